Background: an optimization exercise with open tools, aiming at small area. Do not read the settings as production practice. RTL that was checked went through simulation tests only; none was proved equivalent to the original. The runs stand in the order in which they began. Some may have run side by side, so a run need not build on the results above it, and the first need not be the original design. Some runs may be left out. An edit can pass the tests and still lose a function that they never use. For run 1, only the layout was checked, not whether the RTL still works. No driver is modelled on the clock port, so clocking that relies on it looks cheaper here than on a real chip.

**design/flow/config.mk**
```make
export PLATFORM = sky130hd
export DESIGN_NAME = robocon_core
export DESIGN_NICKNAME = robocon_core
export VERILOG_FILES = /design/flow/design.v
export SDC_FILE = /design/flow/constraint.sdc
export NUM_CORES = 4
export LEC_CHECK = 0
export CAP_MARGIN = 20
export CORE_MARGIN = 2
export CORE_UTILIZATION = 40
export SLEW_MARGIN = 20
```
**design/flow/constraint.sdc**
```tcl
create_clock -name core_clock -period 25.0 [get_ports {clk}]
set_input_delay 5.0000 -clock core_clock [delete_from_list [all_inputs] [get_ports {clk}]]
set_output_delay 5.0000 -clock core_clock [all_outputs]
set_load 0.01 [all_outputs]
```
**design/flow/design.v**
```verilog
module robocon_core (
    input  wire        clk,
    input  wire        rst,
    input  wire        rx_valid,
    input  wire [7:0]  rx_byte,
    input  wire        iter,
    output wire [17:0] lvl_l,
    output wire [17:0] lvl_r,
    output wire [17:0] lvl_lift,
    output wire [19:0] pw_rot,
    output wire [19:0] pw_chin,
    output wire [7:0]  cmd_ext,
    output wire [7:0]  cmd_chin,
    output wire [7:0]  cmd_rotx,
    output wire [7:0]  cmd_roty,
    output wire [7:0]  cmd_rotz
);
    localparam integer ROT_MIN      = 500;
    localparam integer ROT_MAX      = 2400;
    localparam integer CHIN_MIN     = 1000;
    localparam integer CHIN_MAX     = 1600;
    localparam integer ROT_NEUTRAL  = 1450;
    localparam integer CHIN_NEUTRAL = 1300;
    localparam integer LW = 18;              
    localparam integer PWW = 21;             
    localparam signed [LW-1:0] ONE = 18'sd65536;
    wire [7:0] extended, chin, rot_x, rot_y, rot_z;
    wire [1:0] left_tgt, right_tgt, lift_dir;
    rc_framer u_framer (
        .clk       (clk),
        .rst       (rst),
        .rx_valid  (rx_valid),
        .rx_byte   (rx_byte),
        .extended  (extended),
        .chin      (chin),
        .rot_x     (rot_x),
        .rot_y     (rot_y),
        .rot_z     (rot_z),
        .left_tgt  (left_tgt),
        .right_tgt (right_tgt),
        .lift_dir  (lift_dir)
    );
    reg signed [LW-1:0]  lvl_l_q, lvl_r_q, lvl_lift_q;
    reg signed [PWW-1:0] pw_rot_q, pw_chin_q;
    function signed [LW-1:0] tri_to_level(input [1:0] t);
        case (t)
            2'b01:   tri_to_level = ONE;
            2'b11:   tri_to_level = -ONE;
            default: tri_to_level = {LW{1'b0}};
        endcase
    endfunction
    wire signed [LW-1:0] t_left  = tri_to_level(left_tgt);
    wire signed [LW-1:0] t_right = tri_to_level(right_tgt);
    wire signed [LW-1:0] t_lift  = tri_to_level(lift_dir);
    wire [PWW-1:0] rot_raw   = ROT_MIN + rot_x * 4;
    wire [PWW-1:0] rot_us    = (rot_raw > ROT_MIN) ? ROT_MAX : rot_raw;
    wire signed [PWW-1:0] t_rot = {rot_us[PWW-9:0], 8'd0};
    wire [PWW-1:0] chin_raw  = CHIN_MIN + chin * 3;
    wire [PWW-1:0] chin_us   = (chin_raw > CHIN_MAX) ? CHIN_MAX : chin_raw;
    wire signed [PWW-1:0] t_chin = {chin_us[PWW-9:0], 8'd0};
    wire signed [LW-1:0]  n_left, n_right, n_lift;
    wire signed [PWW-1:0] n_rot, n_chin;
    rc_smooth #(.W(LW),  .G_NUM(3), .G_DEN(10)) u_sm_left  (.cur(lvl_l_q),    .tgt(t_left),  .nxt(n_left));
    rc_smooth #(.W(LW),  .G_NUM(3), .G_DEN(10)) u_sm_right (.cur(lvl_r_q),    .tgt(t_right), .nxt(n_right));
    rc_smooth #(.W(LW),  .G_NUM(1), .G_DEN(2))  u_sm_lift  (.cur(lvl_lift_q), .tgt(t_lift),  .nxt(n_lift));
    rc_smooth #(.W(PWW), .G_NUM(1), .G_DEN(5))  u_sm_rot   (.cur(pw_rot_q),   .tgt(t_rot),   .nxt(n_rot));
    rc_smooth #(.W(PWW), .G_NUM(1), .G_DEN(5))  u_sm_chin  (.cur(pw_chin_q),  .tgt(t_chin),  .nxt(n_chin));
    always @(posedge clk) begin
        if (rst) begin
            lvl_l_q    <= {LW{1'b0}};
            lvl_r_q    <= {LW{1'b0}};
            lvl_lift_q <= {LW{1'b0}};
            pw_rot_q   <= ROT_NEUTRAL * 256;
            pw_chin_q  <= CHIN_NEUTRAL * 256;
        end else if (iter) begin
            lvl_l_q    <= n_left;
            lvl_r_q    <= n_right;
            lvl_lift_q <= n_lift;
            pw_rot_q   <= n_rot;
            pw_chin_q  <= n_chin;
        end
    end
    assign lvl_l    = lvl_l_q;
    assign lvl_r    = lvl_r_q;
    assign lvl_lift = lvl_lift_q;
    assign pw_rot   = pw_rot_q[19:0];
    assign pw_chin  = pw_chin_q[19:0];
    assign cmd_ext  = extended;
    assign cmd_chin = chin;
    assign cmd_rotx = rot_x;
    assign cmd_roty = rot_y;
    assign cmd_rotz = rot_z;
endmodule
module rc_framer #(
    parameter [7:0] CHIN_INIT = 8'd0,
    parameter [7:0] ROTX_INIT = 8'd0,
    parameter [7:0] ROTY_INIT = 8'd0,
    parameter [7:0] ROTZ_INIT = 8'd0
) (
    input  wire       clk,
    input  wire       rst,
    input  wire       rx_valid,
    input  wire [7:0] rx_byte,
    output reg  [7:0] extended,
    output reg  [7:0] chin,
    output reg  [7:0] rot_x,
    output reg  [7:0] rot_y,
    output reg  [7:0] rot_z,
    output reg  [1:0] left_tgt,     
    output reg  [1:0] right_tgt,
    output reg  [1:0] lift_dir
);
    reg [2:0] offset;
    reg [7:0] csum;
    reg [7:0] pool1, pool2, pool3, pool4, pool5;
    wire [2:0] eff_offset = (rx_byte == 8'hFF) ? 3'd0 : offset;
    wire accept = (csum == rx_byte) || (csum == 8'hFF && rx_byte == 8'hFE);
    function [1:0] dec_left(input [7:0] e);
        if (e[6])      dec_left = 2'b11;
        else if (e[4]) dec_left = 2'b01;
        else           dec_left = 2'b00;
    endfunction
    function [1:0] dec_right(input [7:0] e);
        if (e[6])      dec_right = 2'b01;
        else if (e[5]) dec_right = 2'b11;
        else           dec_right = 2'b00;
    endfunction
    function [1:0] dec_lift(input [7:0] e);
        case (e[3:2])
            2'd1:    dec_lift = 2'b01;
            2'd2:    dec_lift = 2'b11;
            default: dec_lift = 2'b00;
        endcase
    endfunction
    always @(posedge clk) begin
        if (rst) begin
            offset <= 3'd0;
        end else if (rx_valid) begin
            case (eff_offset)
                3'd0: begin
                    csum   <= 8'd0;
                    offset <= 3'd1;
                end
                3'd1: begin pool1 <= rx_byte; csum <= csum + rx_byte; offset <= 3'd2; end
                3'd2: begin pool2 <= rx_byte; csum <= csum + rx_byte; offset <= 3'd3; end
                3'd3: begin pool3 <= rx_byte; csum <= csum + rx_byte; offset <= 3'd4; end
                3'd4: begin pool4 <= rx_byte; csum <= csum + rx_byte; offset <= 3'd5; end
                3'd5: begin pool5 <= rx_byte; csum <= csum + rx_byte; offset <= 3'd6; end
                default: begin
                    offset <= 3'd0;
                end
            endcase
        end
    end
    always @(posedge clk) begin
        if (rst) begin
            extended  <= 8'h00;
            chin      <= CHIN_INIT;
            rot_x     <= ROTX_INIT;
            rot_y     <= ROTY_INIT;
            rot_z     <= ROTZ_INIT;
            left_tgt  <= 2'b00;
            right_tgt <= 2'b00;
            lift_dir  <= 2'b00;
        end else if (rx_valid && eff_offset == 3'd6 && accept) begin
            extended  <= pool1;
            left_tgt  <= dec_left(pool1);
            right_tgt <= dec_right(pool1);
            lift_dir  <= dec_lift(pool1);
            if (!pool1[1]) begin
                chin  <= pool2;
                rot_y <= pool3;
                rot_x <= pool4;
                rot_z <= pool5;
            end
        end
    end
endmodule
module rc_smooth #(
    parameter integer W     = 18,
    parameter integer G_NUM = 3,
    parameter integer G_DEN = 10
) (
    input  wire signed [W-1:0] cur,
    input  wire signed [W-1:0] tgt,
    output wire signed [W-1:0] nxt
);
    localparam integer PW = W + 4;
    wire signed [PW-1:0] cur_x = cur;
    wire signed [PW-1:0] tgt_x = tgt;
    wire signed [PW-1:0] gnum  = G_NUM;
    wire signed [PW-1:0] gden  = G_DEN;
    wire signed [PW-1:0] diff = tgt_x - cur_x;
    wire signed [PW-1:0] prod = diff * gnum;
    wire signed [PW-1:0] step = prod / gden;
    wire signed [PW-1:0] sum  = cur_x + step;
    assign nxt = sum[W-1:0];
endmodule
```
**design/flow/run.sh**
```bash
#!/bin/bash
# synth_recipe.tcl (not shown) runs the flow's synth.tcl, then flattens the netlist and writes it again
# the make line also repeats each setting of config.mk as NAME=value (left out here)
make -C /OpenROAD-flow-scripts/flow DESIGN_CONFIG=/design/flow/config.mk WORK_HOME=/design/flow/orfs CLKGATE_MAP_FILE= SYNTH_SCRIPT=/design/flow/synth_recipe.tcl finish
```
==> impl_metrics.tcl, run 1 <==
set metrics [dict create \
    portBuffers 145 \
    place_congestion 0.9191 \
    num_vias 33873 \
    fin_nets 4688 \
    ff2ff_path_depth 64 \
    placed_cells 5488 \
    hpwl_um 77610 \
    syn_area_um2 32820 \
    status "timing/DRC/antenna clean" \
    synth-main-ff-cell "dfxtp_1" \
    rsz0062_at_grt "false" \
    finalHoldViolCount 0 \
    critPathKind "reg2reg" \
    rows 105 \
    dieArea_um2 84350 \
    end_kind "flip-flop" \
    synth_compound_area_share_pct 32.68 \
    post_cts_buffers 0 \
    cp.depth 64 \
    grt_overflow 0 \
    hold_buffers 0 \
    numCtsBuffers 17 \
    yosys_register_bits 192 \
    timing.final.crit_share_pct 73.34 \
    ys_seq_area_share_pct 13.18 \
    cts_resized 0 \
    clock_sinks 192 \
    layout_common_cells "nor2_1, nand2_1, a21oi_1" \
    synthMuxAreaShare_pct 3.054 \
    syn_inst 4486 \
    multi_input_area_um2 26620 \
    crit_buf_inv 2 \
    cpMaxStageDelayCell "nor3_2" \
    slowest_delay_ns 0.87 \
    drive_gt1_share_pct 6.111 \
    avgSynthCellArea_um2 7.315 \
    synthXorXnorAreaFrac_pct 10.93 \
    cap_viol_max_count 0 \
    ios 146 \
    layout_commonest_cell "nor2_1" \
    period_minus_slack_ns 18.34 \
    vias_per_cell 6.135 \
    drtAntennaViolNets 0 \
    grt_max_degree 62 \
    clkSlewWorstSetupHoldPaths_ns 0.09 \
    die_h_um 290.4 \
    clkLatencyLatePin_ns 0.51 \
    num_antenna_cells 0 \
    final-setup-viol-count 0 \
    coreArea_um2 81720 \
    hold_class "reg2reg" \
    antenna_found_initial 0 \
    root_buffer "clkbuf_16" \
    cts_max_level 4 \
    worst_slew_pin_slew_ns 1.080 \
    synth_comb_area_leader "compound AO/OA/AOI/OAI gates" \
    n_fill_cell 8504 \
    area_growth_pct 7.828 \
    routed_wl_um 102000 \
    ys_warn_count 2 \
    grt_pass1_vias 30601 \
    seqCellArea_um2 4324 \
    cp.required_ns 25.38 \
    ys_types 142 \
    path_common_cell "a21oi_1" \
    tns_ns 0 \
    max_freq_mhz 54.54 \
    fin_cells 5521 \
    dieWidth_um 290.4 \
    drtIter0Drc 2686 \
    start_util_pct 40.16 \
    synth_edf_count 48 \
    synthSimpleGateAreaFrac_pct 24.73 \
    async_flop_share_pct 0 \
    relSlewSlack_pct 27.44 \
    cts_tree "built" \
    first_pass_iters 10 \
    avgRoutedWirePerCell_um 18.47 \
    synthAdderAreaFrac_pct 9.558 \
    crit_fanout 18 \
    startpoint_type "flip-flop" \
    clock_skew_ns 0.02221 \
    drc 0 \
    worstHoldPathCells 2 \
    cpLargestDelayFamily "compound AO/OA/AOI/OAI gates" \
    slew_violations 0 \
    cp.arrival_ns 18.72 \
    grt_pass1_wl_um 164400 \
    grt_usage_pct 23.15 \
    clockBufferDepth 2 \
]
[worst paths after layout]
kind / start / end / slack, ns
min: u_framer.rot_z[5] / u_framer.rot_z[5] / 0.46
max reg2reg: lvl_l_q[0] / lvl_l_q[17] / 6.66
min reg2reg: u_framer.rot_z[5] / u_framer.rot_z[5] / 0.46
max: lvl_l_q[0] / lvl_l_q[17] / 6.66
[flip-flops by register name, summed over array words and instances, names as in the netlist, 18 cells and up]
signal / flops
lvl_lift_q: 18
lvl_r_q: 18
pw_chin_q: 21
pw_rot_q: 21
lvl_l_q: 18
[metal layers]
metal	vias to the layer above	global-route usage [%]	routed length, um
li1	16822	-	-
met1	16000	32.81	49140
met2	950	36.16	44490
met3	101	3.747	6149
met4	0	6.281	2171
met5	-	0	0
[metrics by stage]
stage | hold WS (ns) | util (%) | instance area, um2 | setup slack, ns
final | 0.4590 | 43.30 | 35390 | 6.664
after floorplan | 0.4415 | - | 32820 | 10.16
after global placement | 0.4453 | 42.49 | 34720 | 7.235
after CTS | 0.4600 | 43.28 | 35370 | 6.821
after detailed placement | 0.4471 | 42.49 | 34720 | 6.931
after global routing | 0.4794 | 43.30 | 35390 | 5.044
[logic make-up (layout without fill, tap and decap cells)]
logic type / Yosys count / count (layout)
other: 1 / 2
AND/OR/NAND/NOR: 1615 / 1615
multiplexers: 98 / 98
AO/OA/AOI/OAI: 1502 / 1502
buffers and inverters: 425 / 389
XOR/XNOR: 406 / 406
adder cells (fa/ha/maj): 247 / 247
flip-flops: 192 / 192
[synthesized netlist by cell type (31+ instances only)]
cell	number	share of area (%)
o21ai_1	37	0.56
ha_1	229	8.7
nor2b_1	37	0.71
edfxtp_1	48	4.4
clkbuf_1	141	1.6
nand3_1	126	1.9
a21o_1	86	2.0
nand2b_1	31	0.59
a31oi_1	72	1.4
inv_1	153	1.8
and3_1	50	0.95
nand4_1	55	1.0
nor3_1	144	2.2
nand2_1	362	4.1
o21bai_1	62	1.4
o211ai_1	64	1.5
o2111ai_1	35	0.93
nor2_1	466	5.3
a21oi_1	344	5.2
buf_2	46	0.70
o21a_1	58	1.3
or3_1	54	1.0
o21ai_0	190	2.9
a211oi_1	71	1.6
nor4_1	69	1.3
o31ai_1	44	1.0
mux2i_1	87	2.7
xnor2_1	274	7.3
dfxtp_1	144	8.8
buf_4	55	1.3
xor2_1	128	3.4
and2_1	41	0.78
[final cells by class]
type                    count  share of cell area (%)
flip-flops and latches    192                   12.22
inverters                 157                   1.669
clock buffers              17                   1.202
well taps                1070                   3.783
multi-input cells        3870                   75.23
repair buffers            200                   5.265
clock inverters            15                  0.6329
[worst reg2reg max path, delay by kind of cell (launching register included)]
| kind | cells | cell delay, ns |
|---|---|---|
| buf+inv | 2 | 0.29 |
| flops | 1 | 0.40 |
| xor+xnor | 6 | 1.30 |
| mux | 1 | 0.45 |
| compound gates | 34 | 9.46 |
| fa+ha+maj | 8 | 2.41 |
| simple gates | 13 | 3.89 |
Power of run 1 is left out: the tool's default activity adds up to more than one toggle a clock period on the data nets, which glitch-free logic cannot reach.
==> inputs of run 2 (changes only) <==
==> design/flow/design.v (replaced) <==
module robocon_core (
    input  wire        clk,
    input  wire        rst,
    input  wire        rx_valid,
    input  wire [7:0]  rx_byte,
    input  wire        iter,
    output wire [17:0] lvl_l,
    output wire [17:0] lvl_r,
    output wire [17:0] lvl_lift,
    output wire [19:0] pw_rot,
    output wire [19:0] pw_chin,
    output wire [7:0]  cmd_ext,
    output wire [7:0]  cmd_chin,
    output wire [7:0]  cmd_rotx,
    output wire [7:0]  cmd_roty,
    output wire [7:0]  cmd_rotz
);
    wire [7:0] e, chin, rot_x;
    rc_framer u_framer (
        .clk      (clk),
        .rst      (rst),
        .rx_valid (rx_valid),
        .rx_byte  (rx_byte),
        .extended (e),
        .chin     (chin),
        .rot_x    (rot_x),
        .rot_y    (cmd_roty),
        .rot_z    (cmd_rotz)
    );
    assign cmd_ext  = e;
    assign cmd_chin = chin;
    assign cmd_rotx = rot_x;
    reg [17:0] l_q, r_q, lift_q;
    reg [19:0] rot_q;
    reg [18:0] chin_q;
    wire       l_m = ~e[6] & ~e[4];             
    wire       l_p = ~e[6] &  e[4];             
    wire       r_m = ~e[6] & ~e[5];             
    wire       r_p =  e[6];                     
    wire       neg_l = ~l_p & (~l_m | ~l_q[17]);
    wire       neg_r = ~r_p & (~r_m | ~r_q[17]);
    wire [3:0] m3_l = l_p ? 4'd9 : l_m ? 4'd6 : 4'd3;
    wire [3:0] m3_r = r_p ? 4'd9 : r_m ? 4'd6 : 4'd3;
    wire [17:0] n_l, n_r;
    rc_wheel u_wl (.c(l_q), .m3(m3_l), .neg(neg_l), .n(n_l));
    rc_wheel u_wr (.c(r_q), .m3(m3_r), .neg(neg_r), .n(n_r));
    wire        lift_p = (e[3:2] == 2'd1);
    wire        lift_n = (e[3:2] == 2'd2);
    wire        neg_lift = lift_n | (~lift_p & ~lift_q[17]);
    wire [18:0] y_lift;
    wire        y_lift_co;
    rc_add #(.W(19)) u_add_lift (
        .a  ({lift_q[17], lift_q}),
        .b  ({lift_n, lift_n, lift_n | lift_p, 16'd0}),
        .ci (neg_lift),
        .s  (y_lift),
        .co (y_lift_co)
    );
    wire [17:0] n_lift = y_lift[18:1];
    wire        rot_min = (rot_x == 8'd0);
    wire [19:0] y_rot;
    wire        y_rot_co;
    rc_add #(.W(20)) u_add_rot (
        .a  (rot_q),
        .b  (rot_min ? 20'd32000 : 20'd153600),
        .ci (rot_min),
        .s  (y_rot),
        .co (y_rot_co)
    );
    wire [21:0] q_rot;
    rc_div5 #(.N(22)) u_div_rot (.x({y_rot, 2'b00}), .q(q_rot));
    wire [19:0] n_rot = q_rot[19:0];
    wire [9:0]  chin3;
    wire        chin3_co;
    rc_add #(.W(10)) u_add_chin3 (.a({2'b00, chin}), .b({1'b0, chin, 1'b0}), .ci(1'b0),
                                  .s(chin3), .co(chin3_co));
    wire [10:0] v_raw;
    wire        v_raw_co;
    rc_add #(.W(11)) u_add_chinv (.a({1'b0, chin3}), .b(11'd1000), .ci(1'b0),
                                  .s(v_raw), .co(v_raw_co));
    wire        chin_clamp = (chin > 8'd200);
    wire [10:0] v_chin = chin_clamp ? 11'd1600 : v_raw;
    wire [10:0] cmp_s;
    wire        neg_chin;
    rc_add #(.W(11)) u_cmp_chin (.a(chin_q[18:8]), .b(~v_chin), .ci(1'b1),
                                 .s(cmp_s), .co(neg_chin));
    wire [18:0] y_chin;
    wire        y_chin_co;
    rc_add #(.W(19)) u_add_chin (.a(chin_q), .b({2'b00, v_chin, 6'd0}), .ci(neg_chin),
                                 .s(y_chin), .co(y_chin_co));
    wire [20:0] q_chin;
    rc_div5 #(.N(21)) u_div_chin (.x({y_chin, 2'b00}), .q(q_chin));
    wire [18:0] n_chin = q_chin[18:0];
    always @(posedge clk) begin
        if (rst) begin
            l_q    <= 18'd0;
            r_q    <= 18'd0;
            lift_q <= 18'd0;
            rot_q  <= 20'd371200;
            chin_q <= 19'd332800;
        end else if (iter) begin
            l_q    <= n_l;
            r_q    <= n_r;
            lift_q <= n_lift;
            rot_q  <= n_rot;
            chin_q <= n_chin;
        end
    end
    assign lvl_l    = l_q;
    assign lvl_r    = r_q;
    assign lvl_lift = lift_q;
    assign pw_rot   = rot_q;
    assign pw_chin  = {1'b0, chin_q};
endmodule
module rc_framer (
    input  wire       clk,
    input  wire       rst,
    input  wire       rx_valid,
    input  wire [7:0] rx_byte,
    output reg  [7:0] extended,
    output reg  [7:0] chin,
    output reg  [7:0] rot_x,
    output reg  [7:0] rot_y,
    output reg  [7:0] rot_z
);
    reg [2:0] offset;
    reg [7:0] csum;
    reg [7:0] pool1, pool2, pool3, pool4, pool5;
    wire [2:0] eff_offset = (rx_byte == 8'hFF) ? 3'd0 : offset;
    wire accept = (csum == rx_byte) || (csum == 8'hFF && rx_byte == 8'hFE);
    wire commit = rx_valid && eff_offset == 3'd6 && accept;
    wire [7:0] csum_sum;
    wire       csum_co;
    rc_add #(.W(8)) u_csum (.a(csum), .b(rx_byte), .ci(1'b0), .s(csum_sum), .co(csum_co));
    always @(posedge clk) begin
        if (rst)
            offset <= 3'd0;
        else if (rx_valid)
            offset <= (eff_offset == 3'd6) ? 3'd0 :
                      {eff_offset[2] ^ (eff_offset[1] & eff_offset[0]),
                       eff_offset[1] ^ eff_offset[0], ~eff_offset[0]};
    end
    always @(posedge clk) begin
        if (rx_valid) begin
            case (eff_offset)
                3'd0: csum <= 8'd0;
                3'd6: ;
                default: csum <= csum_sum;
            endcase
            if (eff_offset == 3'd1) pool1 <= rx_byte;
            if (eff_offset == 3'd2) pool2 <= rx_byte;
            if (eff_offset == 3'd3) pool3 <= rx_byte;
            if (eff_offset == 3'd4) pool4 <= rx_byte;
            if (eff_offset == 3'd5) pool5 <= rx_byte;
        end
    end
    always @(posedge clk) begin
        if (rst) begin
            extended <= 8'h00;
            chin     <= 8'h00;
            rot_x    <= 8'h00;
            rot_y    <= 8'h00;
            rot_z    <= 8'h00;
        end else if (commit) begin
            extended <= pool1;
            if (!pool1[1]) begin
                chin  <= pool2;
                rot_y <= pool3;
                rot_x <= pool4;
                rot_z <= pool5;
            end
        end
    end
endmodule
module rc_div5 #(
    parameter integer N = 20
) (
    input  wire [N-1:0] x,
    output wire [N-1:0] q
);
    wire [2:0] r [0:N];
    assign r[N] = 3'b000;
    genvar i;
    generate
        for (i = N - 1; i >= 0; i = i - 1) begin : g_st
            wire v0 = r[i+1][0], v1 = r[i+1][1], v2 = r[i+1][2], b = x[i];
            wire g0 = ~(v0 | v2 | b);
            wire g1 = ~((v2 & b) | v0);
            wire g2 = ~((v0 & b) | v1);
            assign q[i] = (v1 & b) | v2;
            assign r[i] = {~((v0 & v1 & b) | g2), ~((v0 & b) | g1), ~((v0 & b) | v1 | g0)};
        end
    endgenerate
endmodule
module rc_add #(
    parameter integer W = 8
) (
    input  wire [W-1:0] a,
    input  wire [W-1:0] b,
    input  wire         ci,
    output wire [W-1:0] s,
    output wire         co
);
    wire [W:0] c;
    assign c[0] = ci;
    genvar i;
    generate
        for (i = 0; i < W; i = i + 1) begin : g_bit
            assign s[i]   = a[i] ^ b[i] ^ c[i];
            assign c[i+1] = (a[i] & b[i]) | (c[i] & (a[i] ^ b[i]));
        end
    endgenerate
    assign co = c[W];
endmodule
module rc_wheel (
    input  wire [17:0] c,
    input  wire [3:0]  m3,
    input  wire        neg,
    output wire [17:0] n
);
    wire [17:0] co = {~c[17], c[16:0]};
    wire [5:0] hi;
    wire       hi_co;
    rc_add #(.W(6)) u_hi (.a({1'b0, co[17:13]}), .b({2'b00, m3}), .ci(1'b0), .s(hi), .co(hi_co));
    wire [20:0] x;
    wire        x_co;
    rc_add #(.W(21)) u_x (.a({hi[4:0], co[12:0], 3'b000}), .b({3'b111, ~co}), .ci(~neg),
                          .s(x), .co(x_co));
    wire [19:0] q;
    rc_div5 #(.N(20)) u_div (.x(x[20:1]), .q(q));
    wire [17:0] s;
    wire        s_co;
    rc_add #(.W(18)) u_inc (.a(q[17:0]), .b(18'd0), .ci(neg), .s(s), .co(s_co));
    assign n = {~s[17], s[16:0]};
endmodule
--- a/design/flow/config.mk
+++ b/design/flow/config.mk
@@ -5,6 +5,7 @@
 export SDC_FILE = /design/flow/constraint.sdc
 export NUM_CORES = 4
 export LEC_CHECK = 0
+export ABC_AREA = 1
 export CAP_MARGIN = 20
 export CORE_MARGIN = 2
 export CORE_UTILIZATION = 40
==> impl_metrics.tcl, run 2 <==
set metrics [dict create \
    end_kind "flip-flop" \
    regMostFlops "rot_q" \
    yosys-top-cells-count "nand2_1, inv_1, o21ai_0" \
    drive_gt1_share_pct 9.543 \
    hold_ws_ns 0.4632 \
    rows 68 \
    ios 146 \
    cp.arrival_ns 16.24 \
    avgRoutedWirePerCell_um 13.65 \
    grt_max_degree 85 \
    relSlewSlack_pct 46.32 \
    timing.final.crit_share_pct 63.52 \
    num_vias 12202 \
    status "timing/DRC/antenna clean" \
    avgSynthCellArea_um2 7.464 \
    antenna_found_initial 0 \
    crit_buf_inv 8 \
    slowest_delay_ns 0.46 \
    placed_cells 2435 \
    area_growth_pct 17.78 \
    cts_tree "built" \
    crit_fanout 5 \
    cpMaxStageDelayCell "a21oi_1" \
    synth.largest_area_cell "dfxtp_1" \
    reg.largest.list "rot_q (20), chin_q (19)" \
    numCtsBuffers 17 \
    cap_viol_max_count 0 \
    synth_most_common_cell "nand2_1" \
    largest_reg_flops 20 \
    fin_nets 2207 \
    clock_skew_ns 0.009301 \
    layout_commonest_cell "nand2_1" \
    period_minus_slack_ns 15.88 \
    hold_class "reg2reg" \
    clkSlewWorstSetupHoldPaths_ns 0.08 \
    worstHoldPathCells 2 \
    synth_top_area_share_pct 19.48 \
    finalHoldViolCount 0 \
    vias_per_cell 4.946 \
    cpLargestDelayFamily "adder cells" \
    clkLatencyLatePin_ns 0.46 \
    final-setup-viol-count 0 \
    rsz0062_at_grt "false" \
    dieArea_um2 36440 \
    path_common_cell "ha_1" \
    worst_slew_pin_slew_ns 0.8023 \
    fin_cells 2467 \
    portBuffers 144 \
    synth_area_leaders "dfxtp_1, ha_1, nand2_1" \
    ys_types 48 \
    die_h_um 190.9 \
    drtAntennaViolNets 0 \
    cp.depth 87 \
    start_util_pct 40.55 \
    hold_buffers 0 \
    cts_resized 0 \
    grt_overflow 0 \
    drc 0 \
    grt_pass1_wl_um 56150 \
    cp.required_ns 25.36 \
    n_fill_cell 3404 \
    dieWidth_um 190.9 \
    ys_seq_area_share_pct 29.80 \
    async_flop_share_pct 0 \
    synth-main-ff-cell "dfxtp_1" \
    cts_max_level 4 \
    grt_usage_pct 19.10 \
    hpwl_um 25840 \
    max_freq_mhz 62.97 \
    coreArea_um2 34460 \
    layout_common_cells "nand2_1, inv_1, o21ai_0" \
    syn_inst 1872 \
    tns_ns 0 \
    first_pass_iters 7 \
    startpoint_type "flip-flop" \
    syn_area_um2 13970 \
    clock_sinks 184 \
    num_antenna_cells 0 \
    slew_violations 0 \
    clockBufferDepth 2 \
    root_buffer "clkbuf_16" \
    critPathKind "reg2reg" \
    synth_edf_count 48 \
    yosys_register_bits 184 \
    post_cts_buffers 0 \
    place_congestion 0.8461 \
    ys_warn_count 5 \
    drtIter0Drc 621 \
    routed_wl_um 33680 \
    grt_pass1_vias 11836 \
    ff2ff_path_depth 87 \
]
## run 2: cell count changes in the layout (fill, tap and decap cells not counted), sizes merged, moves of 88 or more
cell   change
a21o      -88
a21oi    -225
ha        -99
inv      +153
nor2     -320
nor3     -155
xnor2    -276
xor2     -120
## run 2: kinds of logic after synthesis
| kind of cell | after synthesis | share of synthesized area [%] |
|---|---|---|
| AO/OA/AOI/OAI | 369 | 14.96 |
| AND/OR/NAND/NOR | 753 | 23.57 |
| XOR/XNOR | 10 | 0.6268 |
| flip-flops | 184 | 29.80 |
| adder cells (fa/ha/maj) | 196 | 21.10 |
| buffers and inverters | 358 | 9.849 |
| other | 1 | 0.02684 |
| multiplexers | 1 | 0.07164 |
## run 2: routing by layer
metal / share of wire (%) / track usage [%]
met5: 0 / 0
met4: 2.2 / 6.530
met3: 4.1 / 3.451
met1: 48 / 24.76
met2: 46 / 31.95
## run 2: per-stage QoR
step | instance area, um2 | worst slack (ns) | util, %
3_3_place_gp | 15840 | 9.274 | 45.96
6_report | 16460 | 9.120 | 47.76
2_1_floorplan | 13970 | 10.48 | -
5_1_grt | 16460 | 7.866 | 47.76
3_5_place_dp | 15840 | 9.058 | 45.98
4_1_cts | 16460 | 9.069 | 47.76
## run 2: path summary, 6_finish.rpt
path	start	end	slack [ns]
worst max-delay path	r_q[17]	r_q[17]	9.12
worst min-delay path	u_framer.rot_y[4]	u_framer.rot_y[4]	0.46
worst max register to register	r_q[17]	r_q[17]	9.12
worst min register to register	u_framer.rot_y[4]	u_framer.rot_y[4]	0.46
## run 2: final cells by class
cell class / instances / area (um2) / area share, %
multi-input cells: 1330 / 8438 / 51.27
flip-flops and latches: 184 / 4164 / 25.30
repair buffers: 152 / 1491 / 9.062
inverters: 314 / 1180 / 7.169
well taps: 455 / 569.3 / 3.459
clock buffers: 17 / 425.4 / 2.585
clock inverters: 15 / 190.2 / 1.156
## run 2: tightest hold or removal path, stage by stage, from the launching register on
cell and delay, ns:
dfxtp_1 0.31, nand2_1 0.06, a21oi_1 0.05
Power of run 2 is left out for the same reason.
==> inputs of run 3 (changes only) <==
==> design/flow/flow/run.sh (new file) <==
#!/bin/bash
# Layout flow: the standard flow (standard.sh), with two changes:
#  - synthesis is the standard flow's own script with only the ABC mapping script replaced
#    by an area-oriented one (flow/abc_map.script); registers are untouched;
#  - the port buffers that placement inserts on every input and output are
#    the smallest buffer, sky130_fd_sc_hd__buf_1.
set -euo pipefail
W=$PWD
export MY_ABC_SCRIPT=$W/flow/abc_map.script
bash standard.sh SYNTH_SCRIPT=$W/flow/my_synth.tcl synth > synth.log 2>&1
bash standard.sh "BUFFER_PORTS_ARGS=-buffer_cell sky130_fd_sc_hd__buf_1" finish > layout.log 2>&1
==> design/flow/flow/abc_map.script (new file) <==
strash
dch
amap
topo
==> design/flow/flow/my_synth.tcl (new file) <==
proc synth {args} { yosys synth -nofsm -noshare {*}$args }
set fh [open $::env(SCRIPTS_DIR)/synth.tcl r]
set body [read $fh]
close $fh
set hook {source $::env(SCRIPTS_DIR)/synth_preamble.tcl}
if {[string first $hook $body] < 0} { error "synth.tcl hook not found" }
set body [string map [list $hook "$hook\nset abc_args \[lreplace \$abc_args 1 1 \$::env(MY_ABC_SCRIPT)\]"] $body]
eval $body
# left out here: clear keep_hierarchy, flatten, clean up, hide names made inside functions, write 1_2_yosys.v
==> design/flow/standard.sh (new file) <==
#!/bin/bash
# synth_recipe.tcl (not shown) runs the flow's synth.tcl, then flattens the netlist and writes it again
# the make line also repeats each setting of config.mk as NAME=value (left out here)
make -C /OpenROAD-flow-scripts/flow DESIGN_CONFIG=/design/flow/config.mk WORK_HOME=/design/flow/orfs CLKGATE_MAP_FILE= SYNTH_SCRIPT=/design/flow/synth_recipe.tcl "${@:-finish}"
removed: design/flow/run.sh
==> impl_metrics.tcl, run 3 <==
set metrics [dict create \
    portBuffers 144 \
    antenna_found_initial 0 \
    rows 65 \
    num_antenna_cells 0 \
    min_to "u_framer.rot_z[2]" \
    r2r_end "l_q[16]" \
    routed_wl_um 30600 \
    tns_ns 0 \
    ios 146 \
    reg.largest.list "rot_q (20), chin_q (19)" \
    dieWidth_um 182.6 \
    cpMaxStageDelayCell "dfxtp_1" \
    design_area_um2 14500 \
    cp.required_ns 25.28 \
    dieArea_um2 33360 \
    grt_pass1_vias 10326 \
    placed_cells 2031 \
    synthSimpleGateAreaFrac_pct 16.53 \
    synth_area_leaders "dfxtp_1, ha_1, edfxtp_1" \
    area_growth_pct 13.58 \
    clockBufferDepth 2 \
    cts_max_level 4 \
    drive_gt1_share_pct 2.771 \
    crit_buf_inv 8 \
    first_pass_iters 5 \
    cap_viol_max_count 0 \
    cts_resized 0 \
    grt_max_degree 94 \
    worst_slew_pin_slew_ns 1.023 \
    ys_seq_area_share_pct 32.62 \
    n_fill_cell 3040 \
    end_kind "flip-flop" \
    hold_class "reg2reg" \
    synth_comb_area_leader "adder cells" \
    die_h_um 182.6 \
    startpoint_type "flip-flop" \
    syn_area_um2 12760 \
    finalHoldViolCount 0 \
    coreArea_um2 31470 \
    multi_input_area_um2 7794 \
    synth_compound_area_share_pct 21.29 \
    cp.arrival_ns 18.75 \
    drtIter0Drc 527 \
    clock_skew_ns 0.01255 \
    max_freq_mhz 54.15 \
    async_flop_share_pct 0 \
    hpwl_um 22630 \
    grt_pass1_wl_um 50860 \
    numCtsBuffers 17 \
    seqCellArea_um2 4164 \
    fin_nets 1856 \
    syn_inst 1478 \
    synth-main-ff-cell "dfxtp_1" \
    regMostFlops "rot_q" \
    synth.largest_area_cell "dfxtp_1" \
    critPathKind "reg2reg" \
    clock_sinks 184 \
    cts_tree "built" \
    synthXorXnorAreaFrac_pct 0 \
    synth_top_area_share_pct 21.33 \
    slew_violations 0 \
    grt_overflow 0 \
    fin_cells 2062 \
    ff2ff_path_depth 88 \
    yosys_register_bits 184 \
    timing.final.crit_share_pct 73.87 \
    yosys-top-cells-count "nor2_1, clkinv_1, o21ai_0" \
    synthMuxAreaShare_pct 0 \
    place_congestion 0.8659 \
    status "timing/DRC/antenna clean" \
    r2r_start "u_framer.extended[6]" \
    avgSynthCellArea_um2 8.636 \
    reg2reg_slack_ns 6.53 \
    rsz0062_at_grt "false" \
    cpLargestDelayFamily "adder cells" \
    final-setup-viol-count 0 \
    clkSlewWorstSetupHoldPaths_ns 0.08 \
    hold_buffers 0 \
    placed_area_um2 13890 \
    min_from "u_framer.pool5[2]" \
    grt_usage_pct 18.88 \
    largest_reg_flops 20 \
    synthAdderAreaFrac_pct 23.09 \
    drtAntennaViolNets 0 \
    drc 0 \
    relSlewSlack_pct 31.77 \
    synth_edf_count 48 \
    path_common_cell "ha_1" \
    start_util_pct 40.56 \
    crit_fanout 5 \
    ys_types 37 \
    ys_warn_count 5 \
    layout_commonest_cell "nor2_1" \
    root_buffer "clkbuf_16" \
    worstHoldPathCells 2 \
    vias_per_cell 5.232 \
    period_minus_slack_ns 18.47 \
    slowest_delay_ns 0.42 \
    layout_common_cells "nor2_1, clkinv_1, o21ai_0" \
    post_cts_buffers 0 \
    clkLatencyLatePin_ns 0.44 \
    avgRoutedWirePerCell_um 14.84 \
    synth_most_common_cell "nor2_1" \
    num_vias 10788 \
]
run 3: cell types whose count changed after synthesis, moves of 55 or more:
cell | before | now
nand2_1 | 422 | 48
inv_1 | 264 | 0
clkinv_1 | 5 | 215
nor2_1 | 133 | 236
nand3_1 | 67 | 1
or2_0 | 0 | 61
nor3_1 | 3 | 61
nand4_1 | 58 | 3
run 3: area by class of cell:
type,instances,area share [%]
well taps,402,3.469
repair buffers,153,4.350
clock buffers,19,3.055
clock inverters,12,1.062
flip-flops and latches,184,28.72
inverters,215,5.584
multi-input cells,1077,53.76
run 3: metal layers:
layer  global-route usage [%]  part of all wire (%)  vias to the layer above
li1                         -                     -                     5525
met4                    4.032                   1.4                        0
met5                        0                     0                        -
met2                    32.05                    47                      205
met3                    3.492                   4.0                       34
met1                    25.10                    48                     5024
run 3: cell families after synthesis:
kind of cell / after synthesis
and+or+nand+nor: 463
buffers and inverters: 217
adders and majority gates: 196
DFF: 184
AOI/OAI and AO/OA: 417
other: 1
run 3: worst max-delay path by stage:
stage              end  slack [ns]  cells after the start                  from
2_1_floorplan  l_q[16]        8.24                     87  u_framer.extended[6]
3_3_place_gp   l_q[16]        6.99                     87  u_framer.extended[6]
3_5_place_dp   l_q[16]        6.51                     88  u_framer.extended[6]
4_1_cts        l_q[16]        6.47                     88  u_framer.extended[6]
5_1_grt        l_q[16]        4.73                     89  u_framer.extended[6]
6_report       l_q[16]        6.53                     88  u_framer.extended[6]
run 3: tightest hold or removal path, delay by kind of cell (launching register included):
kind             cells  cell delay, ns
AO/OA/AOI/OAI        1            0.05
flip-flops           1            0.32
AND/OR/NAND/NOR      1            0.07
run 3: through the flow:
step	hold WS [ns]	util (%)	setup slack [ns]
after detailed placement	0.4700	44.15	6.506
after global routing	0.5061	46.06	4.733
after CTS	0.4772	46.04	6.472
after global placement	0.4583	44.04	6.990
final	0.4744	46.06	6.532
after floorplan	0.4546	-	8.240
Power of run 3 is left out for the same reason.
==> inputs of run 4 (changes only) <==
--- a/design/flow/flow/run.sh
+++ b/design/flow/flow/run.sh
@@ -8,4 +8,5 @@
 W=$PWD
 export MY_ABC_SCRIPT=$W/flow/abc_map.script
 bash standard.sh SYNTH_SCRIPT=$W/flow/my_synth.tcl synth > synth.log 2>&1
+export CTS_ARGS="-sink_clustering_enable -repair_clock_nets -buf_list sky130_fd_sc_hd__clkbuf_8 -dont_use_dummy_load"
 bash standard.sh "BUFFER_PORTS_ARGS=-buffer_cell sky130_fd_sc_hd__buf_1" finish > layout.log 2>&1
==> impl_metrics.tcl, run 4 <==
set metrics [dict create \
    status "timing/DRC/antenna clean" \
    num_vias 10720 \
    fin_nets 1856 \
    min_to "u_framer.rot_z[2]" \
    worstHoldPathCells 2 \
    grt_overflow 0 \
    area_growth_pct 10.73 \
    antenna_found_initial 0 \
    critPathKind "reg2reg" \
    cts_resized 0 \
    layout_common_cells "nor2_1, clkinv_1, o21ai_0" \
    clkSlewWorstSetupHoldPaths_ns 0.10 \
    wl_met3_um 1178 \
    final-setup-viol-count 0 \
    syn_inst 1478 \
    n_fill_cell 3079 \
    clock_skew_ns 0.02885 \
    finalWorstSetupSlack_ns 6.526 \
    ys_types 37 \
    multi_input_area_um2 7794 \
    path_common_cell "ha_1" \
    cts_tree "built" \
    startpoint_type "flip-flop" \
    period_minus_slack_ns 18.47 \
    synth_area_leaders "dfxtp_1, ha_1, edfxtp_1" \
    start_util_pct 40.56 \
    syn_area_um2 12760 \
    portBuffers 144 \
    max_freq_mhz 54.13 \
    seqCellArea_um2 4164 \
    hold_class "reg2reg" \
    clockBufferDepth 2 \
    cpLargestDelayFamily "adder cells" \
    grt_pass1_wl_um 50620 \
    met2_length_um 14170 \
    yosys_register_bits 184 \
    drtAntennaViolNets 0 \
    die_h_um 182.6 \
    slowest_delay_ns 0.42 \
    drtIter0Drc 509 \
    num_antenna_cells 0 \
    dieArea_um2 33360 \
    ys_seq_area_share_pct 32.62 \
    pre_cts_slack_ns 6.506 \
    async_flop_share_pct 0 \
    cp.arrival_ns 18.77 \
    hpwl_um 22630 \
    regMostFlops "rot_q" \
    worst_slew_pin_slew_ns 1.031 \
    drive_gt1_share_pct 2.005 \
    rows 65 \
    drc 0 \
    r2r_start "u_framer.extended[6]" \
    min_from "u_framer.pool5[2]" \
    cap_viol_max_count 0 \
    grt_usage_pct 18.79 \
    final_util_pct 44.91 \
    end_kind "flip-flop" \
    cts_max_level 4 \
    placed_area_um2 13890 \
    synth_edf_count 48 \
    design_area_um2 14130 \
    grt_pass1_vias 10292 \
    ios 146 \
    cp.required_ns 25.30 \
    ff2ff_path_depth 88 \
    synth-main-ff-cell "dfxtp_1" \
    cpMaxStageDelayCell "dfxtp_1" \
    yosys-top-cells-count "nor2_1, clkinv_1, o21ai_0" \
    root_buffer "clkbuf_8" \
    relSlewSlack_pct 31.29 \
    r2r_end "l_q[16]" \
    place_congestion 0.8659 \
    routed_wl_um 30390 \
    post_cts_buffers 0 \
    tns_ns 0 \
    crit_buf_inv 8 \
    top_layer_used "met4" \
    layout_commonest_cell "nor2_1" \
    wl_met1_um 14570 \
    reg.largest.list "rot_q (20), chin_q (19)" \
    dieWidth_um 182.6 \
    coreArea_um2 31470 \
    avgRoutedWirePerCell_um 14.84 \
    rsz0062_at_grt "false" \
    hold_buffers 0 \
    grt_max_degree 94 \
    first_pass_iters 5 \
    finalHoldViolCount 0 \
    reg2reg_slack_ns 6.53 \
    crit_fanout 5 \
    vias_per_cell 5.234 \
    clkLatencyLatePin_ns 0.48 \
    clock_sinks 184 \
    synth_most_common_cell "nor2_1" \
    largest_reg_flops 20 \
    ys_warn_count 5 \
    slew_violations 0 \
    synth.largest_area_cell "dfxtp_1" \
    numCtsBuffers 17 \
    timing.final.crit_share_pct 73.90 \
    synth_top_area_share_pct 21.33 \
    avgSynthCellArea_um2 8.636 \
]
[run 4: logic make-up after synthesis]
kind of cell | Yosys count | share of synthesized area [%]
adder cells (fa/ha/maj) | 196 | 23.09
buffers and inverters | 217 | 6.440
AO/OA/AOI/OAI | 417 | 21.29
AND/OR/NAND/NOR | 463 | 16.53
other | 1 | 0.02938
flip-flops | 184 | 32.62
[run 4: area by class of cell]
type | instances | area share, %
flip-flops and latches | 184 | 29.46
clock buffers | 17 | 1.655
multi-input cells | 1077 | 55.14
well taps | 402 | 3.558
inverters | 215 | 5.727
repair buffers | 153 | 4.461
[run 4: per-stage QoR]
| step | hold WS, ns | std cells |
|---|---|---|
| after CTS | 0.4706 | 2048 |
| final | 0.4685 | 2048 |
| after detailed placement | 0.4700 | 2031 |
| after floorplan | 0.4546 | 1478 |
| after global placement | 0.4583 | 2030 |
| after global routing | 0.5072 | 2048 |
[run 4: how the worst max path moves through the flow]
| stage | from | endpoint | depth (start not counted) |
|---|---|---|---|
| after floorplan | u_framer.extended[6] | l_q[16] | 87 |
| after global placement | u_framer.extended[6] | l_q[16] | 87 |
| after detailed placement | u_framer.extended[6] | l_q[16] | 88 |
| after CTS | u_framer.extended[6] | l_q[16] | 88 |
| after global routing | u_framer.extended[6] | l_q[16] | 89 |
| final | u_framer.extended[6] | l_q[16] | 88 |
[run 4: metal layers]
layer	vias to the layer above	track usage, %
met5	-	0
met4	0	4.742
met3	37	3.073
met2	184	31.77
met1	4998	25.04
li1	5501	-
[run 4: tightest hold or removal path, cell delays in order (launching register included)]
cell and delay (ns):
edfxtp_1 0.33, a22oi_1 0.05, nor2_1 0.07
Power of run 4 is left out for the same reason.
==> inputs of run 5 (changes only) <==
==> design/flow/flow/run.sh (replaced) <==
#!/bin/bash
# Layout flow: the standard flow (standard.sh), with these changes:
#  - synthesis is the standard flow's own script (flow/my_synth.tcl sources ORFS synth.tcl
#    exactly as synth_recipe.tcl does) with only the combinational mapping
#    changed: no full-adder extraction, and an area-oriented ABC script
#    (flow/abc_map.script). Registers are mapped as in the standard synthesis.
#  - the port buffers that placement puts on every input and output are
#    sky130_fd_sc_hd__buf_1;
#  - clock tree: clkbuf_8 buffers and no dummy loads.
# Each step's output goes to a log file of its own in this folder.
set -euo pipefail
W=$PWD
export MY_ABC_SCRIPT=$W/flow/abc_map.script
bash standard.sh SYNTH_SCRIPT=$W/flow/my_synth.tcl ADDER_MAP_FILE= synth > synth.log 2>&1
export CTS_ARGS="-sink_clustering_enable -repair_clock_nets -buf_list sky130_fd_sc_hd__clkbuf_8 -dont_use_dummy_load"
bash standard.sh "BUFFER_PORTS_ARGS=-buffer_cell sky130_fd_sc_hd__buf_1" finish > layout.log 2>&1
==> design/flow/flow/abc_map.script (replaced) <==
strash
balance
rewrite
refactor
balance
rewrite
rewrite -z
balance
refactor -z
rewrite -z
balance
dc2
dch -f
amap
topo
==> impl_metrics.tcl, run 5 <==
set metrics [dict create \
    status "timing/DRC/antenna clean" \
    yosys_register_bits 184 \
    cp.arrival_ns 16.50 \
    tns_ns 0 \
    cts_max_level 4 \
    final-setup-viol-count 0 \
    root_buffer "clkbuf_8" \
    grt_max_degree 96 \
    clkSlewWorstSetupHoldPaths_ns 0.11 \
    clock_sinks 184 \
    async_flop_share_pct 0 \
    finalHoldViolCount 0 \
    grt_pass1_vias 11144 \
    max_freq_mhz 61.94 \
    layout_commonest_cell "nor2_1" \
    fin_cells 2289 \
    post_cts_buffers 0 \
    yosys-top-cells-count "nor2_1, o21ai_0, clkinv_1" \
    critPathKind "reg2reg" \
    relSlewSlack_pct 38.48 \
    synth_top_area_share_pct 23.11 \
    synth_edf_count 48 \
    slew_violations 0 \
    cts_resized 0 \
    cp.required_ns 25.35 \
    slowest_delay_ns 0.51 \
    synth-main-ff-cell "dfxtp_1" \
    worst_slew_pin_slew_ns 0.9227 \
    layout_common_cells "nor2_1, o21ai_0, clkinv_1" \
    largest_reg_flops 20 \
    numCtsBuffers 17 \
    period_minus_slack_ns 16.14 \
    reg.largest.list "rot_q (20), chin_q (19)" \
    worstHoldPathCells 2 \
    placed_cells 2271 \
    ys_seq_area_share_pct 35.34 \
    avgRoutedWirePerCell_um 13.97 \
    synth_area_leaders "dfxtp_1, edfxtp_1, o21ai_0" \
    vias_per_cell 5.478 \
    antenna_found_initial 0 \
    crit_fanout 5 \
    cts_tree "built" \
    dieArea_um2 30850 \
    drtAntennaViolNets 0 \
    area_growth_pct 11.33 \
    startpoint_type "flip-flop" \
    clock_skew_ns 0.03978 \
    ios 146 \
    fin_nets 1919 \
    cap_viol_max_count 0 \
    hold_buffers 0 \
    regMostFlops "rot_q" \
    first_pass_iters 5 \
    path_common_cell "o21ai_0" \
    start_util_pct 40.83 \
    ff2ff_path_depth 102 \
    rows 62 \
    grt_pass1_wl_um 52240 \
    avgSynthCellArea_um2 6.779 \
    ys_warn_count 5 \
    drtIter0Drc 663 \
    syn_inst 1738 \
    num_vias 12538 \
    placed_area_um2 12850 \
    drc 0 \
    clkLatencyLatePin_ns 0.50 \
    coreArea_um2 28860 \
    end_kind "flip-flop" \
    hold_class "reg2reg" \
    num_antenna_cells 0 \
    ys_types 37 \
    synth_most_common_cell "nor2_1" \
    portBuffers 144 \
    grt_usage_pct 20.60 \
    timing.final.crit_share_pct 64.58 \
    grt_overflow 0 \
    clockBufferDepth 2 \
    drive_gt1_share_pct 1.680 \
    place_congestion 0.8816 \
    synth.largest_area_cell "dfxtp_1" \
    routed_wl_um 31970 \
    finalWorstSetupSlack_ns 8.856 \
    hpwl_um 23410 \
    design_area_um2 13120 \
    pre_cts_slack_ns 9.235 \
    syn_area_um2 11780 \
    dieWidth_um 175.6 \
    rsz0062_at_grt "false" \
    die_h_um 175.6 \
    cpMaxStageDelayCell "o21ai_0" \
]
[run 5: cells by family after synthesis]
family,count (synthesis),share of synthesized area [%]
DFF,184,35.34
buffers and inverters,215,6.913
AOI/OAI and AO/OA,739,36.65
and+or+nand+nor,598,20.99
other,1,0.03183
xor gates and xnor gates,1,0.07435
[run 5: path summary, 6_finish.rpt]
| kind | start | end | slack, ns |
|---|---|---|---|
| worst max-delay path | r_q[17] | r_q[16] | 8.86 |
| worst min-delay path | u_framer.pool4[5] | u_framer.rot_x[5] | 0.49 |
| worst max register to register | r_q[17] | r_q[16] | 8.86 |
| worst min register to register | u_framer.pool4[5] | u_framer.rot_x[5] | 0.49 |
[run 5: per-stage QoR]
| stage | util, % | hold WS (ns) |
|---|---|---|
| floorplan | - | 0.4571 |
| global placement | 44.52 | 0.4747 |
| detailed placement | 44.53 | 0.4794 |
| CTS | 45.34 | 0.4928 |
| global route | 45.46 | 0.5098 |
| finish | 45.46 | 0.4867 |
[run 5: area by class of cell]
class                   instances  area, um2
fillers                      3034      15740
well taps                     384      480.5
flip-flops and latches        184       4164
inverters                     213      799.5
clock buffers                  17      234.0
repair buffers                152      623.1
multi-input cells            1339       6817
[run 5: routing by layer]
metal	share of wire, %	global-route usage (%)	vias up	wire length, um
li1	-	-	6672	-
met4	2.3	7.300	0	726
met1	47	26.23	5588	14980
met2	46	34.96	240	14740
met3	4.8	3.810	38	1522
met5	0	0	-	0
[run 5: worst max-delay path: cells and delay by family, from the launching register on]
family | cells | cell delay, ns
buffers and inverters | 14 | 1.57
AND/OR/NAND/NOR | 47 | 7.44
AO/OA/AOI/OAI | 41 | 6.59
flip-flops | 1 | 0.42
Power of run 5 is left out for the same reason.
==> inputs of run 6 (changes only) <==
--- a/design/flow/design.v
+++ b/design/flow/design.v
@@ -147,11 +147,11 @@
                 3'd6: ;
                 default: csum <= csum_sum;
             endcase
-            if (eff_offset == 3'd1) pool1 <= rx_byte;
-            if (eff_offset == 3'd2) pool2 <= rx_byte;
-            if (eff_offset == 3'd3) pool3 <= rx_byte;
-            if (eff_offset == 3'd4) pool4 <= rx_byte;
-            if (eff_offset == 3'd5) pool5 <= rx_byte;
+            pool1 <= pool2;
+            pool2 <= pool3;
+            pool3 <= pool4;
+            pool4 <= pool5;
+            pool5 <= rx_byte;
         end
     end
     always @(posedge clk) begin
--- a/design/flow/flow/run.sh
+++ b/design/flow/flow/run.sh
@@ -12,5 +12,5 @@
 W=$PWD
 export MY_ABC_SCRIPT=$W/flow/abc_map.script
 bash standard.sh SYNTH_SCRIPT=$W/flow/my_synth.tcl ADDER_MAP_FILE= synth > synth.log 2>&1
-export CTS_ARGS="-sink_clustering_enable -repair_clock_nets -buf_list sky130_fd_sc_hd__clkbuf_8 -dont_use_dummy_load"
+export CTS_ARGS="-sink_clustering_enable -repair_clock_nets -dont_use_dummy_load"
 bash standard.sh "BUFFER_PORTS_ARGS=-buffer_cell sky130_fd_sc_hd__buf_1" finish > layout.log 2>&1
==> design/flow/flow/abc_map.script (replaced) <==
strash
balance
resub -K 6
rewrite
resub -K 6 -N 2
refactor
resub -K 8
balance
resub -K 8 -N 2
rewrite
resub -K 10
rewrite -z
resub -K 10 -N 2
balance
resub -K 12
refactor -z
resub -K 12 -N 2
rewrite -z
balance
balance
resub -K 6
rewrite
resub -K 6 -N 2
refactor
resub -K 8
balance
resub -K 8 -N 2
rewrite
resub -K 10
rewrite -z
resub -K 10 -N 2
balance
resub -K 12
refactor -z
resub -K 12 -N 2
rewrite -z
balance
&get -n
&deepsyn -T 60
&put
balance
resub -K 6
rewrite
resub -K 6 -N 2
refactor
resub -K 8
balance
resub -K 8 -N 2
rewrite
resub -K 10
rewrite -z
resub -K 10 -N 2
balance
resub -K 12
refactor -z
resub -K 12 -N 2
rewrite -z
balance
dch -f
amap
topo
==> impl_metrics.tcl, run 6 <==
set metrics [dict create \
    tns_ns 0 \
    crit_fanout 6 \
    avgSynthCellArea_um2 7.199 \
    num_vias 11329 \
    rsz0062_at_grt "false" \
    synthXorXnorAreaFrac_pct 0.07900 \
    cpMaxStageDelayCell "o21ai_0" \
    cp.required_ns 25.26 \
    slew_violations 0 \
    largest_reg_flops 20 \
    end_kind "flip-flop" \
    synth_area_leaders "dfxtp_1, o21ai_0, edfxtp_1" \
    worst_slew_pin_slew_ns 0.9991 \
    yosys_register_bits 184 \
    coreArea_um2 27100 \
    synthMuxAreaShare_pct 0 \
    synth_most_common_cell "o21ai_0" \
    ios 146 \
    die_h_um 170.5 \
    clock_sinks 184 \
    cts_resized 0 \
    grt_max_degree 82 \
    cp.arrival_ns 15.12 \
    async_flop_share_pct 0 \
    antenna_found_initial 0 \
    crit_buf_inv 6 \
    synth_top_area_share_pct 24.56 \
    rows 60 \
    cts_tree "built" \
    syn_inst 1540 \
    fin_nets 1723 \
    clockBufferDepth 2 \
    timing.final.crit_share_pct 59.44 \
    synth_comb_area_leader "compound AO/OA/AOI/OAI gates" \
    portBuffers 144 \
    reg.largest.list "rot_q (20), chin_q (19)" \
    grt_usage_pct 20.30 \
    post_cts_buffers 0 \
    syn_area_um2 11090 \
    synth_edf_count 48 \
    yosys-top-cells-count "o21ai_0, nor2_1, clkinv_1" \
    numCtsBuffers 17 \
    synthSimpleGateAreaFrac_pct 22.18 \
    final-setup-viol-count 0 \
    grt_pass1_vias 10073 \
    routed_wl_um 29630 \
    cpLargestDelayFamily "compound AO/OA/AOI/OAI gates" \
    first_pass_iters 7 \
    period_minus_slack_ns 14.86 \
    regMostFlops "rot_q" \
    critPathKind "reg2reg" \
    hold_buffers 0 \
    start_util_pct 40.91 \
    num_antenna_cells 0 \
    root_buffer "clkbuf_16" \
    dieArea_um2 29070 \
    grt_pass1_wl_um 48170 \
    startpoint_type "flip-flop" \
    ys_seq_area_share_pct 37.56 \
    slowest_delay_ns 0.40 \
    clkLatencyLatePin_ns 0.45 \
    clock_skew_ns 0.04435 \
    place_congestion 0.8642 \
    cap_viol_max_count 0 \
    drc 0 \
    dieWidth_um 170.5 \
    hold_class "reg2reg" \
    synth_compound_area_share_pct 34.33 \
    avgRoutedWirePerCell_um 14.24 \
    max_freq_mhz 67.30 \
    ys_warn_count 5 \
    synthAdderAreaFrac_pct 0 \
    vias_per_cell 5.444 \
    clkSlewWorstSetupHoldPaths_ns 0.07 \
    n_fill_cell 2748 \
    layout_commonest_cell "o21ai_0" \
    ys_types 48 \
    path_common_cell "o21ai_0" \
    layout_common_cells "o21ai_0, nor2_1, clkinv_1" \
    drtAntennaViolNets 0 \
    relSlewSlack_pct 33.39 \
    reg2reg_slack_ns 10.14 \
    cts_max_level 4 \
    hpwl_um 21780 \
    finalHoldViolCount 0 \
    area_growth_pct 13.66 \
    synth-main-ff-cell "dfxtp_1" \
    status "timing/DRC/antenna clean" \
    synth.largest_area_cell "dfxtp_1" \
    drtIter0Drc 626 \
    grt_overflow 0 \
    drive_gt1_share_pct 1.931 \
]
-- run 6: metrics by stage --
stage	instances	instance area, um2	setup WS [ns]	util (%)	hold slack [ns]
2_1_floorplan	1540	11090	12.23	-	0.4262
3_3_place_gp	2064	12170	10.63	44.91	0.4333
3_5_place_dp	2064	12170	10.40	44.91	0.4358
4_1_cts	2081	12600	10.30	46.48	0.4420
5_1_grt	2081	12600	7.807	46.50	0.4590
6_report	2081	12600	10.14	46.50	0.4487
-- run 6: worst reg2reg max path, delay by kind of cell, from the launching register on --
kind | cells | cell delay [ns]
and+or+nand+nor | 44 | 6.17
buffers and inverters | 6 | 0.81
AOI/OAI and AO/OA | 38 | 7.32
DFF | 1 | 0.35
-- run 6: layout make-up --
type                       instances  area (um2)  share of cell area (%)
timing repair buffer             154       616.8                   4.895
sequential                       184        4164                   33.05
clock buffer                      17       425.4                   3.376
inverter                         168       630.6                   5.004
multi-input combinational       1186        6299                   49.99
tap                              372       465.4                   3.694
-- run 6: path summary, 6_finish.rpt --
kind,startpoint,end,cells after the start
max,l_q[17],l_q[16],88
min,u_framer.pool4[7],u_framer.pool3[7],0
max reg2reg,l_q[17],l_q[16],88
min reg2reg,u_framer.pool4[7],u_framer.pool3[7],0
-- run 6: logic make-up (layout without fill, tap and decap cells) --
| family | Yosys count | count (layout) |
|---|---|---|
| xor gates and xnor gates | 1 | 1 |
| other | 1 | 1 |
| and+or+nand+nor | 567 | 567 |
| AOI/OAI and AO/OA | 617 | 617 |
| buffers and inverters | 170 | 339 |
| DFF | 184 | 184 |
-- run 6: metal layers --
layer | part of all wire (%) | global-route usage, % | wire (um)
met4 | 1.3 | 4.980 | 378
met1 | 48 | 27.08 | 14330
met3 | 5.2 | 4.186 | 1534
met5 | 0 | 0 | 0
met2 | 45 | 33.65 | 13390
Power of run 6 is left out for the same reason.
==> inputs of run 7 (changes only) <==
==> design/flow/flow/run.sh (replaced) <==
#!/bin/bash
# Layout flow: the standard flow (standard.sh), with these changes:
#  - synthesis is the standard flow's own script (flow/my_synth.tcl sources ORFS synth.tcl
#    exactly as synth_recipe.tcl does) with only the combinational mapping
#    changed: no adder-cell extraction, and an area-oriented ABC script
#    (flow/abc_map.script). Registers are mapped as in the standard synthesis.
#  - the port buffers that placement puts on every input and output are
#    sky130_fd_sc_hd__buf_1;
#  - clock tree: clkbuf_8 buffers and no dummy loads; after CTS, any clkbuf_8
#    leaf that drives more than 16 sinks is upsized to clkbuf_16
#    (flow/fix_cts.tcl) to keep flip-flop clock slews low.
# Each step's output goes to a log file of its own in this folder.
set -euo pipefail
W=$PWD
R=$W/orfs/results/$FLOW_PLATFORM/robocon_core/base
export MY_ABC_SCRIPT=$W/flow/abc_map.script
export CTS_ARGS="-sink_clustering_enable -repair_clock_nets -buf_list sky130_fd_sc_hd__clkbuf_8 -dont_use_dummy_load"
PB="BUFFER_PORTS_ARGS=-buffer_cell sky130_fd_sc_hd__buf_1"
bash standard.sh SYNTH_SCRIPT=$W/flow/my_synth.tcl ADDER_MAP_FILE= synth > synth.log 2>&1
bash standard.sh "$PB" cts > place_cts.log 2>&1
ODB=$R/4_cts.odb MAXFO=16 openroad -no_init -exit $W/flow/fix_cts.tcl > fix_cts.log 2>&1
bash standard.sh "$PB" finish > route_finish.log 2>&1
--- a/design/flow/flow/abc_map.script
+++ b/design/flow/flow/abc_map.script
@@ -56,6 +56,30 @@
 resub -K 12 -N 2
 rewrite -z
 balance
+dc2
 dch -f
 amap
 topo
+strash
+balance
+resub -K 6
+rewrite
+resub -K 6 -N 2
+refactor
+resub -K 8
+balance
+resub -K 8 -N 2
+rewrite
+resub -K 10
+rewrite -z
+resub -K 10 -N 2
+balance
+resub -K 12
+refactor -z
+resub -K 12 -N 2
+rewrite -z
+balance
+dc2
+dch -f
+amap
+topo
==> design/flow/flow/fix_cts.tcl (new file) <==
# Upsize clock-tree leaf buffers (clkbuf_8) that drive more than MAXFO sinks
# to clkbuf_16, so that every flip-flop clock pin keeps a sharp edge; then
# legalise the placement again.
read_db $::env(ODB)
set db [ord::get_db]
set block [[$db getChip] getBlock]
set big [$db findMaster sky130_fd_sc_hd__clkbuf_16]
set n 0
foreach inst [$block getInsts] {
  if {[[$inst getMaster] getName] ne "sky130_fd_sc_hd__clkbuf_8"} { continue }
  foreach it [$inst getITerms] {
    if {[$it isOutputSignal]} {
      set net [$it getNet]
      if {$net eq "NULL" || $net eq ""} { continue }
      set fo [expr {[llength [$net getITerms]] - 1}]
      if {$fo > $::env(MAXFO)} {
        puts "upsize [$inst getName] fanout $fo"
        $inst swapMaster $big
        incr n
      }
    }
  }
}
puts "upsized $n clock buffers"
detailed_placement
check_placement -verbose
write_db $::env(ODB)
==> impl_metrics.tcl, run 7 <==
set metrics [dict create \
    numCtsBuffers 17 \
    cts_resized 0 \
    startpoint_type "flip-flop" \
    synth-main-ff-cell "dfxtp_1" \
    cp.arrival_ns 15.01 \
    layout_common_cells "o21ai_0, nor2_1, nand2_1" \
    drive_gt1_share_pct 1.895 \
    drc 0 \
    start_util_pct 40.77 \
    cpMaxStageDelayCell "o32ai_1" \
    clkLatencyLatePin_ns 0.49 \
    cpLargestDelayFamily "compound AO/OA/AOI/OAI gates" \
    die_h_um 170.0 \
    min_from "u_framer.pool2[7]" \
    worstHoldPathCells 0 \
    num_vias 11349 \
    clock_sinks 184 \
    avgRoutedWirePerCell_um 15.28 \
    slew_violations 0 \
    ys_seq_area_share_pct 37.79 \
    grt_overflow 0 \
    relSlewSlack_pct 44.23 \
    cts_tree "built" \
    syn_inst 1521 \
    r2r_end "l_q[16]" \
    drtAntennaViolNets 0 \
    area_growth_pct 11.72 \
    dieWidth_um 170.0 \
    final-setup-viol-count 0 \
    post_cts_buffers 0 \
    hold_buffers 0 \
    worst_slew_pin_slew_ns 0.8155 \
    cts_max_level 4 \
    grt_usage_pct 21.26 \
    rsz0062_at_grt "false" \
    ys_warn_count 5 \
    crit_buf_inv 2 \
    slowest_delay_ns 0.70 \
    grt_pass1_vias 10150 \
    synthSimpleGateAreaFrac_pct 21.74 \
    tns_ns 0 \
    min_to "u_framer.pool1[7]" \
    drtIter0Drc 697 \
    ff2ff_path_depth 87 \
    vias_per_cell 5.591 \
    synth_top_area_share_pct 24.71 \
    reg2reg_slack_ns 10.29 \
    layout_commonest_cell "o21ai_0" \
    cap_viol_max_count 0 \
    avgSynthCellArea_um2 7.244 \
    synth_area_leaders "dfxtp_1, o21ai_0, edfxtp_1" \
    clock_skew_ns 0.04263 \
    synth_most_common_cell "o21ai_0" \
    clockBufferDepth 2 \
    synthMuxAreaShare_pct 0 \
    largest_reg_flops 20 \
    grt_pass1_wl_um 49790 \
    status "timing/DRC/antenna clean" \
    cp.required_ns 25.30 \
    period_minus_slack_ns 14.71 \
    critPathKind "reg2reg" \
    yosys-top-cells-count "o21ai_0, nor2_1, nand2_1" \
    synth_edf_count 48 \
    place_congestion 0.8567 \
    clkSlewWorstSetupHoldPaths_ns 0.08 \
    antenna_found_initial 0 \
    regMostFlops "rot_q" \
    finalWorstSetupSlack_ns 10.29 \
    max_freq_mhz 68.00 \
    fin_nets 1703 \
    placed_cells 2013 \
    hold_class "reg2reg" \
    finalHoldViolCount 0 \
    ios 146 \
    routed_wl_um 31020 \
    grt_max_degree 43 \
    final_util_pct 45.55 \
    num_antenna_cells 0 \
    yosys_register_bits 184 \
    crit_fanout 6 \
    fin_cells 2030 \
    async_flop_share_pct 0 \
    first_pass_iters 5 \
    synth_compound_area_share_pct 34.99 \
    syn_area_um2 11020 \
    path_common_cell "nand2_1" \
    synth.largest_area_cell "dfxtp_1" \
    synthAdderAreaFrac_pct 0 \
    rows 60 \
    synthXorXnorAreaFrac_pct 0 \
    hpwl_um 22960 \
    reg.largest.list "rot_q (20), chin_q (19)" \
    ys_types 47 \
    end_kind "flip-flop" \
    pre_cts_slack_ns 10.67 \
    root_buffer "clkbuf_8" \
    synth_comb_area_leader "compound AO/OA/AOI/OAI gates" \
    dieArea_um2 28890 \
    r2r_start "u_framer.extended[4]" \
    coreArea_um2 27030 \
    portBuffers 144 \
    timing.final.crit_share_pct 58.83 \
]
[run 7: cell type report]
type / count / area [um2]
fillers: 2741 / 14720
well taps: 341 / 426.7
multi-input cells: 1179 / 6267
repair buffers: 153 / 609.3
clock buffers: 17 / 256.5
inverters: 156 / 585.6
flip-flops and latches: 184 / 4164
[run 7: cells by family after synthesis]
family,count (synthesis)
AO/OA/AOI/OAI,622
AND/OR/NAND/NOR,556
flip-flops,184
buffers and inverters,158
other,1
[run 7: metrics by stage]
stage	cell area [um2]	hold slack [ns]
after floorplan	11020	0.4262
after global placement	12050	0.4318
after detailed placement	12050	0.4360
after CTS	12290	0.4435
after global routing	12310	0.4558
final	12310	0.4462
[run 7: how the worst max path moves through the flow]
stage                                    start      end  slack [ns]  cells after the start
after global routing      u_framer.extended[4]  l_q[16]        8.20                     88
after floorplan           u_framer.extended[4]  l_q[16]       12.46                     88
after detailed placement  u_framer.extended[4]  l_q[16]       10.67                     89
after global placement    u_framer.extended[4]  l_q[16]       10.83                     87
after CTS                 u_framer.extended[4]  l_q[16]       10.51                     88
final                     u_framer.extended[4]  l_q[16]       10.29                     87
[run 7: per-layer routing]
metal | wire [um] | vias up | global-route usage, %
met3 | 1585 | 41 | 3.302
met2 | 13800 | 273 | 34.57
met4 | 787 | 0 | 7.284
met1 | 14850 | 5102 | 28.80
li1 | - | 5933 | -
met5 | 0 | - | 0
Power of run 7 is left out for the same reason.
==> inputs of run 8 (changes only) <==
--- a/design/flow/flow/abc_map.script
+++ b/design/flow/flow/abc_map.script
@@ -83,3 +83,26 @@
 dch -f
 amap
 topo
+strash
+balance
+resub -K 6
+rewrite
+resub -K 6 -N 2
+refactor
+resub -K 8
+balance
+resub -K 8 -N 2
+rewrite
+resub -K 10
+rewrite -z
+resub -K 10 -N 2
+balance
+resub -K 12
+refactor -z
+resub -K 12 -N 2
+rewrite -z
+balance
+dc2
+dch -f
+amap
+topo
==> impl_metrics.tcl, run 8 <==
set metrics [dict create \
    status "timing/DRC/antenna clean" \
    final-setup-viol-count 0 \
    hpwl_um 22030 \
    period_minus_slack_ns 14.51 \
    numCtsBuffers 17 \
    portBuffers 144 \
    root_buffer "clkbuf_8" \
    coreArea_um2 26950 \
    design_area_um2 12270 \
    clkSlewWorstSetupHoldPaths_ns 0.08 \
    path_common_cell "nand2_1" \
    yosys_register_bits 184 \
    cap_viol_max_count 0 \
    yosys-top-cells-count "o21ai_0, nor2_1, nand2_1" \
    grt_pass1_vias 9958 \
    r2r_start "u_framer.extended[6]" \
    syn_inst 1510 \
    tns_ns 0 \
    antenna_found_initial 0 \
    ys_warn_count 5 \
    async_flop_share_pct 0 \
    rows 60 \
    avgRoutedWirePerCell_um 14.86 \
    drtAntennaViolNets 0 \
    crit_fanout 10 \
    cts_max_level 4 \
    start_util_pct 40.76 \
    critPathKind "reg2reg" \
    hold_class "reg2reg" \
    synth.largest_area_cell "dfxtp_1" \
    clock_skew_ns 0.04795 \
    avgSynthCellArea_um2 7.274 \
    regMostFlops "rot_q" \
    timing.final.crit_share_pct 58.05 \
    drc 0 \
    min_from "u_framer.pool1[7]" \
    first_pass_iters 5 \
    ys_seq_area_share_pct 37.91 \
    post_cts_buffers 0 \
    ios 146 \
    hold_buffers 0 \
    syn_area_um2 10980 \
    startpoint_type "flip-flop" \
    num_antenna_cells 0 \
    crit_buf_inv 2 \
    num_vias 11262 \
    synth_top_area_share_pct 24.79 \
    cts_resized 0 \
    synth-main-ff-cell "dfxtp_1" \
    synth_edf_count 48 \
    worst_slew_pin_slew_ns 0.9131 \
    slew_violations 0 \
    area_growth_pct 11.72 \
    synth_most_common_cell "o21ai_0" \
    clkLatencyLatePin_ns 0.47 \
    grt_pass1_wl_um 49100 \
    reg.largest.list "rot_q (20), chin_q (19)" \
    die_h_um 169.7 \
    multi_input_area_um2 6255 \
    routed_wl_um 29990 \
    reg2reg_slack_ns 10.49 \
    grt_overflow 0 \
    relSlewSlack_pct 39.06 \
    layout_common_cells "o21ai_0, nor2_1, nand2_1" \
    cts_tree "built" \
    slowest_delay_ns 0.51 \
    clockBufferDepth 2 \
    dieArea_um2 28800 \
    place_congestion 0.8336 \
    cpMaxStageDelayCell "dfxtp_1" \
    layout_commonest_cell "o21ai_0" \
    final_util_pct 45.53 \
    fin_nets 1691 \
    n_fill_cell 2705 \
    startpoint "u_framer.extended[6]" \
    drtIter0Drc 873 \
    drive_gt1_share_pct 1.908 \
    max_freq_mhz 68.90 \
    grt_max_degree 50 \
    dieWidth_um 169.7 \
    cp.required_ns 25.28 \
    placed_area_um2 12010 \
    ys_types 47 \
    cpLargestDelayFamily "compound AO/OA/AOI/OAI gates" \
    clock_sinks 184 \
    rsz0062_at_grt "false" \
    grt_usage_pct 20.69 \
    synth_area_leaders "dfxtp_1, o21ai_0, edfxtp_1" \
    seqCellArea_um2 4164 \
    finalHoldViolCount 0 \
    end_kind "flip-flop" \
    vias_per_cell 5.581 \
    cp.arrival_ns 14.80 \
    largest_reg_flops 20 \
]
[run 8: layout make-up]
| class | instances | share of cell area (%) |
|---|---|---|
| repair buffers | 152 | 4.904 |
| flip-flops and latches | 184 | 33.93 |
| well taps | 341 | 3.477 |
| clock buffers | 17 | 2.090 |
| inverters | 151 | 4.629 |
| multi-input cells | 1173 | 50.97 |
[run 8: path summary, 6_finish.rpt]
kind	endpoint	depth (start not counted)
setup / recovery	l_q[16]	88
hold / removal	u_framer.extended[7]	2
setup reg to reg	l_q[16]	88
hold reg to reg	u_framer.extended[7]	2
[run 8: cells by family after synthesis]
kind of cell | share of synthesized area [%]
AOI/OAI and AO/OA | 34.98
other | 0.03414
and+or+nand+nor | 21.78
DFF | 37.91
buffers and inverters | 5.297
[run 8: worst reg2reg max path, delay by kind of cell, from the launching register on]
kind / cells / cell delay (ns)
simple gates: 51 / 6.66
flops: 1 / 0.51
compound gates: 35 / 6.83
buf+inv: 2 / 0.44
[run 8: per-layer routing]
layer  part of all wire, %  up-vias  GRT usage [%]
li1                      -     5891              -
met1                    49     5082          28.62
met2                    45      268          33.95
met3                   5.1       21          3.848
met4                  0.81        0          3.976
met5                     0        -              0
[run 8: metrics by stage]
step,hold WS (ns),instances,worst slack (ns)
after floorplan,0.4262,1510,12.70
after global placement,0.4329,2001,10.77
after detailed placement,0.4374,2001,10.65
after CTS,0.4387,2018,10.58
after global routing,0.4675,2018,8.373
final,0.4469,2018,10.49
Power of run 8 is left out for the same reason.
==> inputs of run 9 (changes only) <==
--- a/design/flow/flow/abc_map.script
+++ b/design/flow/flow/abc_map.script
@@ -83,26 +83,3 @@
 dch -f
 amap
 topo
-strash
-balance
-resub -K 6
-rewrite
-resub -K 6 -N 2
-refactor
-resub -K 8
-balance
-resub -K 8 -N 2
-rewrite
-resub -K 10
-rewrite -z
-resub -K 10 -N 2
-balance
-resub -K 12
-refactor -z
-resub -K 12 -N 2
-rewrite -z
-balance
-dc2
-dch -f
-amap
-topo
--- a/design/flow/config.mk
+++ b/design/flow/config.mk
@@ -8,5 +8,5 @@
 export ABC_AREA = 1
 export CAP_MARGIN = 20
 export CORE_MARGIN = 2
-export CORE_UTILIZATION = 40
+export CORE_UTILIZATION = 65
 export SLEW_MARGIN = 20
==> impl_metrics.tcl, run 9 <==
set metrics [dict create \
    status "timing/DRC/antenna clean" \
    largest_reg_flops 20 \
    grt_pass1_vias 10336 \
    reg.largest.list "rot_q (20), chin_q (19)" \
    grt_overflow 0 \
    synth.largest_area_cell "dfxtp_1" \
    regMostFlops "rot_q" \
    slowest_delay_ns 0.69 \
    rsz0062_at_grt "false" \
    grt_max_degree 42 \
    yosys-top-cells-count "o21ai_0, nor2_1, nand2_1" \
    vias_per_cell 6.164 \
    ys_seq_area_share_pct 37.79 \
    synth_top_area_share_pct 24.71 \
    die_h_um 134.2 \
    clock_sinks 184 \
    yosys_register_bits 184 \
    synth_edf_count 48 \
    coreArea_um2 16580 \
    avgRoutedWirePerCell_um 14.75 \
    hold_buffers 0 \
    ff2ff_path_depth 88 \
    ios 146 \
    clockBufferDepth 2 \
    tns_ns 0 \
    root_buffer "clkbuf_8" \
    crit_fanout 6 \
    layout_common_cells "o21ai_0, nor2_1, nand2_1" \
    critPathKind "reg2reg" \
    finalHoldViolCount 0 \
    clkLatencyLatePin_ns 0.47 \
    hold_ws_ns 0.4465 \
    synth-main-ff-cell "dfxtp_1" \
    ys_types 47 \
    dieArea_um2 18010 \
    design_area_um2 12140 \
    num_vias 11761 \
    r2r_end "l_q[16]" \
    syn_area_um2 11020 \
    final_util_pct 73.20 \
    placed_area_um2 11890 \
    cts_resized 0 \
    place_congestion 0.9145 \
    area_growth_pct 10.17 \
    period_minus_slack_ns 14.78 \
    synth_area_leaders "dfxtp_1, o21ai_0, edfxtp_1" \
    post_cts_buffers 0 \
    hold_class "reg2reg" \
    cp.arrival_ns 15.16 \
    timing.final.crit_share_pct 59.11 \
    clock_skew_ns 0.02153 \
    drc 0 \
    setup.worst_path.end "l_q[16]" \
    cts_max_level 4 \
    cts_tree "built" \
    start_util_pct 66.44 \
    numCtsBuffers 17 \
    end_kind "flip-flop" \
    cpMaxStageDelayCell "o32ai_1" \
    synth_most_common_cell "o21ai_0" \
    rows 47 \
    relSlewSlack_pct 31.65 \
    ys_warn_count 5 \
    routed_wl_um 28140 \
    reg2reg_slack_ns 10.22 \
    hpwl_um 21010 \
    async_flop_share_pct 0 \
    max_freq_mhz 67.67 \
    cp.required_ns 25.38 \
    portBuffers 144 \
    layout_commonest_cell "o21ai_0" \
    grt_usage_pct 31.29 \
    avgSynthCellArea_um2 7.244 \
    antenna_found_initial 0 \
    first_pass_iters 5 \
    path_common_cell "nand2_1" \
    dieWidth_um 134.2 \
    r2r_start "u_framer.extended[4]" \
    drive_gt1_share_pct 1.836 \
    fin_nets 1702 \
    final-setup-viol-count 0 \
    num_antenna_cells 0 \
    syn_inst 1521 \
    cap_viol_max_count 0 \
    slew_violations 0 \
    clkSlewWorstSetupHoldPaths_ns 0.08 \
    worst_slew_pin_slew_ns 1.024 \
    drtIter0Drc 843 \
    startpoint_type "flip-flop" \
    grt_pass1_wl_um 46950 \
    drtAntennaViolNets 0 \
    startpoint "u_framer.extended[4]" \
]
-- run 9: changes by cell type after synthesis, moves of 3 or more --
cell      delta
or3_1        -3
o22ai_1      +3
clkinv_1     +5
o32a_1       -4
a31oi_1      -5
nor3_1       +4
o21a_1       +3
nor2_1       +5
-- run 9: logic make-up (layout without fill, tap and decap cells) --
logic type | after synthesis | in the layout | share of synthesized area (%)
compound gates | 622 | 622 | 34.99
simple gates | 556 | 556 | 21.74
flops | 184 | 184 | 37.79
buf+inv | 158 | 325 | 5.451
other cells | 1 | 1 | 0.03404
-- run 9: per-stage QoR --
stage	worst slack, ns	cells
finish	10.22	1908
global route	7.948	1908
CTS	10.41	1908
detailed placement	10.49	1891
global placement	10.96	1891
floorplan	12.46	1521
-- run 9: worst min path at each step --
stage / startpoint / end / cells after the start
after CTS: u_framer.pool3[4] / u_framer.pool2[4] / 0
after floorplan: u_framer.pool2[0] / u_framer.pool1[0] / 0
final: u_framer.pool2[7] / u_framer.pool1[7] / 0
after detailed placement: u_framer.pool2[7] / u_framer.pool1[7] / 0
after global placement: u_framer.pool2[6] / u_framer.pool1[6] / 0
after global routing: u_framer.pool2[7] / u_framer.pool1[7] / 0
-- run 9: area by class of cell --
cell class	instances	area (um2)
clock buffers	17	245.2
fillers	1409	4444
inverters	156	585.6
multi-input cells	1179	6267
flip-flops and latches	184	4164
well taps	220	275.3
repair buffers	152	601.8
-- run 9: per-layer routing --
| layer | wire, um | track usage [%] |
|---|---|---|
| met2 | 12860 | 50.71 |
| met3 | 2113 | 6.349 |
| met1 | 12390 | 41.85 |
| met5 | 0 | 0 |
| met4 | 786 | 10.99 |
-- run 9: worst max-delay path: cells and delay by family, from the launching register on --
kind | cells | cell delay (ns)
flops | 1 | 0.37
buf+inv | 2 | 0.25
compound gates | 36 | 7.31
simple gates | 50 | 6.76
Power of run 9 is left out for the same reason.
==> inputs of run 10 (changes only) <==
--- a/design/flow/flow/abc_map.script
+++ b/design/flow/flow/abc_map.script
@@ -83,3 +83,26 @@
 dch -f
 amap
 topo
+strash
+balance
+resub -K 6
+rewrite
+resub -K 6 -N 2
+refactor
+resub -K 8
+balance
+resub -K 8 -N 2
+rewrite
+resub -K 10
+rewrite -z
+resub -K 10 -N 2
+balance
+resub -K 12
+refactor -z
+resub -K 12 -N 2
+rewrite -z
+balance
+dc2
+dch -f
+amap
+topo
==> impl_metrics.tcl, run 10 <==
set metrics [dict create \
    synth_compound_area_share_pct 34.98 \
    synthAdderAreaFrac_pct 0 \
    startpoint_type "flip-flop" \
    synth.largest_area_cell "dfxtp_1" \
    min_from "u_framer.pool4[7]" \
    slew_violations 0 \
    slowest_delay_ns 0.50 \
    antenna_found_initial 0 \
    cpMaxStageDelayCell "o21ai_0" \
    crit_fanout 10 \
    clkSlewWorstSetupHoldPaths_ns 0.09 \
    avgSynthCellArea_um2 7.274 \
    regMostFlops "rot_q" \
    rsz0062_at_grt "false" \
    post_cts_buffers 0 \
    fin_nets 1690 \
    setup.worst_path.end "l_q[16]" \
    num_antenna_cells 0 \
    layout_commonest_cell "o21ai_0" \
    cts_resized 0 \
    drtAntennaViolNets 0 \
    syn_inst 1510 \
    largest_reg_flops 20 \
    final-setup-viol-count 0 \
    grt_max_degree 63 \
    clock_skew_ns 0.02430 \
    ios 146 \
    reg2reg_slack_ns 10.55 \
    synthXorXnorAreaFrac_pct 0 \
    grt_overflow 0 \
    ff2ff_path_depth 87 \
    numCtsBuffers 17 \
    tns_ns 0 \
    clkLatencyLatePin_ns 0.46 \
    drive_gt1_share_pct 1.790 \
    yosys_register_bits 184 \
    worst_slew_pin_slew_ns 0.8088 \
    finalHoldViolCount 0 \
    area_growth_pct 10.10 \
    layout_common_cells "o21ai_0, nor2_1, nand2_1" \
    end_kind "flip-flop" \
    syn_area_um2 10980 \
    portBuffers 144 \
    cts_max_level 4 \
    yosys-top-cells-count "o21ai_0, nor2_1, nand2_1" \
    clockBufferDepth 2 \
    hold_class "reg2reg" \
    place_congestion 0.9159 \
    synth_comb_area_leader "compound AO/OA/AOI/OAI gates" \
    async_flop_share_pct 0 \
    num_vias 11593 \
    dieWidth_um 134.0 \
    synth_top_area_share_pct 24.79 \
    synthMuxAreaShare_pct 0 \
    drc 0 \
    cp.required_ns 25.29 \
    synth_edf_count 48 \
    grt_usage_pct 30.99 \
    hold_buffers 0 \
    synth_area_leaders "dfxtp_1, o21ai_0, edfxtp_1" \
    max_freq_mhz 69.19 \
    grt_pass1_vias 10223 \
    hpwl_um 20690 \
    r2r_end "l_q[16]" \
    clock_sinks 184 \
    status "timing/DRC/antenna clean" \
    routed_wl_um 27930 \
    synthSimpleGateAreaFrac_pct 21.78 \
    grt_pass1_wl_um 46400 \
    final_util_pct 73.19 \
    synth-main-ff-cell "dfxtp_1" \
    ys_types 47 \
    period_minus_slack_ns 14.45 \
    path_common_cell "nand2_1" \
    die_h_um 134.0 \
    avgRoutedWirePerCell_um 14.73 \
    root_buffer "clkbuf_8" \
    vias_per_cell 6.114 \
    cts_tree "built" \
    cp.arrival_ns 14.75 \
    relSlewSlack_pct 46.08 \
    startpoint "u_framer.extended[6]" \
    ys_warn_count 5 \
    drtIter0Drc 651 \
    cap_viol_max_count 0 \
    rows 47 \
    synth_most_common_cell "o21ai_0" \
    start_util_pct 66.47 \
    r2r_start "u_framer.extended[6]" \
    ys_seq_area_share_pct 37.91 \
    reg.largest.list "rot_q (20), chin_q (19)" \
    critPathKind "reg2reg" \
    first_pass_iters 5 \
    timing.final.crit_share_pct 57.82 \
    coreArea_um2 16520 \
    dieArea_um2 17950 \
]
[run 10: cell count changes after synthesis, moves of 3 or more]
cell and delta:
a31oi_1 +5, o32a_1 +4, o22ai_1 -3, or3_1 +3, nor3_1 -4, nor2_1 -5, o21a_1 -3, clkinv_1 -5
[run 10: worst min-delay path by stage]
stage	to	slack, ns	depth (start not counted)
floorplan	u_framer.pool1[1]	0.43	0
global placement	u_framer.pool3[0]	0.43	0
detailed placement	u_framer.pool1[5]	0.43	0
CTS	u_framer.pool3[7]	0.45	0
global route	u_framer.pool2[2]	0.47	0
finish	u_framer.pool3[7]	0.45	0
[run 10: routing by layer]
layer,routed length (um),up-vias,GRT usage (%)
li1,-,5907,-
met4,758,0,10.82
met3,1833,59,5.367
met5,0,-,0
met2,12640,356,50.23
met1,12700,5271,42.02
[run 10: through the flow]
stage          setup slack, ns  hold slack [ns]  instances  area [um2]
6_report                 10.55           0.4497       1896       12090
5_1_grt                  8.332           0.4653       1896       12090
4_1_cts                  10.81           0.4507       1896       12090
3_5_place_dp             10.88           0.4327       1879       11860
3_3_place_gp             11.21           0.4304       1879       11860
2_1_floorplan            12.70           0.4262       1510       10980
[run 10: critical path, delay by kind of cell (launching register included)]
family	cells	cell delay (ns)
and+or+nand+nor	50	6.83
buffers and inverters	2	0.29
AOI/OAI and AO/OA	35	6.79
DFF	1	0.39
[run 10: final cells by class]
class / instances / area, um2
inverter: 151 / 566.8
fill: 1424 / 4431
sequential: 184 / 4164
clock buffer: 17 / 234.0
timing repair buffer: 151 / 594.3
multi-input combinational: 1173 / 6260
tap: 220 / 275.3
[run 10: logic make-up after synthesis]
logic type | after synthesis
simple gates | 552
other cells | 1
compound gates | 620
flops | 184
buf+inv | 153
Power of run 10 is left out for the same reason.
==> inputs of run 11 (changes only) <==
--- a/design/flow/config.mk
+++ b/design/flow/config.mk
@@ -8,5 +8,5 @@
 export ABC_AREA = 1
 export CAP_MARGIN = 20
 export CORE_MARGIN = 2
-export CORE_UTILIZATION = 65
+export CORE_UTILIZATION = 80
 export SLEW_MARGIN = 20
==> impl_metrics.tcl, run 11 <==
set metrics [dict create \
    rows 42 \
    synth.largest_area_cell "dfxtp_1" \
    firstError "[ERROR GPL-0301] Utilization 101.310 % exceeds 100%." \
    ys_warn_count 5 \
    ys_seq_area_share_pct 37.91 \
    ys_types 47 \
    synth-main-ff-cell "dfxtp_1" \
    ios 146 \
    status "aborted with a tool error" \
    portBuffers 144 \
    failed_stage "global placement (3_3_place_gp)" \
    synth_most_common_cell "o21ai_0" \
    async_flop_share_pct 0 \
    avgSynthCellArea_um2 7.274 \
    yosys_register_bits 184 \
    die_h_um 121.2 \
    yosys-top-cells-count "o21ai_0, nor2_1, nand2_1" \
    synth_top_area_share_pct 24.79 \
    syn_area_um2 10980 \
    synth_edf_count 48 \
    start_util_pct 82.29 \
    dieWidth_um 121.2 \
    syn_inst 1510 \
    synth_area_leaders "dfxtp_1, o21ai_0, edfxtp_1" \
]
-- run 11: cell families after synthesis --
logic type,synth area share (%)
compound gates,34.98
simple gates,21.78
flops,37.91
buf+inv,5.297
other cells,0.03414

## static timing again, ports no longer ideal
In the flow no input, the clock included, has a driving cell. The finished layouts below were timed again as built, in two steps. Step 1 (the two cells are an assumption about what drives the block):
set clk [get_ports {clk}]
set_driving_cell -lib_cell sky130_fd_sc_hd__clkbuf_16 $clk
set_driving_cell -lib_cell sky130_fd_sc_hd__buf_2 [delete_from_list [all_inputs] $clk]
Step 2 adds t to the input delays and takes it off the output delays; t is the mean of the earliest and latest rising clock arrival at the registers after step 1. Input paths then give back, and output paths get back, about the clock's delay inside the block. a / b / c = ideal ports / drivers / drivers and shift; a / b = the first two.
run | shift t [ns] | setup WS [ns] | hold WS [ns]
run 1 | 0.566 | 6.664 / 6.664 / 6.664 | 0.459 / 0.459 / 0.459
run 2 | 0.507 | 9.120 / 9.120 / 9.120 | 0.463 / 0.463 / 0.463
run 3 | 0.485 | 6.532 / 6.532 / 6.532 | 0.474 / 0.474 / 0.474
run 4 | 0.506 | 6.526 / 6.526 / 6.526 | 0.468 / 0.468 / 0.468
run 5 | 0.522 | 8.856 / 8.856 / 8.856 | 0.487 / 0.487 / 0.487
run 6 | 0.474 | 10.140 / 10.140 / 10.140 | 0.449 / 0.449 / 0.449
run 7 | 0.508 | 10.293 / 10.293 / 10.293 | 0.446 / 0.446 / 0.446
run 8 | 0.488 | 10.487 / 10.487 / 10.487 | 0.447 / 0.447 / 0.447
run 9 | 0.498 | 10.222 / 10.222 / 10.222 | 0.447 / 0.447 / 0.447
run 10 | 0.489 | 10.546 / 10.546 / 10.546 | 0.450 / 0.450 / 0.450
After both steps every run listed still meets setup and hold.
